From an optimization exercise on the open Yosys and OpenROAD flow, aimed at small area and few clock cycles; shortcuts taken in it are not production practice. Function was checked by simulation only, so behaviour that the tests miss may differ from the original. Order is by start time. A run may have started before the one above it ended, and the first run may already hold edits. Some runs may be left out. An edit can pass the tests and still lose a function that they never use. Power and IR drop assume default switching activity. The flow treats the clock pin as an ideal source, which a real chip does not have.

==> run.sh <==
#!/bin/bash
# synth_recipe.tcl (not shown) runs the flow's synth.tcl, then flattens the netlist and writes it again
# the make line also repeats each setting of config.mk as NAME=value (left out here)
make -C /OpenROAD-flow-scripts/flow DESIGN_CONFIG=/design/flow/config.mk WORK_HOME=/design/flow/orfs CLKGATE_MAP_FILE= SYNTH_SCRIPT=/design/flow/synth_recipe.tcl finish
==> constraint.sdc <==
create_clock -name core_clock -period 10.0 [get_ports {clk}]
set_input_delay 2.0000 -clock core_clock [delete_from_list [all_inputs] [get_ports {clk}]]
set_output_delay 2.0000 -clock core_clock [all_outputs]
set_load 0.01 [all_outputs]
==> config.mk <==
export PLATFORM = sky130hd
export DESIGN_NAME = dpe
export DESIGN_NICKNAME = dpe
export VERILOG_FILES = /design/flow/design.v
export SDC_FILE = /design/flow/constraint.sdc
export NUM_CORES = 8
export LEC_CHECK = 0
export CAP_MARGIN = 20
export CORE_MARGIN = 2
export CORE_UTILIZATION = 35
export PLACE_DENSITY = 0.5
export SLEW_MARGIN = 20
==> design.v <==
module dpe (
    input  wire        clk,
    input  wire        rst,
    input  wire        req_valid,
    output wire        req_ready,
    input  wire [31:0] req_data,
    input  wire        din_valid,
    output wire        din_ready,
    input  wire [7:0]  din_data,
    output wire        rsp_valid,
    input  wire        rsp_ready,
    output wire [31:0] rsp_data,
    output wire        tx_valid,
    input  wire        tx_ready,
    output wire [7:0]  tx_data,
    output wire        tx_last,
    input  wire [8:0]  rd_addr,
    output reg  [7:0]  rd_data
);
    localparam [10:0] STATUS_MIN = 11'd512;
    localparam [10:0] STATUS_BUF = 11'd1024;
    localparam [3:0] OP_CRC16  = 4'h0;
    localparam [3:0] OP_TPOWER = 4'h1;
    localparam [3:0] OP_DECODE = 4'h2;
    localparam [3:0] OP_RXTO   = 4'h3;
    localparam [3:0] OP_SETVOL = 4'h4;
    localparam [3:0] OP_SETOUT = 4'h5;
    localparam [3:0] OP_DB2REG = 4'h6;
    localparam [3:0] OP_TMUTE  = 4'h7;
    localparam [3:0] OP_REG2DB = 4'h8;
    localparam [3:0] RC_OK        = 4'h0;
    localparam [3:0] RC_CSUM      = 4'h1;
    localparam [3:0] RC_MALFORMED = 4'h2;
    localparam [3:0] RC_FRAMELEN  = 4'h3;
    localparam [3:0] RC_ILLEGAL   = 4'h4;
    localparam [2:0] S_IDLE   = 3'd0;
    localparam [2:0] S_CRC    = 3'd1;
    localparam [2:0] S_SENDER = 3'd2;
    localparam [2:0] S_FRAME  = 3'd3;
    localparam [2:0] S_VOL    = 3'd4;
    localparam [2:0] S_TX     = 3'd5;
    localparam [2:0] S_RSP    = 3'd6;
    function [15:0] crc_byte;
        input [15:0] crc_in;
        input [7:0]  b;
        integer r;
        reg [15:0] c;
        begin
            c = crc_in ^ {b, 8'h00};
            for (r = 0; r < 8; r = r + 1)
                c = c[15] ? ({c[14:0], 1'b0} ^ 16'h1021) : {c[14:0], 1'b0};
            crc_byte = c;
        end
    endfunction
    function [8:0] vol_inc;
        input [8:0] k;
        begin
            if      (k <= 9'd2)   vol_inc = 9'd128;
            else if (k <= 9'd4)   vol_inc = 9'd64;
            else if (k <= 9'd8)   vol_inc = 9'd32;
            else if (k <= 9'd16)  vol_inc = 9'd16;
            else if (k <= 9'd32)  vol_inc = 9'd8;
            else if (k <= 9'd64)  vol_inc = 9'd4;
            else if (k <= 9'd128) vol_inc = 9'd2;
            else                  vol_inc = 9'd1;
        end
    endfunction
    reg [7:0]   seq;
    reg         connected;
    reg         src_valid;
    reg [31:0]  src_addr;
    reg [7:0]   name     [0:30];
    reg [14:0]  ch_present;
    reg [7:0]   ch_name  [0:239];    
    reg         powered;
    reg         muted;
    reg [3:0]   active_ch;
    reg [7:0]   vol_raw;
    reg         csum_ok;
    reg [2:0]   state;
    reg [3:0]   op;
    reg [31:0]  rsp_word;
    reg [15:0]  count;         
    reg [15:0]  crc;
    reg [10:0]  flen;          
    reg [10:0]  off;           
    reg [1:0]   sidx;          
    reg [31:0]  st_sender;
    reg [7:0]   st_name  [0:30];
    reg [7:0]   st_ch    [0:239];
    reg [14:0]  st_en;
    reg         st_pow;
    reg         st_mute;
    reg [3:0]   st_act;
    reg [7:0]   st_vol;
    reg [7:0]   st_thi;        
    reg         st_err;
    reg [4:0]   st_field;
    reg [1:0]   u_rem;         
    reg [2:0]   u_first;       
    reg         u_bad;
    reg [8:0]   v_k;
    reg [8:0]   v_kmax;
    reg [15:0]  v_acc;
    reg         v_neg;
    reg [7:0]   c_a;
    reg [7:0]   c_b;
    reg [15:0]  c_p;
    reg [1:0]   c_frame;
    reg [7:0]   c_idx;
    wire [3:0]  rq_op  = req_data[31:28];
    wire [11:0] rq_rsv = req_data[27:16];
    wire [15:0] rq_arg = req_data[15:0];
    reg rq_illegal;
    always @(*) begin
        rq_illegal = 1'b0;
        if (rq_op > OP_REG2DB || rq_rsv != 12'd0)
            rq_illegal = 1'b1;
        else if ((rq_op == OP_TPOWER || rq_op == OP_RXTO || rq_op == OP_TMUTE) && rq_arg != 16'd0)
            rq_illegal = 1'b1;
        else if (rq_op == OP_SETOUT && rq_arg[15:4] != 12'd0)
            rq_illegal = 1'b1;
        else if (rq_op == OP_REG2DB && rq_arg[15:8] != 8'd0)
            rq_illegal = 1'b1;
    end
    wire signed [16:0] rq_h    = {rq_arg[15], rq_arg};
    wire signed [16:0] rq_hc   = (rq_h < -17'sd20) ? rq_h : -17'sd20;
    wire        [16:0] rq_k    = -rq_hc;
    wire        [8:0]  rq_kmax = (rq_k > 17'd256) ? 9'd256 : rq_k[8:0];
    wire [15:0] rq_outv  = 16'h4000 | {7'd0, rq_arg[3:0], 5'd0};
    wire [15:0] rq_outp  = rq_arg[3] ? {rq_outv[15:8], 1'b0, rq_outv[7:1]} : rq_outv;
    assign req_ready = (state == S_IDLE);
    assign din_ready = (state == S_CRC) || (state == S_SENDER) || (state == S_FRAME);
    assign rsp_valid = (state == S_RSP);
    assign rsp_data  = rsp_word;
    wire req_fire = req_valid && req_ready;
    wire din_fire = din_valid && din_ready;
    wire tx_fire  = tx_valid && tx_ready;
    reg [7:0] tx_octet;
    always @(*) begin
        case (c_idx)
            8'd0:    tx_octet = 8'h44;
            8'd1:    tx_octet = 8'h72;
            8'd3:    tx_octet = seq;
            8'd5:    tx_octet = {1'b0, seq[7:1]};
            8'd6:    tx_octet = c_a;
            8'd7:    tx_octet = c_b;
            8'd8:    tx_octet = c_p[15:8];
            8'd9:    tx_octet = c_p[7:0];
            8'd12:   tx_octet = crc[15:8];
            8'd13:   tx_octet = crc[7:0];
            default: tx_octet = 8'h00;
        endcase
    end
    assign tx_valid = (state == S_TX);
    assign tx_data  = tx_octet;
    assign tx_last  = (c_idx == 8'd141);
    wire in_name   = (off >= 11'd19) && (off <= 11'd49);
    wire name_last = (off == 11'd49);
    wire [4:0] name_j = off[4:0] - 5'd19;
    reg        is_flag;
    reg        in_ch;
    reg        ch_last;
    reg [3:0]  ch_i;
    reg [3:0]  ch_j;
    integer    fi;
    always @(*) begin
        is_flag = 1'b0;
        in_ch   = 1'b0;
        ch_last = 1'b0;
        ch_i    = 4'd0;
        ch_j    = 4'd0;
        for (fi = 0; fi < 15; fi = fi + 1) begin
            if (off == 52 + 17 * fi) begin
                is_flag = 1'b1;
                ch_i    = fi[3:0];
            end
            if (off >= 53 + 17 * fi && off <= 68 + 17 * fi) begin
                in_ch = 1'b1;
                ch_i  = fi[3:0];
                ch_j  = off - (53 + 17 * fi);
                if (off == 68 + 17 * fi)
                    ch_last = 1'b1;
            end
        end
    end
    wire in_text    = in_name || in_ch;
    wire text_start = (off == 11'd19) || (in_ch && ch_j == 4'd0);
    wire text_last  = name_last || ch_last;
    localparam [2:0] U_ANY = 3'd0;    
    localparam [2:0] U_E0  = 3'd1;    
    localparam [2:0] U_ED  = 3'd2;    
    localparam [2:0] U_F0  = 3'd3;    
    localparam [2:0] U_F4  = 3'd4;    
    reg [1:0] un_rem;
    reg [2:0] un_first;
    reg       un_bad;
    reg [1:0] uc_rem;
    reg [2:0] uc_first;
    reg       uc_bad;
    always @(*) begin
        uc_rem   = text_start ? 2'd0  : u_rem;
        uc_first = text_start ? U_ANY : u_first;
        uc_bad   = text_start ? 1'b0  : u_bad;
        un_rem   = uc_rem;
        un_first = U_ANY;
        un_bad   = uc_bad;
        if (uc_rem == 2'd0) begin
            if (din_data <= 8'h7F) begin
                un_rem = 2'd0;
            end else if (din_data >= 8'hC2 && din_data <= 8'hDF) begin
                un_rem = 2'd1;
            end else if (din_data >= 8'hE0 && din_data <= 8'hEF) begin
                un_rem = 2'd2;
                if (din_data == 8'hE0) un_first = U_E0;
                if (din_data == 8'hED) un_first = U_ED;
            end else if (din_data >= 8'hF0 && din_data <= 8'hF4) begin
                un_rem = 2'd3;
                if (din_data == 8'hF0) un_first = U_F0;
                if (din_data == 8'hF4) un_first = U_F4;
            end else begin
                un_bad = 1'b1;
            end
        end else begin
            case (uc_first)
                U_E0:    if (din_data < 8'hA0 || din_data > 8'hBF) un_bad = 1'b1;
                U_ED:    if (din_data < 8'h80 || din_data > 8'h9F) un_bad = 1'b1;
                U_F0:    if (din_data < 8'h90 || din_data > 8'hBF) un_bad = 1'b1;
                U_F4:    if (din_data < 8'h80 || din_data > 8'h8F) un_bad = 1'b1;
                default: if (din_data < 8'h80 || din_data > 8'hBF) un_bad = 1'b1;
            endcase
            un_rem = uc_rem - 2'd1;
        end
    end
    wire field_bad = un_bad || (un_rem != 2'd0);
    wire field_checked = name_last || (ch_last && st_en[ch_i]);
    wire frame_ok = (crc == {st_thi, din_data});
    reg [7:0] rd_value;
    always @(*) begin
        rd_value = 8'h00;
        if (rd_addr == 9'd0)
            rd_value = seq;
        else if (rd_addr == 9'd1)
            rd_value = {3'd0, csum_ok, muted, powered, src_valid, connected};
        else if (rd_addr == 9'd2)
            rd_value = {4'd0, active_ch};
        else if (rd_addr == 9'd3)
            rd_value = vol_raw;
        else if (rd_addr == 9'd4)
            rd_value = src_addr[31:24];
        else if (rd_addr == 9'd5)
            rd_value = src_addr[23:16];
        else if (rd_addr == 9'd6)
            rd_value = src_addr[15:8];
        else if (rd_addr == 9'd7)
            rd_value = src_addr[7:0];
        else if (rd_addr == 9'd8)
            rd_value = ch_present[7:0];
        else if (rd_addr == 9'd9)
            rd_value = {1'b0, ch_present[14:8]};
        else if (rd_addr >= 9'd16 && rd_addr <= 9'd46)
            rd_value = name[rd_addr - 9'd16];
        else if (rd_addr >= 9'd48 && rd_addr <= 9'd287)
            rd_value = ch_name[rd_addr - 9'd48];
    end
    always @(posedge clk)
        rd_data <= rd_value;
    integer i;
    always @(posedge clk) begin
        if (rst) begin
            state      <= S_IDLE;
            seq        <= 8'd0;
            connected  <= 1'b0;
            src_valid  <= 1'b0;
            src_addr   <= 32'd0;
            ch_present <= 15'd0;
            powered    <= 1'b0;
            muted      <= 1'b0;
            active_ch  <= 4'd0;
            vol_raw    <= 8'd0;
            csum_ok    <= 1'b0;
            for (i = 0; i < 31; i = i + 1)
                name[i] <= 8'd0;
            for (i = 0; i < 240; i = i + 1)
                ch_name[i] <= 8'd0;
        end else begin
            case (state)
            S_IDLE: if (req_fire) begin
                op <= rq_op;
                if (rq_illegal) begin
                    rsp_word <= {RC_ILLEGAL, 28'd0};
                    state    <= S_RSP;
                end else begin
                    case (rq_op)
                    OP_CRC16: begin
                        rsp_word <= {RC_OK, 28'd0};
                        count    <= rq_arg;
                        crc      <= 16'hFFFF;
                        state    <= (rq_arg == 16'd0) ? S_RSP : S_CRC;
                    end
                    OP_DECODE: begin
                        if ({5'd0, rq_arg} < {5'd0, STATUS_MIN} || {5'd0, rq_arg} > {5'd0, STATUS_BUF}) begin
                            rsp_word <= {RC_FRAMELEN, 12'd0, rq_arg};
                            state    <= S_RSP;
                        end else begin
                            flen   <= rq_arg[10:0];
                            off    <= 11'd0;
                            sidx   <= 2'd0;
                            crc    <= 16'hFFFF;
                            st_err <= 1'b0;
                            state  <= S_SENDER;
                        end
                    end
                    OP_RXTO: begin
                        connected <= 1'b0;
                        rsp_word  <= {RC_OK, 28'd0};
                        state     <= S_RSP;
                    end
                    OP_REG2DB: begin
                        rsp_word <= {RC_OK, 12'd0, {8'd0, rq_arg[7:0]} - 16'd195};
                        state    <= S_RSP;
                    end
                    OP_DB2REG: begin
                        v_k    <= 9'd2;
                        v_kmax <= rq_kmax;
                        v_acc  <= 16'h3F00;
                        v_neg  <= rq_arg[15];
                        state  <= S_VOL;
                    end
                    default: begin
                        rsp_word <= {RC_OK, 28'd0};
                        c_frame  <= 2'd0;
                        c_idx    <= 8'd0;
                        crc      <= 16'hFFFF;
                        if (!connected) begin
                            state <= S_RSP;
                        end else begin
                            case (rq_op)
                            OP_TPOWER: begin
                                c_a <= powered ? 8'h00 : 8'h01;
                                c_b <= 8'h01;
                                c_p <= 16'h0000;
                                state <= S_TX;
                            end
                            OP_TMUTE: begin
                                c_a <= muted ? 8'h00 : 8'h01;
                                c_b <= 8'h07;
                                c_p <= 16'h0000;
                                state <= S_TX;
                            end
                            OP_SETOUT: begin
                                c_a <= 8'h00;
                                c_b <= 8'h05;
                                c_p <= rq_outp;
                                state <= S_TX;
                            end
                            default: begin  
                                c_a    <= 8'h00;
                                c_b    <= 8'h04;
                                v_k    <= 9'd2;
                                v_kmax <= rq_kmax;
                                v_acc  <= 16'h3F00;
                                v_neg  <= rq_arg[15];
                                state  <= S_VOL;
                            end
                            endcase
                        end
                    end
                    endcase
                end
            end
            S_CRC: if (din_fire) begin
                crc   <= crc_byte(crc, din_data);
                count <= count - 16'd1;
                if (count == 16'd1) begin
                    rsp_word <= {RC_OK, 12'd0, crc_byte(crc, din_data)};
                    state    <= S_RSP;
                end
            end
            S_SENDER: if (din_fire) begin
                st_sender <= {st_sender[23:0], din_data};
                sidx      <= sidx + 2'd1;
                if (sidx == 2'd3)
                    state <= S_FRAME;
            end
            S_FRAME: if (din_fire) begin
                off <= off + 11'd1;
                if (off < flen - 11'd2)
                    crc <= crc_byte(crc, din_data);
                if (off == flen - 11'd2)
                    st_thi <= din_data;
                if (in_name)
                    st_name[name_j] <= din_data;
                if (is_flag)
                    st_en[ch_i] <= (din_data == 8'h31);
                if (in_ch)
                    st_ch[{ch_i, ch_j}] <= din_data;
                if (off == 11'd307)
                    st_pow <= din_data[7];
                if (off == 11'd308) begin
                    st_mute <= din_data[1];
                    st_act  <= din_data[5:2];
                end
                if (off == 11'd310)
                    st_vol <= din_data;
                if (in_text) begin
                    u_rem   <= un_rem;
                    u_first <= un_first;
                    u_bad   <= un_bad;
                end
                if (text_last && field_checked && field_bad && !st_err) begin
                    st_err   <= 1'b1;
                    st_field <= name_last ? 5'h1F : {1'b0, ch_i};
                end
                if (off == flen - 11'd1) begin
                    state <= S_RSP;
                    if (st_err) begin
                        rsp_word <= {RC_MALFORMED, 12'd0, 11'd0, st_field};
                    end else begin
                        rsp_word  <= {frame_ok ? RC_OK : RC_CSUM, 28'd0};
                        connected <= 1'b1;
                        src_valid <= 1'b1;
                        src_addr  <= st_sender;
                        powered   <= st_pow;
                        muted     <= st_mute;
                        active_ch <= st_act;
                        vol_raw   <= st_vol;
                        csum_ok   <= frame_ok;
                        for (i = 0; i < 31; i = i + 1)
                            name[i] <= st_name[i];
                        for (i = 0; i < 240; i = i + 1)
                            if (st_en[i / 16])
                                ch_name[i] <= st_ch[i];
                        ch_present <= ch_present | st_en;
                    end
                end
            end
            S_VOL: begin
                if (v_k > v_kmax) begin
                    if (op == OP_DB2REG) begin
                        rsp_word <= {RC_OK, 12'd0, v_neg, v_acc[14:0]};
                        state    <= S_RSP;
                    end else begin
                        c_p   <= {v_neg, v_acc[14:0]};
                        state <= S_TX;
                    end
                end else begin
                    v_acc <= v_acc + {7'd0, vol_inc(v_k)};
                    v_k   <= v_k + 9'd1;
                end
            end
            S_TX: if (tx_fire) begin
                if (c_idx < 8'd12)
                    crc <= crc_byte(crc, tx_octet);
                if (c_idx == 8'd141) begin
                    c_idx <= 8'd0;
                    crc   <= 16'hFFFF;
                    seq   <= seq + 8'd1;
                    c_frame <= c_frame + 2'd1;
                    if (c_frame == 2'd3)
                        state <= S_RSP;
                end else begin
                    c_idx <= c_idx + 8'd1;
                end
            end
            S_RSP: if (rsp_ready)
                state <= S_IDLE;
            default: state <= S_IDLE;
            endcase
        end
    end
endmodule
==> impl_metrics.ini, run 1 <==
[routing]
drtIter0Drc = 25109
ant_nets = 0
wl_per_cell_um = 45.24
first_pass_iters = 19
routed_wl_um = 1070000
detail_route.vias_per_cell = 6.105
remaining_drc_errors = 0
dr_total_vias = 144342

[global_route]
grt_max_degree = 178
grt_overflow = 0
grt_pass1_wl_um = 1355000
grt_pass1_vias = 127253
antenna_found_initial = 172
grt_use_total_pct = 41.08

[power_and_ir_drop]
p_total_mw = 41.32
p_leak_nw = 62.73
ir_worst_vdd_v = 0.0001768
p_per_area_nw_per_um2 = 203.9

[die]
die_area_um2 = 504400
rows = 259
fp.dieW_um = 710.2
dieHeight_um = 710.2
core_um2 = 497100
io-pin-count = 108
start_util_pct = 35.12

[cells_and_area]
synthToLayoutAreaGrowth_pct = 16.08
drive_gt1_share_pct = 9.973
fillCellCount = 48537
finalNetCount = 16619
design_area_um2 = 202700
final-instance-count-excl-fill = 23642

[sta]
setup_viol = 0
fin_ws_ns = 1.897
max_freq_mhz = 123.4
period_needed_ns = 8.103
fin_crit_sh_pct = 81.03
finalMaxSlewViolations = 0
slew_headroom_pct = 4.483
setup_tns_ns = 0
hold_violations = 0
rsz0062_at_grt = false
worst-slew-pin-transition_ns = 1.433
clock_skew_ns = 0.05927

[worst_setup_path]
required_ns = 10.95
end_kind = flip-flop
r2r_end = st_ch[217][2]
crit_arrival_ns = 9.06
startpoint = rd_addr[3]
endpoint = rd_data[6]
r2r_slack_ns = 2.86
r2r_cells = 13
worst-path-max-fanout = 27
r2r-start = off[1]
critPathLaunchType = primary input
worstSetupPathType = primary input to flip-flop

[clock_network]
clock-root-buffer = clkbuf_16
tritoncts = done
h-tree-depth = 6
post_cts_buffers = 0
post_cts_resized = 0
clk_pin_slew_ns = 0.06
cts_buffer_depth = 4
numCtsBuffers = 518
clock-sinks = 4643
insertion_delay_ns = 1.09
postCtsHoldBufs = 0

[synthesis]
ys_ff_latch = 4643
yosys_warnings = 3
async_reset_ff_share_pct = 0
syn_inst = 16445
ys_types = 98
syn_avg_cell_area_um2 = 10.62
ys.flop_type = edfxtp_1
syn_area_um2 = 174600
synth_edf_count = 2392
seq_area_frac_synth_pct = 66.96

[place]
gp_congestion = 1.078
dp_hpwl_um = 770400
port_buffers = 94
postPlaceCellArea_um2 = 185400
pre_cts_slack_ns = 1.397
dpl.cell_count = 22623

[hold_path]
hold_path.class = flip-flop to flip-flop

[job]
drv_cap = 0

[run_status]
outcome = no timing/DRC/antenna violations
critical path: stages:
cell      delay [ns]
buf_4           0.45
buf_4           0.49
nor4b_2         0.11
buf_4           0.38
a22oi_1         0.81
o22ai_1         0.39
nor2_1          0.58
nand4_1         0.37
or4_1           0.61
nor4_2          0.71
buf_4           0.25
nand3_1         0.12
a211oi_1        0.89
buf_4           0.27
o211ai_1        0.12
o21ai_0         0.16
nand4_1         0.11
layout make-up:
type	instances	area [um2]	share of cell area, %
Timing Repair Buffer	736	6344	3.130
Inverter	66	247.7	0.1222
Antenna cell	62	155.1	0.07656
Clock inverter	181	2277	1.124
Clock buffer	767	14660	7.235
Multi-Input combinational cell	10532	53750	26.52
Sequential cell	4643	116900	57.68
Tap cell	6655	8327	4.109
registers in the layout, summed over array words and instances (netlist names), 9 cells and up:
| register | flops |
|---|---|
| st_name | 248 |
| rsp_word | 19 |
| st_ch | 1920 |
| ch_name | 1920 |
| v_k | 9 |
| v_acc | 15 |
| ch_present | 15 |
| count | 16 |
| flen | 11 |
| c_p | 16 |
| st_en | 15 |
| crc | 16 |
| src_addr | 32 |
| v_kmax | 9 |
| off | 11 |
| name | 248 |
| st_sender | 32 |
Yosys cell counts, drive strengths merged, types with 16 or more instances:
cell type | count | share of area [%]
inv | 65 | 0.14
a32o | 36 | 0.21
a32oi | 155 | 0.78
nand2 | 4714 | 10
nor3 | 103 | 0.30
a221oi | 115 | 0.58
edfxtp | 2392 | 41
a22oi | 508 | 2.2
o211ai | 32 | 0.14
mux2 | 20 | 0.13
nand2b | 43 | 0.15
nand4 | 111 | 0.40
a211oi | 35 | 0.15
ha | 66 | 0.47
buf | 221 | 0.62
xnor2 | 87 | 0.44
clkbuf | 995 | 2.1
a21oi | 2410 | 6.9
a222oi | 71 | 0.41
mux2i | 24 | 0.14
and2 | 64 | 0.23
nor4b | 16 | 0.089
nor4 | 83 | 0.30
nor2b | 36 | 0.13
o221ai | 16 | 0.080
a31oi | 49 | 0.18
o22ai | 154 | 0.55
xor2 | 60 | 0.30
o21ai | 163 | 0.47
a22o | 127 | 0.64
dfxtp | 2251 | 26
or3 | 26 | 0.093
nor2 | 658 | 1.4
nand3 | 205 | 0.59
or4 | 31 | 0.13
a221o | 17 | 0.097
o21a | 20 | 0.090
and3 | 54 | 0.19
per-layer routing:
layer	up-vias	part of all wire, %	GRT usage [%]
li1	58588	-	-
met1	74463	42	57.33
met2	9570	40	56.96
met3	1669	11	11.65
met4	52	6.6	22.70
met5	-	0.036	0
cells in the final DEF (no fill, tap or decap), types with 51 or more instances in the layout:
cell	n
nor2_1	548
edfxtp_1	2392
dfxtp_1	2251
a22o_1	127
a221oi_1	112
diode_2	62
nor4_1	72
a22oi_1	508
o21ai_0	156
o22ai_1	153
a32oi_1	154
clkbuf_8	70
clkdlybuf4s50_1	77
clkbuf_16	521
nand2_1	4681
clkbuf_1	176
a222oi_1	71
a21oi_1	2405
nand4_1	111
and3_1	51
buf_4	598
inv_1	65
nand3_1	194
nor3_1	93
ha_1	66
nor2_2	96
xnor2_1	85
xor2_1	60
cells by family (layout without fill, tap and decap cells):
kind of cell / Yosys count / count (layout) / share of synthesized area, %
other: 1 / 75 / 0.002148
AOI/OAI and AO/OA: 4044 / 4044 / 14.14
muxes: 44 / 44 / 0.2666
buffers and inverters: 1282 / 1750 / 2.897
xor gates and xnor gates: 148 / 148 / 0.7504
and+or+nand+nor: 6216 / 6216 / 14.51
adders and majority gates: 67 / 67 / 0.4845
DFF: 4643 / 4643 / 66.96
report_power, final:
| group | switching [mW] | internal [mW] |
|---|---|---|
| registers | 0.0751 | 20.1 |
| clock network | 8.46 | 10.9 |
| logic | 1.40 | 0.396 |
stage by stage:
step	hold WS, ns	utilization, %
floorplan	0.4262	-
global placement	0.4292	37.25
detailed placement	0.4337	37.30
CTS	0.4221	40.71
global route	0.4338	40.74
finish	0.4257	40.77
worst min path at each step:
| stage | startpoint | endpoint | slack [ns] | depth (start not counted) |
|---|---|---|---|---|
| after floorplan | st_sender[2] | st_sender[10] | 0.43 | 0 |
| after detailed placement | st_sender[8] | st_sender[16] | 0.43 | 0 |
| after global routing | st_sender[15] | st_sender[23] | 0.43 | 0 |
| final | st_sender[11] | st_sender[19] | 0.43 | 0 |
| after global placement | st_sender[8] | st_sender[16] | 0.43 | 0 |
| after CTS | st_sender[11] | st_sender[19] | 0.42 | 0 |
Testbench counts, summed over its fixed seeds: cycles 190,631.
==> run 2, diff against run 1 <==
==> design.v (replaced) <==
module dpe (
    input  wire        clk,
    input  wire        rst,
    input  wire        req_valid,
    output wire        req_ready,
    input  wire [31:0] req_data,
    input  wire        din_valid,
    output wire        din_ready,
    input  wire [7:0]  din_data,
    output wire        rsp_valid,
    input  wire        rsp_ready,
    output wire [31:0] rsp_data,
    output wire        tx_valid,
    input  wire        tx_ready,
    output wire [7:0]  tx_data,
    output wire        tx_last,
    input  wire [8:0]  rd_addr,
    output reg  [7:0]  rd_data
);
    localparam [3:0] OP_CRC16  = 4'h0;
    localparam [3:0] OP_TPOWER = 4'h1;
    localparam [3:0] OP_DECODE = 4'h2;
    localparam [3:0] OP_RXTO   = 4'h3;
    localparam [3:0] OP_SETVOL = 4'h4;
    localparam [3:0] OP_SETOUT = 4'h5;
    localparam [3:0] OP_DB2REG = 4'h6;
    localparam [3:0] OP_TMUTE  = 4'h7;
    localparam [3:0] OP_REG2DB = 4'h8;
    localparam [2:0] S_IDLE = 3'd0;
    localparam [2:0] S_CRC  = 3'd1;
    localparam [2:0] S_DEC  = 3'd2;
    localparam [2:0] S_TX   = 3'd3;
    localparam [2:0] S_RSP  = 3'd4;
    localparam [8:0] P_NAME0 = 9'd23;     
    localparam [8:0] P_NAME1 = 9'd39;     
    localparam [8:0] P_NAMEL = 9'd53;     
    localparam [8:0] P_CH    = 9'd56;     
    localparam [8:0] P_TEXTL = 9'd310;    
    localparam [8:0] P_POW   = 9'd311;
    localparam [8:0] P_MUTE  = 9'd312;
    localparam [8:0] P_VOL   = 9'd314;
    localparam [8:0] P_SAT   = 9'd315;
    function [15:0] crc_byte;
        input [15:0] crc_in;
        input [7:0]  b;
        integer r;
        reg [15:0] c;
        begin
            c = crc_in ^ {b, 8'h00};
            for (r = 0; r < 8; r = r + 1)
                c = c[15] ? ({c[14:0], 1'b0} ^ 16'h1021) : {c[14:0], 1'b0};
            crc_byte = c;
        end
    endfunction
    function [15:0] db2reg;
        input [15:0] h;
        reg [7:0]  kp;
        reg [15:0] mag;
        begin
            if (!h[15] || h >= 16'hFFEC)
                kp = 8'd19;
            else if (h[14:8] != 7'h7F)
                kp = 8'd255;
            else
                kp = ~h[7:0];
            if (kp[7])
                mag = 16'h3F00 + 16'd896 + {8'd0, 1'b0, kp[6:0]} + 16'd1;
            else if (kp[6])
                mag = 16'h3F00 + 16'd768 + {8'd0, kp[5:0], 1'b0} + 16'd2;
            else if (kp[5])
                mag = 16'h3F00 + 16'd640 + {8'd0, kp[4:0], 2'b0} + 16'd4;
            else
                mag = 16'h3F00 + 16'd512 + {8'd0, kp[3:0], 3'b0} + 16'd8;
            db2reg = {h[15], mag[14:0]};
        end
    endfunction
    reg [7:0]   seq;
    reg         connected;
    reg         src_valid;
    reg [14:0]  ch_present;
    reg         powered;
    reg         muted;
    reg [3:0]   active_ch;
    reg [7:0]   vol_raw;
    reg         csum_ok;
    reg [2175:0] stg;       
    reg [2175:0] arc;       
    reg [31:0]   stg_src;   
    reg [31:0]   arc_src;   
    reg [2:0]   state;
    reg [3:0]   ph;         
    reg [2:0]   code;       
    reg [15:0]  val;        
    reg [15:0]  cnt;        
    reg [9:0]   pos;        
    reg [2:0]   sop;        
    reg [4:0]   cj;         
    reg [3:0]   ci;         
    reg [14:0]  st_en;
    reg         st_err;
    reg         hi_ok;
    reg [1:0]   u_rem;
    reg [2:0]   u_first;
    reg         u_bad;
    wire [3:0]  rq_op  = req_data[31:28];
    wire [11:0] rq_rsv = req_data[27:16];
    wire [15:0] rq_arg = req_data[15:0];
    reg rq_illegal;
    always @(*) begin
        rq_illegal = 1'b0;
        if (rq_op > OP_REG2DB || rq_rsv != 12'd0)
            rq_illegal = 1'b1;
        else if ((rq_op == OP_TPOWER || rq_op == OP_RXTO || rq_op == OP_TMUTE) && rq_arg != 16'd0)
            rq_illegal = 1'b1;
        else if (rq_op == OP_SETOUT && rq_arg[15:4] != 12'd0)
            rq_illegal = 1'b1;
        else if (rq_op == OP_REG2DB && rq_arg[15:8] != 8'd0)
            rq_illegal = 1'b1;
    end
    wire [15:0] rq_vol  = db2reg(rq_arg);
    wire [15:0] rq_outp = {7'b0100000, rq_arg[3],
                           rq_arg[3] ? {1'b0, rq_arg[2:0], 4'd0} : {rq_arg[2:0], 5'd0}};
    wire in_text_zone = (pos[8:0] <= P_TEXTL);
    wire aligned      = (ph == pos[3:0]);
    assign req_ready = (state == S_IDLE);
    assign din_ready = (state == S_CRC) || (state == S_DEC && (!in_text_zone || aligned));
    assign rsp_valid = (state == S_RSP);
    assign rsp_data  = {1'b0, code, 12'd0, val};
    wire req_fire = req_valid && req_ready;
    wire din_fire = din_valid && din_ready;
    wire tx_fire  = tx_valid && tx_ready;
    wire [7:0] c_idx = pos[7:0];
    wire       c_a   = (sop == 3'd1) ? !powered : (sop == 3'd7) ? !muted : 1'b0;
    reg [7:0] tx_octet;
    always @(*) begin
        case (c_idx)
            8'd0:    tx_octet = 8'h44;
            8'd1:    tx_octet = 8'h72;
            8'd3:    tx_octet = seq;
            8'd5:    tx_octet = {1'b0, seq[7:1]};
            8'd6:    tx_octet = {7'd0, c_a};
            8'd7:    tx_octet = {5'd0, sop};
            8'd8:    tx_octet = cnt[15:8];
            8'd9:    tx_octet = cnt[7:0];
            8'd12:   tx_octet = val[15:8];
            8'd13:   tx_octet = val[7:0];
            default: tx_octet = 8'h00;
        endcase
    end
    assign tx_valid = (state == S_TX);
    assign tx_data  = tx_octet;
    assign tx_last  = (c_idx == 8'd141);
    wire [15:0] crc_next = crc_byte(val, (state == S_TX) ? tx_octet : din_data);
    wire in_name0  = (pos[8:0] >= P_NAME0) && (pos[8:0] < P_NAME1);
    wire in_name1  = (pos[8:0] >= P_NAME1) && (pos[8:0] <= P_NAMEL);
    wire in_name   = in_name0 || in_name1;
    wire name_last = (pos[8:0] == P_NAMEL);
    wire in_chreg  = (pos[8:0] >= P_CH) && (pos[8:0] <= P_TEXTL);
    wire is_flag   = in_chreg && (cj == 5'd0);
    wire in_ch     = in_chreg && (cj != 5'd0);
    wire ch_last   = in_chreg && (cj == 5'd16);
    wire in_text    = in_name || in_ch;
    wire text_start = (pos[8:0] == P_NAME0) || (in_ch && cj == 5'd1);
    wire text_last  = name_last || ch_last;
    localparam [2:0] U_ANY = 3'd0;    
    localparam [2:0] U_E0  = 3'd1;    
    localparam [2:0] U_ED  = 3'd2;    
    localparam [2:0] U_F0  = 3'd3;    
    localparam [2:0] U_F4  = 3'd4;    
    reg [1:0] un_rem;
    reg [2:0] un_first;
    reg       un_bad;
    reg [1:0] uc_rem;
    reg [2:0] uc_first;
    reg       uc_bad;
    always @(*) begin
        uc_rem   = text_start ? 2'd0  : u_rem;
        uc_first = text_start ? U_ANY : u_first;
        uc_bad   = text_start ? 1'b0  : u_bad;
        un_rem   = uc_rem;
        un_first = U_ANY;
        un_bad   = uc_bad;
        if (uc_rem == 2'd0) begin
            if (din_data <= 8'h7F) begin
                un_rem = 2'd0;
            end else if (din_data >= 8'hC2 && din_data <= 8'hDF) begin
                un_rem = 2'd1;
            end else if (din_data >= 8'hE0 && din_data <= 8'hEF) begin
                un_rem = 2'd2;
                if (din_data == 8'hE0) un_first = U_E0;
                if (din_data == 8'hED) un_first = U_ED;
            end else if (din_data >= 8'hF0 && din_data <= 8'hF4) begin
                un_rem = 2'd3;
                if (din_data == 8'hF0) un_first = U_F0;
                if (din_data == 8'hF4) un_first = U_F4;
            end else begin
                un_bad = 1'b1;
            end
        end else begin
            case (uc_first)
                U_E0:    if (din_data < 8'hA0 || din_data > 8'hBF) un_bad = 1'b1;
                U_ED:    if (din_data < 8'h80 || din_data > 8'h9F) un_bad = 1'b1;
                U_F0:    if (din_data < 8'h90 || din_data > 8'hBF) un_bad = 1'b1;
                U_F4:    if (din_data < 8'h80 || din_data > 8'h8F) un_bad = 1'b1;
                default: if (din_data < 8'h80 || din_data > 8'hBF) un_bad = 1'b1;
            endcase
            un_rem = uc_rem - 2'd1;
        end
    end
    wire field_bad     = un_bad || (un_rem != 2'd0);
    wire field_checked = name_last || (ch_last && st_en[ci]);
    wire frame_dfire = (state == S_DEC) && din_fire;
    wire copy        = (state == S_DEC) && !in_text_zone && !st_err;
    wire [2175:0] stg_n;
    wire [2175:0] arc_n;
    always @(posedge clk) begin
        stg <= stg_n;
        arc <= arc_n;
    end
    genvar gr;
    generate
        for (gr = 0; gr < 17; gr = gr + 1) begin : g_ring
            localparam integer PR = (gr == 0) ? 23 : (gr == 1) ? 39 : (57 + 17 * (gr - 2));
            localparam integer Q  = PR % 16;
            wire wr = frame_dfire &&
                      ((gr == 0) ? in_name0 :
                       (gr == 1) ? in_name1 : (in_ch && ci == (gr - 2)));
            wire cp = copy && ((gr < 2) ? 1'b1 : st_en[(gr < 2) ? 0 : gr - 2]);
            wire [127:0] s_rot = {stg[gr*128 +: 120], stg[gr*128 + 120 +: 8]};
            wire [127:0] a_rot = {arc[gr*128 +: 120], arc[gr*128 + 120 +: 8]};
            wire [7:0]   s_ins = wr ? din_data : s_rot[Q*8 +: 8];
            wire [7:0]   a_ins = cp ? s_rot[Q*8 +: 8] : a_rot[Q*8 +: 8];
            genvar gk;
            for (gk = 0; gk < 16; gk = gk + 1) begin : g_oct
                if (gk == Q) begin : g_ins
                    assign stg_n[gr*128 + gk*8 +: 8] = s_ins;
                    assign arc_n[gr*128 + gk*8 +: 8] = a_ins;
                end else begin : g_rot
                    assign stg_n[gr*128 + gk*8 +: 8] = s_rot[gk*8 +: 8];
                    assign arc_n[gr*128 + gk*8 +: 8] = a_rot[gk*8 +: 8];
                end
            end
        end
    endgenerate
    wire src_wr = frame_dfire && (pos[8:0] < 9'd4);
    always @(posedge clk) begin
        stg_src <= {stg_src[23:0], src_wr ? din_data : stg_src[31:24]};
        arc_src <= {arc_src[23:0], copy ? stg_src[31:24] : arc_src[31:24]};
    end
    wire [4:0]  rd_ring = rd_addr[8:4] - 5'd1;
    wire [3:0]  rd_p    = ph - rd_addr[3:0] - 4'd1;
    wire [8:0]  rd_slot = {rd_ring, rd_p};
    wire [7:0]  ring_octet = arc[rd_slot*8 +: 8];
    wire [1:0]  src_p   = ph[1:0] - rd_addr[1:0] - 2'd1;
    wire [7:0]  src_octet = arc_src[src_p*8 +: 8];
    reg [7:0] rd_value;
    always @(*) begin
        rd_value = 8'h00;
        if (rd_addr >= 9'd16 && rd_addr <= 9'd287) begin
            if (rd_addr != 9'd47)
                rd_value = ring_octet;
        end else if (rd_addr[8:4] == 5'd0) begin
            case (rd_addr[3:0])
                4'd0: rd_value = seq;
                4'd1: rd_value = {3'd0, csum_ok, muted, powered, src_valid, connected};
                4'd2: rd_value = {4'd0, active_ch};
                4'd3: rd_value = vol_raw;
                4'd4, 4'd5, 4'd6, 4'd7: rd_value = src_octet;
                4'd8: rd_value = ch_present[7:0];
                4'd9: rd_value = {1'b0, ch_present[14:8]};
                default: rd_value = 8'h00;
            endcase
        end
    end
    always @(posedge clk)
        rd_data <= rd_value;
    always @(posedge clk) begin
        if (rst) begin
            state      <= S_IDLE;
            ph         <= 4'd0;
            seq        <= 8'd0;
            connected  <= 1'b0;
            src_valid  <= 1'b0;
            ch_present <= 15'd0;
            powered    <= 1'b0;
            muted      <= 1'b0;
            active_ch  <= 4'd0;
            vol_raw    <= 8'd0;
            csum_ok    <= 1'b0;
        end else begin
            ph <= ph + 4'd1;
            case (state)
            S_IDLE: if (req_fire) begin
                code <= 3'd0;
                val  <= 16'd0;
                pos  <= 10'd0;
                if (rq_illegal) begin
                    code  <= 3'd4;
                    state <= S_RSP;
                end else begin
                    case (rq_op)
                    OP_CRC16: begin
                        cnt   <= rq_arg;
                        val   <= 16'hFFFF;
                        state <= (rq_arg == 16'd0) ? S_RSP : S_CRC;
                        if (rq_arg == 16'd0)
                            val <= 16'd0;
                    end
                    OP_DECODE: begin
                        if (rq_arg < 16'd512 || rq_arg > 16'd1024) begin
                            code  <= 3'd3;
                            val   <= rq_arg;
                            state <= S_RSP;
                        end else begin
                            cnt    <= rq_arg + 16'd4;
                            val    <= 16'hFFFF;
                            st_err <= 1'b0;
                            cj     <= 5'd0;
                            ci     <= 4'd0;
                            state  <= S_DEC;
                        end
                    end
                    OP_RXTO: begin
                        connected <= 1'b0;
                        state     <= S_RSP;
                    end
                    OP_REG2DB: begin
                        val   <= {8'd0, rq_arg[7:0]} - 16'd195;
                        state <= S_RSP;
                    end
                    OP_DB2REG: begin
                        val   <= rq_vol;
                        state <= S_RSP;
                    end
                    default: begin
                        sop <= rq_op[2:0];
                        cnt <= (rq_op == OP_SETVOL) ? rq_vol :
                               (rq_op == OP_SETOUT) ? rq_outp : 16'd0;
                        val <= 16'hFFFF;
                        state <= connected ? S_TX : S_RSP;
                        if (!connected)
                            val <= 16'd0;
                    end
                    endcase
                end
            end
            S_CRC: if (din_fire) begin
                val <= crc_next;
                cnt <= cnt - 16'd1;
                if (cnt == 16'd1)
                    state <= S_RSP;
            end
            S_DEC: if (din_fire) begin
                cnt <= cnt - 16'd1;
                if (pos[8:0] != P_SAT)
                    pos <= pos + 10'd1;
                if (pos[8:0] >= 9'd4 && cnt > 16'd2 && !st_err)
                    val <= crc_next;
                if (cnt == 16'd2)
                    hi_ok <= (val[15:8] == din_data);
                if (in_chreg) begin
                    if (cj == 5'd16) begin
                        cj <= 5'd0;
                        ci <= ci + 4'd1;
                    end else begin
                        cj <= cj + 5'd1;
                    end
                end
                if (is_flag)
                    st_en[ci] <= (din_data == 8'h31);
                if (in_text) begin
                    u_rem   <= un_rem;
                    u_first <= un_first;
                    u_bad   <= un_bad;
                end
                if (text_last && field_checked && field_bad && !st_err) begin
                    st_err <= 1'b1;
                    val    <= name_last ? 16'h001F : {12'd0, ci};
                end
                if (!st_err) begin
                    if (pos[8:0] == P_POW)
                        powered <= din_data[7];
                    if (pos[8:0] == P_MUTE) begin
                        muted     <= din_data[1];
                        active_ch <= din_data[5:2];
                    end
                    if (pos[8:0] == P_VOL)
                        vol_raw <= din_data;
                end
                if (cnt == 16'd1) begin
                    state <= S_RSP;
                    if (st_err) begin
                        code <= 3'd2;
                    end else begin
                        code       <= (hi_ok && val[7:0] == din_data) ? 3'd0 : 3'd1;
                        val        <= 16'd0;
                        connected  <= 1'b1;
                        src_valid  <= 1'b1;
                        csum_ok    <= hi_ok && (val[7:0] == din_data);
                        ch_present <= ch_present | st_en;
                    end
                end
            end
            S_TX: if (tx_fire) begin
                if (c_idx < 8'd12)
                    val <= crc_next;
                if (c_idx == 8'd141) begin
                    pos <= {pos[9:8] + 2'd1, 8'd0};
                    val <= 16'hFFFF;
                    seq <= seq + 8'd1;
                    if (pos[9:8] == 2'd3) begin
                        val   <= 16'd0;
                        state <= S_RSP;
                    end
                end else begin
                    pos <= pos + 10'd1;
                end
            end
            S_RSP: if (rsp_ready)
                state <= S_IDLE;
            default: state <= S_IDLE;
            endcase
        end
    end
endmodule
==> run 2 against run 1 <==
- routed wire length fell by 75%
- clock skew up 0.010 ns
- die area shrank 30%
- combinational power is 17% lower
- register-to-register slack gained 2.2 ns
- core utilization rose by 0.48 points
- first-iteration DRC count shrank 85%
- sequential share of layout area increased by 6.8 points
- worst hold slack got worse by 0.12 ns
- clock-buffer cell count fell by 185
- via count down 58%
- sequential power down 9.9%
==> impl_metrics.ini, run 2 <==
[sta]
worst-slew-pin-transition_ns = 1.135
max_freq_mhz = 154.2
period_needed_ns = 6.483
hold_violations = 0
fin_crit_sh_pct = 64.83
setup_tns_ns = 0
finalMaxSlewViolations = 0
clock_skew_ns = 0.06926
rsz0062_at_grt = false
setup_viol = 0
slew_headroom_pct = 23.89

[cells_and_area]
utilization_pct = 41.25
reg.largest.list = arc x2176, stg x2176
final_cell_mix = 4,471 x dfxtp_1, 562 x mux4_2, 555 x nand2_1
drive_gt1_share_pct = 20.74
synthToLayoutAreaGrowth_pct = 17.53
layout_commonest_cell = dfxtp_1
finalNetCount = 8211

[die]
start_util_pct = 35.09
die_area_um2 = 351000
dieHeight_um = 592.5
io-pin-count = 108
fp.dieW_um = 592.5
core_um2 = 345400
rows = 216

[worst_setup_path]
required_ns = 10.79
worstSetupPathType = primary input to flip-flop
r2r-start = ph[0]
end_kind = flip-flop
crit_arrival_ns = 7.27
critPathLaunchType = primary input
startpoint = rd_addr[1]
r2r_cells = 11
worst-path-max-fanout = 50

[global_route]
antenna_found_initial = 25
grt_pass1_vias = 62303
grt_pass1_wl_um = 405800
grt_use_total_pct = 15.23
grt_max_degree = 137
grt_overflow = 0

[place]
port_buffers = 94
gp_congestion = 0.8637
dp_hpwl_um = 168300

[synthesis]
ys_ff_latch = 4551
synth_area_leader_cell = dfxtp_1
synth_area_leaders = dfxtp_1 74%, mux4_2 10%, mux2_2 2.9%
synth_top_area_share_pct = 73.85
syn_avg_cell_area_um2 = 15.46
synth_edf_count = 80
synth_commonest_cells = 4,471 x dfxtp_1, 562 x mux4_2, 556 x nand2_1
ys.flop_type = dfxtp_1
seq_area_frac_synth_pct = 75.83
ys_types = 95
syn_area_um2 = 121200
yosys_warnings = 1
syn_inst = 7838
async_reset_ff_share_pct = 0
yosys.cell_count.top_type = dfxtp_1

[clock_network]
h-tree-depth = 5
cts_buffer_depth = 4
numCtsBuffers = 421
post_cts_buffers = 0
clock-root-buffer = clkbuf_16
insertion_delay_ns = 0.96
post_cts_resized = 0
clock-sinks = 4551
postCtsHoldBufs = 0
clk_pin_slew_ns = 0.06
tritoncts = done

[hold_path]
worstHoldStart = stg[1715]
hold_depth = 0
hold_path.class = flip-flop to flip-flop

[routing]
remaining_drc_errors = 0
dr_total_vias = 60281
routed_wl_um = 268800
ant_nets = 0
drtIter0Drc = 3668
wl_per_cell_um = 20.56
first_pass_iters = 6
detail_route.vias_per_cell = 4.611

[job]
drv_cap = 0

[power_and_ir_drop]
ir_worst_vdd_v = 0.0001644
p_per_area_nw_per_um2 = 257.0
p_leak_nw = 54.54

[run_status]
outcome = no timing/DRC/antenna violations
run 2: logic make-up (layout without fill, tap and decap cells):
logic type | count (synthesis) | count (layout) | synth area share (%)
DFF | 4551 | 4551 | 75.83
and+or+nand+nor | 1304 | 1304 | 4.955
muxes | 920 | 920 | 13.72
AOI/OAI and AO/OA | 544 | 544 | 3.057
buffers and inverters | 394 | 1026 | 1.403
xor gates and xnor gates | 92 | 92 | 0.6947
adders and majority gates | 32 | 32 | 0.3365
other | 1 | 26 | 0.003094
run 2: stage by stage:
| step | total power [mW] | area (um2) | cells | hold WS, ns | worst slack [ns] |
|---|---|---|---|---|---|
| 2_1_floorplan | 19.54 | 121300 | 7850 | 0.3096 | 4.169 |
| 3_3_place_gp | 20.13 | 127300 | 12276 | 0.3096 | 2.387 |
| 3_5_place_dp | 20.13 | 127300 | 12278 | 0.3121 | 2.457 |
| 4_1_cts | 37.06 | 142400 | 13059 | 0.2827 | 3.492 |
| 5_1_grt | 37.88 | 142400 | 13064 | 0.2978 | 3.266 |
| 6_report | 36.61 | 142500 | 13073 | 0.3008 | 3.517 |
run 2: worst paths after layout:
check	end	slack [ns]
max reg2reg	rd_data[5]	5.09
max	rd_data[5]	3.52
min	stg[1723]	0.30
min reg2reg	stg[1723]	0.30
run 2: final cells by class:
cell class | instances | area, um2
clock buffers | 582 | 12240
flip-flops and latches | 4551 | 91910
multi-input cells | 2905 | 27760
repair buffers | 197 | 1769
well taps | 4578 | 5728
inverters | 48 | 180.2
diodes | 13 | 32.53
fillers | 31328 | 202900
clock inverters | 199 | 2834
run 2: worst max-delay path: stages:
cell and delay (ns):
clkdlybuf4s50_1 0.76, inv_1 0.25, fa_4 1.31, buf_4 0.71, buf_4 0.44, mux4_2 0.35, nand2_1 0.08, a31oi_1 0.09
mux2i_1 0.51, nor2_1 0.16, o311ai_0 0.36, nand3_1 0.13
run 2: where the power goes:
group          switching (mW)  internal (mW)
clock                    6.81           10.1
combinational            1.00          0.476
sequential             0.0245           18.2
run 2: routing by layer:
metal | vias to the layer above | track usage (%) | routed length [um]
li1 | 27992 | - | -
met1 | 30306 | 21.87 | 128400
met2 | 1498 | 23.54 | 119500
met3 | 483 | 2.416 | 13050
met4 | 2 | 4.700 | 7789
met5 | - | 0 | 11
Testbench counts for the RTL of run 2, summed over its fixed seeds: cycles 186,331.
==> run 3, diff against run 2 <==
--- a/design.v
+++ b/design.v
@@ -250,7 +250,25 @@
     wire [4:0]  rd_ring = rd_addr[8:4] - 5'd1;
     wire [3:0]  rd_p    = ph - rd_addr[3:0] - 4'd1;
     wire [8:0]  rd_slot = {rd_ring, rd_p};
-    wire [7:0]  ring_octet = arc[rd_slot*8 +: 8];
+    wire [16:0] rd_rhot;
+    wire [15:0] rd_phot;
+    genvar gs;
+    generate
+        for (gs = 0; gs < 17; gs = gs + 1) begin : g_rh
+            assign rd_rhot[gs] = (rd_ring == gs);
+        end
+        for (gs = 0; gs < 16; gs = gs + 1) begin : g_ph
+            assign rd_phot[gs] = (rd_p == gs);
+        end
+    endgenerate
+    reg [7:0] ring_octet;
+    integer ra, pa;
+    always @(*) begin
+        ring_octet = 8'h00;
+        for (ra = 0; ra < 17; ra = ra + 1)
+            for (pa = 0; pa < 16; pa = pa + 1)
+                ring_octet = ring_octet | (arc[(ra*16 + pa)*8 +: 8] & {8{rd_rhot[ra] & rd_phot[pa]}});
+    end
     wire [1:0]  src_p   = ph[1:0] - rd_addr[1:0] - 2'd1;
     wire [7:0]  src_octet = arc_src[src_p*8 +: 8];
     reg [7:0] rd_value;
--- a/config.mk
+++ b/config.mk
@@ -8,5 +8,7 @@
 export CAP_MARGIN = 20
 export CORE_MARGIN = 2
 export CORE_UTILIZATION = 35
+export CTS_CLUSTER_DIAMETER = 100
+export CTS_CLUSTER_SIZE = 26
 export PLACE_DENSITY = 0.5
 export SLEW_MARGIN = 20
==> run 3 against run 2 <==
- still clean on timing, DRC and antenna
- routed wire length rose by 120%
- area after synthesis fell by 2.4%
- critical path depth is 3 higher
- sequential power hardly changed
- combinational power about the same
- die area decreased by 2.4%
==> impl_metrics.ini, run 3 <==
[cells_and_area]
finalNetCount = 8750
drive_gt1_share_pct = 13.64
fillCellCount = 31146
synthToLayoutAreaGrowth_pct = 13.11
layout_commonest_cell = dfxtp_1
final_cell_mix = 4,471 x dfxtp_1, 457 x a22oi_1, 354 x buf_4
design_area_um2 = 133800
reg.largest.list = arc x2176, stg x2176

[sta]
clock_skew_ns = 0.1085
rsz0062_at_grt = false
hold_violations = 0
worst-slew-pin-transition_ns = 1.319
max_freq_mhz = 135.6
slew_headroom_pct = 11.38
fin_crit_sh_pct = 73.76
setup_viol = 0
setup_tns_ns = 0
period_needed_ns = 7.376
finalMaxSlewViolations = 0

[clock_network]
numCtsBuffers = 203
post_cts_resized = 0
h-tree-depth = 4
post_cts_buffers = 0
postCtsHoldBufs = 0
cts_buffer_depth = 4
insertion_delay_ns = 1.03
clock-root-buffer = clkbuf_16
clock-sinks = 4551
tritoncts = done
clk_pin_slew_ns = 0.11

[hold_path]
hold_depth = 0
hold_path.class = flip-flop to flip-flop

[routing]
ant_nets = 0
detail_route.vias_per_cell = 5.857
routed_wl_um = 601000
remaining_drc_errors = 0
first_pass_iters = 10
drtIter0Drc = 13088
dr_total_vias = 77952
wl_per_cell_um = 45.16

[synthesis]
ys.flop_type = dfxtp_1
seq_area_frac_synth_pct = 77.68
yosys.cell_count.top_type = dfxtp_1
syn_area_um2 = 118300
synth_area_leaders = dfxtp_1 76%, a22oi_1 2.9%, mux2_2 2.9%
async_reset_ff_share_pct = 0
ys_ff_latch = 4551
synth_edf_count = 80
synth_top_area_share_pct = 75.65
synth_commonest_cells = 4,471 x dfxtp_1, 457 x a22oi_1, 301 x mux2_2, 301 x nand2_1, 265 x clkbuf_1
syn_avg_cell_area_um2 = 14.09
yosys_warnings = 1
synth_area_leader_cell = dfxtp_1
syn_inst = 8397
ys_types = 97

[worst_setup_path]
crit_arrival_ns = 8.21
worst-path-max-fanout = 34
r2r_cells = 13
required_ns = 10.83
end_kind = flip-flop
worstSetupPathType = primary input to flip-flop
critPathLaunchType = primary input

[die]
fp.dieW_um = 585.4
dieHeight_um = 585.4
core_um2 = 336600
start_util_pct = 35.15
io-pin-count = 108
die_area_um2 = 342700
rows = 213

[place]
gp_congestion = 1.070
postPlaceCellArea_um2 = 128000
dp_hpwl_um = 432500
port_buffers = 94

[power_and_ir_drop]
ir_worst_vdd_v = 0.0001529
p_leak_nw = 49.43
p_per_area_nw_per_um2 = 219.2
p_total_mw = 29.33

[global_route]
grt_overflow = 0
grt_use_total_pct = 34.24
grt_pass1_vias = 71832
antenna_found_initial = 130
grt_pass1_wl_um = 760600
grt_max_degree = 82

[run_status]
outcome = no timing/DRC/antenna violations

[job]
drv_cap = 0
run 3: worst paths after layout:
kind / endpoint / startpoint / slack [ns]
max reg2reg: rd_data[0] / ph[0] / 3.97
max: rd_data[0] / rd_addr[0] / 2.62
min: stg[2097] / stg[2089] / 0.25
min reg2reg: stg[2097] / stg[2089] / 0.25
run 3: cell type report:
cell class / count / area [um2] / area share (%)
Clock buffer: 213 / 5190 / 3.878
Inverter: 46 / 172.7 / 0.1290
Sequential cell: 4551 / 91910 / 68.67
Tap cell: 4515 / 5649 / 4.221
Multi-Input combinational cell: 3394 / 26340 / 19.68
Timing Repair Buffer: 470 / 3890 / 2.907
Antenna cell: 90 / 225.2 / 0.1683
Clock inverter: 30 / 452.9 / 0.3384
run 3: per-stage QoR:
stage	setup WS (ns)	std cells	utilization, %	hold slack [ns]
final	2.624	13309	39.76	0.2537
after global routing	2.854	13235	39.71	0.2882
after CTS	3.003	13218	39.69	0.2707
after detailed placement	1.974	12975	38.01	0.3121
after global placement	1.680	12958	37.94	0.3095
after floorplan	4.335	8409	-	0.3096
run 3: critical path, stage by stage:
cell and delay, ns:
clkdlybuf4s50_1 0.66, inv_1 0.23, ha_2 0.22, inv_1 0.07
fa_2 0.71, buf_4 0.39, or2_4 0.88, nor4_4 0.14
buf_4 0.40, a222oi_1 0.81, o211ai_1 0.20, o22ai_1 0.21
o311ai_0 0.18, nor4_1 0.79, a31oi_1 0.23
run 3: cell families after synthesis:
logic type / share of synthesized area (%)
XOR/XNOR: 0.7656
multiplexers: 3.641
other: 0.003169
AND/OR/NAND/NOR: 5.676
flip-flops: 77.68
adder cells (fa/ha/maj): 0.3130
AO/OA/AOI/OAI: 10.29
buffers and inverters: 1.638
run 3: layer usage:
layer | share of wire [%] | track usage (%)
met5 | 0.034 | 0
met4 | 8.1 | 24.14
met3 | 11 | 11.73
met2 | 40 | 46.89
met1 | 41 | 44.82
run 3: power breakdown:
group	leakage [nW]	total, mW	switching, mW	internal [mW]
logic	9.92	1.49	1.17	0.317
clock network	2.76	9.64	5.80	3.84
registers	36.8	18.2	0.0316	18.2
Testbench counts for the RTL of run 3, summed over its fixed seeds: cycles 186,331.
==> run 4, diff against run 3 <==
--- a/design.v
+++ b/design.v
@@ -96,11 +96,10 @@
     reg [2:0]   sop;        
     reg [4:0]   cj;         
     reg [3:0]   ci;         
-    reg [14:0]  st_en;
+    reg [14:0]  st_en;      
     reg         st_err;
     reg         hi_ok;
-    reg [1:0]   u_rem;
-    reg [2:0]   u_first;
+    reg [2:0]   u_st;
     reg         u_bad;
     wire [3:0]  rq_op  = req_data[31:28];
     wire [11:0] rq_rsv = req_data[27:16];
@@ -162,53 +161,46 @@
     wire in_text    = in_name || in_ch;
     wire text_start = (pos[8:0] == P_NAME0) || (in_ch && cj == 5'd1);
     wire text_last  = name_last || ch_last;
-    localparam [2:0] U_ANY = 3'd0;    
-    localparam [2:0] U_E0  = 3'd1;    
-    localparam [2:0] U_ED  = 3'd2;    
-    localparam [2:0] U_F0  = 3'd3;    
-    localparam [2:0] U_F4  = 3'd4;    
-    reg [1:0] un_rem;
-    reg [2:0] un_first;
+    wire d_cont = (din_data[7:6] == 2'b10);
+    reg [2:0] un_st;
     reg       un_bad;
-    reg [1:0] uc_rem;
-    reg [2:0] uc_first;
-    reg       uc_bad;
+    reg [2:0] uc_st;
     always @(*) begin
-        uc_rem   = text_start ? 2'd0  : u_rem;
-        uc_first = text_start ? U_ANY : u_first;
-        uc_bad   = text_start ? 1'b0  : u_bad;
-        un_rem   = uc_rem;
-        un_first = U_ANY;
-        un_bad   = uc_bad;
-        if (uc_rem == 2'd0) begin
-            if (din_data <= 8'h7F) begin
-                un_rem = 2'd0;
-            end else if (din_data >= 8'hC2 && din_data <= 8'hDF) begin
-                un_rem = 2'd1;
-            end else if (din_data >= 8'hE0 && din_data <= 8'hEF) begin
-                un_rem = 2'd2;
-                if (din_data == 8'hE0) un_first = U_E0;
-                if (din_data == 8'hED) un_first = U_ED;
-            end else if (din_data >= 8'hF0 && din_data <= 8'hF4) begin
-                un_rem = 2'd3;
-                if (din_data == 8'hF0) un_first = U_F0;
-                if (din_data == 8'hF4) un_first = U_F4;
-            end else begin
+        uc_st  = text_start ? 3'd0 : u_st;
+        un_bad = text_start ? 1'b0 : u_bad;
+        un_st  = 3'd0;
+        case (uc_st)
+        3'd0: begin
+            if (!din_data[7])
+                un_st = 3'd0;
+            else if (din_data >= 8'hC2 && din_data <= 8'hDF)
+                un_st = 3'd1;
+            else if (din_data == 8'hE0)
+                un_st = 3'd3;
+            else if (din_data == 8'hED)
+                un_st = 3'd4;
+            else if (din_data[7:4] == 4'hE)
+                un_st = 3'd2;
+            else if (din_data == 8'hF0)
+                un_st = 3'd6;
+            else if (din_data == 8'hF4)
+                un_st = 3'd7;
+            else if (din_data >= 8'hF1 && din_data <= 8'hF3)
+                un_st = 3'd5;
+            else
                 un_bad = 1'b1;
-            end
-        end else begin
-            case (uc_first)
-                U_E0:    if (din_data < 8'hA0 || din_data > 8'hBF) un_bad = 1'b1;
-                U_ED:    if (din_data < 8'h80 || din_data > 8'h9F) un_bad = 1'b1;
-                U_F0:    if (din_data < 8'h90 || din_data > 8'hBF) un_bad = 1'b1;
-                U_F4:    if (din_data < 8'h80 || din_data > 8'h8F) un_bad = 1'b1;
-                default: if (din_data < 8'h80 || din_data > 8'hBF) un_bad = 1'b1;
-            endcase
-            un_rem = uc_rem - 2'd1;
         end
+        3'd1: if (!d_cont) un_bad = 1'b1;
+        3'd2: begin un_st = 3'd1; if (!d_cont) un_bad = 1'b1; end
+        3'd3: begin un_st = 3'd1; if (din_data[7:5] != 3'b101) un_bad = 1'b1; end
+        3'd4: begin un_st = 3'd1; if (din_data[7:5] != 3'b100) un_bad = 1'b1; end
+        3'd5: begin un_st = 3'd2; if (!d_cont) un_bad = 1'b1; end
+        3'd6: begin un_st = 3'd2; if (!d_cont || din_data[5:4] == 2'b00) un_bad = 1'b1; end
+        default: begin un_st = 3'd2; if (din_data[7:4] != 4'h8) un_bad = 1'b1; end
+        endcase
     end
-    wire field_bad     = un_bad || (un_rem != 2'd0);
-    wire field_checked = name_last || (ch_last && st_en[ci]);
+    wire field_bad     = un_bad || (un_st != 3'd0);
+    wire field_checked = name_last || (ch_last && st_en[14]);
     wire frame_dfire = (state == S_DEC) && din_fire;
     wire copy        = (state == S_DEC) && !in_text_zone && !st_err;
     wire [2175:0] stg_n;
@@ -385,10 +377,9 @@
                     end
                 end
                 if (is_flag)
-                    st_en[ci] <= (din_data == 8'h31);
+                    st_en <= {din_data == 8'h31, st_en[14:1]};
                 if (in_text) begin
-                    u_rem   <= un_rem;
-                    u_first <= un_first;
+                    u_st    <= un_st;
                     u_bad   <= un_bad;
                 end
                 if (text_last && field_checked && field_bad && !st_err) begin
==> config.mk (replaced) <==
export PLATFORM = sky130hd
export DESIGN_NAME = dpe
export DESIGN_NICKNAME = dpe
export VERILOG_FILES = /design/flow/design.v
export SDC_FILE = /design/flow/constraint.sdc
export NUM_CORES = 8
export LEC_CHECK = 0
export CAP_MARGIN = 0
export CORE_MARGIN = 2
export CORE_UTILIZATION = 50
export CTS_CLUSTER_DIAMETER = 100
export CTS_CLUSTER_SIZE = 26
export PLACE_DENSITY = 0.6
export SLEW_MARGIN = 0
==> run 4 against run 3 <==
- now fails the layout checks on capacitance limit, slew limit
- critical path depth is 1 lower
- die area is 31% lower
- sequential share of layout area is 2.5 points higher
- sequential power hardly changed
- maximum frequency is 12% lower
- first-iteration DRC count is 14% higher
- combinational power is 22% lower
- critical path type unchanged
- critical endpoint is now rd_data[6]
- largest power group unchanged
==> impl_metrics.ini, run 4 <==
[die]
fp.dieW_um = 486.6
core_um2 = 232100
dieHeight_um = 486.6
io-pin-count = 108
start_util_pct = 50.18
die_area_um2 = 236800
rows = 177

[synthesis]
async_reset_ff_share_pct = 0
syn_inst = 8116
syn_avg_cell_area_um2 = 14.35
ys_types = 97
synth_commonest_cells = 4,471 x dfxtp_1, 434 x a22oi_1, 295 x mux2_2
syn_area_um2 = 116500
synth_edf_count = 78
seq_area_frac_synth_pct = 78.87
yosys_warnings = 1
yosys.cell_count.top_type = dfxtp_1
ys.flop_type = dfxtp_1
ys_ff_latch = 4549
synth_area_leader_cell = dfxtp_1
synth_top_area_share_pct = 76.85
synth_area_leaders = dfxtp_1 77%, mux2_2 2.9%, a22oi_1 2.8%

[routing]
wl_per_cell_um = 48.62
first_pass_iters = 10
remaining_drc_errors = 0
dr_total_vias = 77555
detail_route.vias_per_cell = 6.732
drtIter0Drc = 14945
routed_wl_um = 560100
ant_nets = 0

[job]
drv_cap = 4

[cells_and_area]
design_area_um2 = 129000
reg.largest.list = arc x2176, stg x2176
final_cell_mix = 4,471 x dfxtp_1, 434 x a22oi_1, 302 x buf_4
finalNetCount = 8427
drive_gt1_share_pct = 12.77
layout_commonest_cell = dfxtp_1
synthToLayoutAreaGrowth_pct = 10.75

[power_and_ir_drop]
p_int_mw = 22.13
p_per_area_nw_per_um2 = 223.9
p_total_mw = 28.88
swShare_pct = 23.36
p_clk_share_pct = 33.0
p_leak_nw = 48.25
p_sw_mw = 6.746
comb_power_share_pct = 4.0
p_seq_share_pct = 63.0
ir_worst_vdd_v = 0.0002148

[run_status]
violations = capacitance limit, slew limit
outcome = failed layout checks

[clock_network]
tritoncts = done
clock-root-buffer = clkbuf_16
clock-sinks = 4549
cts_buffer_depth = 3
postCtsHoldBufs = 0
numCtsBuffers = 198
post_cts_resized = 0
h-tree-depth = 4
clk_pin_slew_ns = 0.11
post_cts_buffers = 0
insertion_delay_ns = 0.97

[worst_setup_path]
r2r-start = ph[0]
startpoint = rd_addr[0]
timing.critical_path.slowest_cell_delay_ns = 1.14
crit_arrival_ns = 9.18
worst-path-max-fanout = 17
crit_top_cell = inv_1
critical_path.top_delay_family = simple AND/OR/NAND/NOR gates
slowest_stage = a2111oi_0
end_kind = flip-flop
worstSetupPathType = primary input to flip-flop
critPathLaunchType = primary input
required_ns = 10.79
worstPathCellList = clkdlybuf4s50_1 > inv_1 > ha_1 > inv_1 > fa_2 > nand2b_2 > nand2b_1 > nor2_4 > a22o_1 > a2111oi_0 > a21oi_1 > or4_1 > nor4b_1 > a32oi_1
cp_num_buf_inv = 3

[global_route]
grt_use_total_pct = 46.17
grt_pass1_vias = 72010
grt_pass1_wl_um = 712900
grt_max_degree = 63
antenna_found_initial = 107
grt_overflow = 0

[place]
port_buffers = 94
pre_cts_slack_ns = 1.214
postPlaceCellArea_um2 = 123100
gp_congestion = 1.130
dp_hpwl_um = 396400

[sta]
setup_tns_ns = 0
hold_violations = 0
rsz0062_at_grt = false
setup_viol = 0
slew_headroom_pct = -6.448
period_needed_ns = 8.396
clock_skew_ns = 0.08780
fin_crit_sh_pct = 83.96
worst-slew-pin-transition_ns = 1.597
max_freq_mhz = 119.1
fin_ws_ns = 1.604
finalMaxSlewViolations = 29

[hold_path]
worstHoldStart = arc[1383]
hold_path.class = flip-flop to flip-flop
[run 4: path summary, 6_finish.rpt]
path	to	slack, ns	depth (start not counted)
max reg2reg	rd_data[6]	3.25	12
min reg2reg	arc[1391]	0.30	0
min	arc[1391]	0.30	0
max	rd_data[6]	1.60	14
[run 4: cells by family (layout without fill, tap and decap cells)]
logic type / Yosys count / after routing / synth area share (%)
mux: 348 / 348 / 3.405
simple gates: 1110 / 1110 / 4.798
compound gates: 1563 / 1563 / 10.28
buf+inv: 419 / 680 / 1.581
flops: 4549 / 4549 / 78.87
fa+ha+maj: 27 / 27 / 0.2965
other cells: 1 / 101 / 0.003220
xor+xnor: 99 / 99 / 0.7746
[run 4: routing by layer]
| metal | wire, um | GRT usage, % | vias up |
|---|---|---|---|
| li1 | - | - | 29437 |
| met1 | 212500 | 58.30 | 38720 |
| met2 | 222000 | 62.96 | 7198 |
| met3 | 74450 | 19.34 | 2147 |
| met4 | 50370 | 33.59 | 53 |
| met5 | 829 | 0.6532 | - |
[run 4: cell type report]
class / instances / area, um2
inverters: 37 / 140.1
repair buffers: 399 / 3233
fillers: 17963 / 103100
clock buffers: 210 / 5010
diodes: 88 / 220.2
well taps: 3043 / 3807
multi-input cells: 3160 / 24060
clock inverters: 34 / 660.6
flip-flops and latches: 4549 / 91850
[run 4: power groups by stage]
stage	Sequential, mW	Clock [mW]	Combinational (mW)
6_report	18.2	9.53	1.16
3_5_place_dp	18.6	0	1.07
2_1_floorplan	18.6	0	0.473
4_1_cts	18.2	9.49	1.07
3_3_place_gp	18.6	0	1.07
5_1_grt	18.2	10.1	1.11
[run 4: per-stage QoR]
stage / cells / utilization, % / hold slack [ns]
3_3_place_gp: 11188 / 53.04 / 0.3095
3_5_place_dp: 11188 / 53.04 / 0.3121
2_1_floorplan: 8128 / - / 0.3096
4_1_cts: 11432 / 55.48 / 0.2859
5_1_grt: 11436 / 55.48 / 0.2950
6_report: 11520 / 55.57 / 0.2958
Testbench counts for the RTL of run 4, summed over its fixed seeds: cycles 186,331.
==> run 5, diff against run 4 <==
--- a/design.v
+++ b/design.v
@@ -123,8 +123,12 @@
     wire aligned      = (ph == pos[3:0]);
     assign req_ready = (state == S_IDLE);
     assign din_ready = (state == S_CRC) || (state == S_DEC && (!in_text_zone || aligned));
-    assign rsp_valid = (state == S_RSP);
-    assign rsp_data  = {1'b0, code, 12'd0, val};
+    wire frame_ok  = hi_ok && (val[7:0] == din_data);
+    wire dec_end   = (state == S_DEC) && din_valid && din_ready && (cnt == 16'd1);
+    wire tx_end    = (state == S_TX) && tx_ready && (pos[9:8] == 2'd3) && (pos[7:0] == 8'd141);
+    assign rsp_valid = (state == S_RSP) || dec_end || tx_end;
+    assign rsp_data  = (state == S_DEC) ? {2'b00, st_err, !st_err && !frame_ok, 12'd0, st_err ? val : 16'd0}
+                                        : {1'b0, code, 12'd0, val};
     wire req_fire = req_valid && req_ready;
     wire din_fire = din_valid && din_ready;
     wire tx_fire  = tx_valid && tx_ready;
@@ -240,19 +244,21 @@
         arc_src <= {arc_src[23:0], copy ? stg_src[31:24] : arc_src[31:24]};
     end
     wire [4:0]  rd_ring = rd_addr[8:4] - 5'd1;
-    wire [3:0]  rd_p    = ph - rd_addr[3:0] - 4'd1;
-    wire [8:0]  rd_slot = {rd_ring, rd_p};
-    wire [16:0] rd_rhot;
-    wire [15:0] rd_phot;
-    genvar gs;
-    generate
-        for (gs = 0; gs < 17; gs = gs + 1) begin : g_rh
-            assign rd_rhot[gs] = (rd_ring == gs);
-        end
-        for (gs = 0; gs < 16; gs = gs + 1) begin : g_ph
-            assign rd_phot[gs] = (rd_p == gs);
-        end
-    endgenerate
+    wire [3:0]  rd_p    = ph - rd_addr[3:0];
+    wire        rd_in_ring = (rd_addr >= 9'd16) && (rd_addr <= 9'd287) && (rd_addr != 9'd47);
+    reg  [16:0] rd_rhot;
+    reg  [15:0] rd_phot;
+    reg         rd_small;
+    reg  [3:0]  rd_sa;
+    integer ri;
+    always @(posedge clk) begin
+        for (ri = 0; ri < 17; ri = ri + 1)
+            rd_rhot[ri] <= rd_in_ring && (rd_ring == ri);
+        for (ri = 0; ri < 16; ri = ri + 1)
+            rd_phot[ri] <= (rd_p == ri);
+        rd_small <= (rd_addr[8:4] == 5'd0);
+        rd_sa    <= rd_addr[3:0];
+    end
     reg [7:0] ring_octet;
     integer ra, pa;
     always @(*) begin
@@ -261,29 +267,26 @@
             for (pa = 0; pa < 16; pa = pa + 1)
                 ring_octet = ring_octet | (arc[(ra*16 + pa)*8 +: 8] & {8{rd_rhot[ra] & rd_phot[pa]}});
     end
-    wire [1:0]  src_p   = ph[1:0] - rd_addr[1:0] - 2'd1;
+    wire [1:0]  src_p     = ph[1:0] - rd_sa[1:0] - 2'd1;
     wire [7:0]  src_octet = arc_src[src_p*8 +: 8];
-    reg [7:0] rd_value;
+    reg [7:0] small_value;
     always @(*) begin
-        rd_value = 8'h00;
-        if (rd_addr >= 9'd16 && rd_addr <= 9'd287) begin
-            if (rd_addr != 9'd47)
-                rd_value = ring_octet;
-        end else if (rd_addr[8:4] == 5'd0) begin
-            case (rd_addr[3:0])
-                4'd0: rd_value = seq;
-                4'd1: rd_value = {3'd0, csum_ok, muted, powered, src_valid, connected};
-                4'd2: rd_value = {4'd0, active_ch};
-                4'd3: rd_value = vol_raw;
-                4'd4, 4'd5, 4'd6, 4'd7: rd_value = src_octet;
-                4'd8: rd_value = ch_present[7:0];
-                4'd9: rd_value = {1'b0, ch_present[14:8]};
-                default: rd_value = 8'h00;
+        small_value = 8'h00;
+        if (rd_small) begin
+            case (rd_sa)
+                4'd0: small_value = seq;
+                4'd1: small_value = {3'd0, csum_ok, muted, powered, src_valid, connected};
+                4'd2: small_value = {4'd0, active_ch};
+                4'd3: small_value = vol_raw;
+                4'd4, 4'd5, 4'd6, 4'd7: small_value = src_octet;
+                4'd8: small_value = ch_present[7:0];
+                4'd9: small_value = {1'b0, ch_present[14:8]};
+                default: small_value = 8'h00;
             endcase
         end
     end
-    always @(posedge clk)
-        rd_data <= rd_value;
+    always @(*)
+        rd_data = ring_octet | small_value;
     always @(posedge clk) begin
         if (rst) begin
             state      <= S_IDLE;
@@ -397,15 +400,15 @@
                         vol_raw <= din_data;
                 end
                 if (cnt == 16'd1) begin
-                    state <= S_RSP;
+                    state <= rsp_ready ? S_IDLE : S_RSP;
                     if (st_err) begin
                         code <= 3'd2;
                     end else begin
-                        code       <= (hi_ok && val[7:0] == din_data) ? 3'd0 : 3'd1;
+                        code       <= frame_ok ? 3'd0 : 3'd1;
                         val        <= 16'd0;
                         connected  <= 1'b1;
                         src_valid  <= 1'b1;
-                        csum_ok    <= hi_ok && (val[7:0] == din_data);
+                        csum_ok    <= frame_ok;
                         ch_present <= ch_present | st_en;
                     end
                 end
@@ -413,14 +416,15 @@
             S_TX: if (tx_fire) begin
                 if (c_idx < 8'd12)
                     val <= crc_next;
+                if (c_idx == 8'd13)
+                    val <= 16'd0;
                 if (c_idx == 8'd141) begin
                     pos <= {pos[9:8] + 2'd1, 8'd0};
-                    val <= 16'hFFFF;
                     seq <= seq + 8'd1;
-                    if (pos[9:8] == 2'd3) begin
-                        val   <= 16'd0;
-                        state <= S_RSP;
-                    end
+                    if (pos[9:8] == 2'd3)
+                        state <= rsp_ready ? S_IDLE : S_RSP;
+                    else
+                        val <= 16'hFFFF;
                 end else begin
                     pos <= pos + 10'd1;
                 end
--- a/config.mk
+++ b/config.mk
@@ -5,10 +5,10 @@
 export SDC_FILE = /design/flow/constraint.sdc
 export NUM_CORES = 8
 export LEC_CHECK = 0
-export CAP_MARGIN = 0
+export CAP_MARGIN = 20
 export CORE_MARGIN = 2
 export CORE_UTILIZATION = 50
 export CTS_CLUSTER_DIAMETER = 100
 export CTS_CLUSTER_SIZE = 26
 export PLACE_DENSITY = 0.6
-export SLEW_MARGIN = 0
+export SLEW_MARGIN = 20
==> run 5 against run 4 <==
- now clean on timing, DRC and antenna
- routed wire length fell by 16%
- combinational power fell by 34%
- setup slack improved by 0.74 ns
- critical path depth fell by 4
- total power fell by 1.5%
- sequential share of layout area rose by 0.63 points
- core utilization fell by 0.82 points
- area after synthesis rose by 1.5%
- die area rose by 1.5%
- first-iteration DRC count fell by 22%
- non-clock buffer count fell by 105
- synthesized cell count rose by 3.7%
- largest power group unchanged
==> impl_metrics.ini, run 5 <==
[run_status]
outcome = no timing/DRC/antenna violations

[routing]
detail_route.vias_per_cell = 6.300
ant_nets = 0
remaining_drc_errors = 0
dr_total_vias = 73396
wl_per_cell_um = 40.26
first_pass_iters = 9
drtIter0Drc = 11676
routed_wl_um = 469100

[worst_setup_path]
worst-path-max-fanout = 20
required_ns = 8.00
end_kind = output pin
crit_arrival_ns = 5.66
r2r-start = state[2]
startpoint = rd_sa[0]
critPathLaunchType = flip-flop
r2r_cells = 11
worstSetupPathType = flip-flop to output pin

[die]
fp.dieW_um = 490.3
dieHeight_um = 490.3
die_area_um2 = 240400
start_util_pct = 50.28
io-pin-count = 108
rows = 178
core_um2 = 235200

[sta]
max_freq_mhz = 130.6
rsz0062_at_grt = false
clock_skew_ns = 0.07546
worst-slew-pin-transition_ns = 1.357
finalMaxSlewViolations = 0
fin_crit_sh_pct = 76.57
slew_headroom_pct = 9.531
fin_hold_ws_ns = 0.2862
setup_tns_ns = 0
setup_viol = 0
hold_violations = 0
period_needed_ns = 7.657

[place]
dp_hpwl_um = 326200
port_buffers = 94
gp_congestion = 1.076

[power_and_ir_drop]
p_clk_share_pct = 32.7
p_per_area_nw_per_um2 = 220.8
p_seq_share_pct = 64.6
p_int_mw = 22.12
p_sw_mw = 6.315
ir_worst_vdd_v = 0.0001996
p_total_mw = 28.43
comb_power_share_pct = 2.7
p_leak_nw = 48.70
swShare_pct = 22.21

[clock_network]
numCtsBuffers = 197
post_cts_buffers = 0
cts_buffer_depth = 3
clock-sinks = 4579
tritoncts = done
insertion_delay_ns = 0.93
clk_pin_slew_ns = 0.10
postCtsHoldBufs = 0
h-tree-depth = 4
clock-root-buffer = clkbuf_16
post_cts_resized = 0

[global_route]
antenna_found_initial = 71
grt_pass1_wl_um = 616500
grt_pass1_vias = 68966
grt_use_total_pct = 37.85
grt_max_degree = 65
grt_overflow = 0

[cells_and_area]
layout_commonest_cell = dfxtp_1
fillCellCount = 19331
drive_gt1_share_pct = 10.07
final_cell_mix = 4,468 x dfxtp_1, 331 x nand3_1, 292 x a22oi_1
synthToLayoutAreaGrowth_pct = 8.903
finalNetCount = 8509
utilization_pct = 54.76
reg.largest.list = arc x2176, stg x2176

[synthesis]
ys_ff_latch = 4579
syn_avg_cell_area_um2 = 14.06
yosys.cell_count.top_type = dfxtp_1
ys.flop_type = dfxtp_1
synth_edf_count = 78
synth_area_leaders = dfxtp_1 76%, mux2_2 2.7%, a32oi_1 2.0%
synth_top_area_share_pct = 76.20
synth_commonest_cells = 4,501 x dfxtp_1, 335 x nand3_1, 333 x clkbuf_1
synth_area_leader_cell = dfxtp_1
yosys_warnings = 1
async_reset_ff_share_pct = 0
seq_area_frac_synth_pct = 78.18
syn_area_um2 = 118300
ys_types = 91
syn_inst = 8413

[job]
drv_cap = 0

[hold_path]
worstHoldStart = stg_src[17]
hold_depth = 0
hold_path.class = flip-flop to flip-flop
run 5: changes by cell type in the layout (fill, tap and decap cells not counted), moves of 58 or more:
cell      delta
a22oi_1    -142
and2_1      +64
nand3_1    +158
a222oi_1    -95
a32o_1      +58
a32oi_1    +260
buf_4      -116
run 5: power by group through the flow:
stage	registers (mW)	clock network [mW]	logic [mW]
final	18.4	9.30	0.769
after global routing	18.4	10.0	0.736
after CTS	18.4	9.38	0.713
after detailed placement	18.8	0	0.713
after global placement	18.8	0	0.711
after floorplan	18.7	0	0.331
run 5: final timing paths:
path                  to  slack (ns)
max           rd_data[0]        2.34
min          stg_src[25]        0.29
max reg2reg     stg[331]        5.30
min reg2reg  stg_src[25]        0.29
run 5: logic make-up (layout without fill, tap and decap cells):
| family | after synthesis | after routing | synth area share [%] |
|---|---|---|---|
| DFF | 4579 | 4579 | 78.18 |
| AOI/OAI and AO/OA | 1499 | 1499 | 10.00 |
| and+or+nand+nor | 1316 | 1316 | 5.682 |
| buffers and inverters | 557 | 593 | 1.848 |
| muxes | 331 | 331 | 3.211 |
| xor gates and xnor gates | 102 | 102 | 0.7734 |
| adders and majority gates | 28 | 28 | 0.3026 |
| other | 1 | 53 | 0.003171 |
run 5: through the flow:
| step | instances | worst slack (ns) | cell area (um2) |
|---|---|---|---|
| finish | 11651 | 2.343 | 128800 |
| global route | 11622 | 2.318 | 128700 |
| CTS | 11610 | 2.532 | 128700 |
| detailed placement | 11376 | 3.486 | 123100 |
| global placement | 11369 | 3.542 | 123000 |
| floorplan | 8425 | 4.953 | 118300 |
run 5: area by class of cell:
cell class	instances	area [um2]	share of cell area (%)
diodes	40	100.1	0.07773
clock buffers	210	5021	3.899
clock inverters	24	516.7	0.4013
inverters	65	244.0	0.1895
multi-input cells	3289	23860	18.53
flip-flops and latches	4579	92520	71.84
well taps	3150	3941	3.060
repair buffers	294	2580	2.003
run 5: critical path, stage by stage (launching register included):
cell and delay, ns:
dfxtp_1 0.79, inv_1 0.25, ha_1 0.26, xor2_1 0.15
xnor2_1 0.77, mux4_2 0.36, a21oi_1 0.07, o32ai_1 0.60
nand2_1 0.49, nand4_1 0.44, clkdlybuf4s50_1 0.61
run 5: routing by layer:
metal | routed length (um) | track usage (%) | vias up
li1 | - | - | 29910
met1 | 184200 | 49.66 | 36216
met2 | 185500 | 51.95 | 5611
met3 | 58480 | 13.36 | 1617
met4 | 40400 | 26.35 | 42
met5 | 471 | 0.05952 | -
Testbench counts for the RTL of run 5, summed over its fixed seeds: cycles 185,920.
==> run 6, diff against run 5 <==
--- a/design.v
+++ b/design.v
@@ -55,23 +55,32 @@
     function [15:0] db2reg;
         input [15:0] h;
         reg [7:0]  kp;
-        reg [15:0] mag;
+        reg [1:0]  m2;
+        reg [6:0]  nrm;
+        reg [7:0]  f;
+        reg [2:0]  hi;
         begin
-            if (!h[15] || h >= 16'hFFEC)
+            if (!h[15] || h[15:5] == 11'h7FF && h[4:0] >= 5'h0C)
                 kp = 8'd19;
             else if (h[14:8] != 7'h7F)
                 kp = 8'd255;
             else
                 kp = ~h[7:0];
-            if (kp[7])
-                mag = 16'h3F00 + 16'd896 + {8'd0, 1'b0, kp[6:0]} + 16'd1;
-            else if (kp[6])
-                mag = 16'h3F00 + 16'd768 + {8'd0, kp[5:0], 1'b0} + 16'd2;
-            else if (kp[5])
-                mag = 16'h3F00 + 16'd640 + {8'd0, kp[4:0], 2'b0} + 16'd4;
-            else
-                mag = 16'h3F00 + 16'd512 + {8'd0, kp[3:0], 3'b0} + 16'd8;
-            db2reg = {h[15], mag[14:0]};
+            if (kp[7]) begin
+                m2 = 2'd3; nrm = kp[6:0];
+                f = {1'b0, nrm} + 8'd1;
+            end else if (kp[6]) begin
+                m2 = 2'd2; nrm = {kp[5:0], 1'b0};
+                f = {1'b0, nrm} + 8'd2;
+            end else if (kp[5]) begin
+                m2 = 2'd1; nrm = {kp[4:0], 2'b0};
+                f = {1'b0, nrm} + 8'd4;
+            end else begin
+                m2 = 2'd0; nrm = {kp[3:0], 3'b0};
+                f = {1'b0, nrm} + 8'd8;
+            end
+            hi = {1'b0, m2} + {2'b0, f[7]} + 3'd2;
+            db2reg = {h[15], 1'b1, 4'b0000, hi, f[6:0]};
         end
     endfunction
     reg [7:0]   seq;
@@ -224,8 +233,10 @@
             wire cp = copy && ((gr < 2) ? 1'b1 : st_en[(gr < 2) ? 0 : gr - 2]);
             wire [127:0] s_rot = {stg[gr*128 +: 120], stg[gr*128 + 120 +: 8]};
             wire [127:0] a_rot = {arc[gr*128 +: 120], arc[gr*128 + 120 +: 8]};
-            wire [7:0]   s_ins = wr ? din_data : s_rot[Q*8 +: 8];
-            wire [7:0]   a_ins = cp ? s_rot[Q*8 +: 8] : a_rot[Q*8 +: 8];
+            wire [7:0]   s_ins;
+            wire [7:0]   a_ins;
+            dpe_sel2 #(.W(8)) u_sins (.s(wr), .sn(!wr), .a(din_data), .b(s_rot[Q*8 +: 8]), .y(s_ins));
+            dpe_sel2 #(.W(8)) u_ains (.s(cp), .sn(!cp), .a(s_rot[Q*8 +: 8]), .b(a_rot[Q*8 +: 8]), .y(a_ins));
             genvar gk;
             for (gk = 0; gk < 16; gk = gk + 1) begin : g_oct
                 if (gk == Q) begin : g_ins
@@ -239,34 +250,41 @@
         end
     endgenerate
     wire src_wr = frame_dfire && (pos[8:0] < 9'd4);
+    wire [7:0] src_ins;
+    wire [7:0] asrc_ins;
+    dpe_sel2 #(.W(8)) u_srcins  (.s(src_wr), .sn(!src_wr), .a(din_data), .b(stg_src[31:24]), .y(src_ins));
+    dpe_sel2 #(.W(8)) u_asrcins (.s(copy), .sn(!copy), .a(stg_src[31:24]), .b(arc_src[31:24]), .y(asrc_ins));
     always @(posedge clk) begin
-        stg_src <= {stg_src[23:0], src_wr ? din_data : stg_src[31:24]};
-        arc_src <= {arc_src[23:0], copy ? stg_src[31:24] : arc_src[31:24]};
+        stg_src <= {stg_src[23:0], src_ins};
+        arc_src <= {arc_src[23:0], asrc_ins};
     end
     wire [4:0]  rd_ring = rd_addr[8:4] - 5'd1;
     wire [3:0]  rd_p    = ph - rd_addr[3:0];
     wire        rd_in_ring = (rd_addr >= 9'd16) && (rd_addr <= 9'd287) && (rd_addr != 9'd47);
-    reg  [16:0] rd_rhot;
-    reg  [15:0] rd_phot;
+    reg  [16:0] rd_rhot_n;    
+    reg  [15:0] rd_phot_n;    
     reg         rd_small;
     reg  [3:0]  rd_sa;
     integer ri;
     always @(posedge clk) begin
         for (ri = 0; ri < 17; ri = ri + 1)
-            rd_rhot[ri] <= rd_in_ring && (rd_ring == ri);
+            rd_rhot_n[ri] <= !(rd_in_ring && (rd_ring == ri));
         for (ri = 0; ri < 16; ri = ri + 1)
-            rd_phot[ri] <= (rd_p == ri);
+            rd_phot_n[ri] <= (rd_p != ri);
         rd_small <= (rd_addr[8:4] == 5'd0);
         rd_sa    <= rd_addr[3:0];
     end
-    reg [7:0] ring_octet;
-    integer ra, pa;
-    always @(*) begin
-        ring_octet = 8'h00;
-        for (ra = 0; ra < 17; ra = ra + 1)
-            for (pa = 0; pa < 16; pa = pa + 1)
-                ring_octet = ring_octet | (arc[(ra*16 + pa)*8 +: 8] & {8{rd_rhot[ra] & rd_phot[pa]}});
-    end
+    wire [271:0] rd_sel;
+    genvar gx, gy;
+    generate
+        for (gx = 0; gx < 17; gx = gx + 1) begin : g_selr
+            for (gy = 0; gy < 16; gy = gy + 1) begin : g_selp
+                assign rd_sel[gx*16 + gy] = !(rd_rhot_n[gx] | rd_phot_n[gy]);
+            end
+        end
+    endgenerate
+    wire [7:0] ring_octet;
+    dpe_rdmux u_rdmux (.sel(rd_sel), .d(arc), .q(ring_octet));
     wire [1:0]  src_p     = ph[1:0] - rd_sa[1:0] - 2'd1;
     wire [7:0]  src_octet = arc_src[src_p*8 +: 8];
     reg [7:0] small_value;
@@ -436,3 +454,41 @@
         end
     end
 endmodule
+module dpe_rdmux (
+    input  wire [271:0]  sel,
+    input  wire [2175:0] d,
+    output wire [7:0]    q
+);
+    localparam integer NG = 91;    
+    wire [273:0]  sel_x = {2'b00, sel};
+    wire [2191:0] d_x   = {16'd0, d};
+    wire [8*NG-1:0] g;
+    genvar b, k;
+    generate
+        for (b = 0; b < 8; b = b + 1) begin : g_bit
+            for (k = 0; k < NG; k = k + 1) begin : g_grp
+                dpe_aoi3 u_aoi (
+                    .s0(sel_x[3*k]),     .d0(d_x[(3*k)*8 + b]),
+                    .s1(sel_x[3*k + 1]), .d1(d_x[(3*k + 1)*8 + b]),
+                    .s2(sel_x[3*k + 2]), .d2(d_x[(3*k + 2)*8 + b]),
+                    .y(g[b*NG + k]));
+            end
+            assign q[b] = ~&g[b*NG +: NG];
+        end
+    endgenerate
+endmodule
+module dpe_aoi3 (
+    input  wire s0, d0, s1, d1, s2, d2,
+    output wire y
+);
+    assign y = ~((s0 & d0) | (s1 & d1) | (s2 & d2));
+endmodule
+module dpe_sel2 #(parameter integer W = 8) (
+    input  wire         s,
+    input  wire         sn,
+    input  wire [W-1:0] a,
+    input  wire [W-1:0] b,
+    output wire [W-1:0] y
+);
+    assign y = ({W{s}} & a) | ({W{sn}} & b);
+endmodule
==> flow/run.sh (new file) <==
#!/bin/bash
set -euo pipefail
export CTS_ARGS="-sink_clustering_enable -repair_clock_nets -dont_use_dummy_load -sink_clustering_size 26 -sink_clustering_max_diameter 100"
export BUFFER_PORTS_ARGS="-buffer_cell sky130_fd_sc_hd__buf_1"
bash standard.sh finish > standard.log 2>&1
==> standard.sh (new file) <==
#!/bin/bash
# synth_recipe.tcl (not shown) runs the flow's synth.tcl, then flattens the netlist and writes it again
# the make line also repeats each setting of config.mk as NAME=value (left out here)
make -C /OpenROAD-flow-scripts/flow DESIGN_CONFIG=/design/flow/config.mk WORK_HOME=/design/flow/orfs CLKGATE_MAP_FILE= SYNTH_SCRIPT=/design/flow/synth_recipe.tcl "${@:-finish}"
--- a/config.mk
+++ b/config.mk
@@ -12,3 +12,4 @@
 export CTS_CLUSTER_SIZE = 26
 export PLACE_DENSITY = 0.6
 export SLEW_MARGIN = 20
+export SYNTH_HIERARCHICAL = 1
removed: run.sh
==> run 6 against run 5 <==
- sequential power barely moved
- maximum frequency rose by 2.8%
- flip-flop and latch count did not move
- total power fell by 3.5%
- register-to-register slack improved by 0.45 ns
- cell area fell by 5.2%
- area after synthesis fell by 3.9%
- final cell count fell by 8.2%
- worst hold slack got worse by 0.024 ns
- sequential share of layout area rose by 3.9 points
==> impl_metrics.ini, run 6 <==
[die]
fp.dieW_um = 480.7
die_area_um2 = 231000
start_util_pct = 50.42
io-pin-count = 108
core_um2 = 225300
dieHeight_um = 480.7
rows = 174

[clock_network]
post_cts_resized = 0
postCtsHoldBufs = 0
h-tree-depth = 4
cts_buffer_depth = 3
clock-root-buffer = clkbuf_16
clk_pin_slew_ns = 0.10
numCtsBuffers = 196
post_cts_buffers = 0
insertion_delay_ns = 0.91
tritoncts = done
clock-sinks = 4579

[routing]
remaining_drc_errors = 0
first_pass_iters = 11
ant_nets = 0
drtIter0Drc = 10036
routed_wl_um = 296800
detail_route.vias_per_cell = 5.815
dr_total_vias = 62176
wl_per_cell_um = 27.76

[sta]
slew_headroom_pct = 15.98
period_needed_ns = 7.450
rsz0062_at_grt = false
fin_crit_sh_pct = 74.50
clock_skew_ns = 0.1431
setup_tns_ns = 0
finalMaxSlewViolations = 0
hold_violations = 0
setup_viol = 0
fin_ws_ns = 2.550
max_freq_mhz = 134.2
worst-slew-pin-transition_ns = 1.260

[worst_setup_path]
r2r_cells = 10
worstSetupPathType = flip-flop to output pin
required_ns = 8.00
worst-path-max-fanout = 11
crit_arrival_ns = 5.45
end_kind = output pin
critPathLaunchType = flip-flop

[synthesis]
ys_types = 92
synth_top_area_share_pct = 79.32
syn_inst = 7537
ys.flop_type = dfxtp_1
seq_area_frac_synth_pct = 81.38
syn_area_um2 = 113600
synth_commonest_cells = 4,501 x dfxtp_1, 731 x a222oi_1, 417 x nor2_1
synth_area_leader_cell = dfxtp_1
syn_avg_cell_area_um2 = 15.07
async_reset_ff_share_pct = 0
synth_area_leaders = dfxtp_1 79%, a222oi_1 6.4%, a22o_1 2.2%
yosys_warnings = 7
synth_edf_count = 78
yosys.cell_count.top_type = dfxtp_1
ys_ff_latch = 4579

[power_and_ir_drop]
p_seq_share_pct = 66.9
comb_power_share_pct = 1.5
p_clk_share_pct = 31.6
p_int_mw = 21.89
swShare_pct = 20.21
p_leak_nw = 45.54
p_sw_mw = 5.544
p_per_area_nw_per_um2 = 224.7
p_total_mw = 27.43
ir_worst_vdd_v = 0.0001913

[cells_and_area]
reg.largest.list = arc x2176, stg x2176
synthToLayoutAreaGrowth_pct = 7.475
final_cell_mix = 4,488 x dfxtp_1, 731 x a222oi_1, 417 x nor2_1
final-instance-count-excl-fill = 10693
layout_commonest_cell = dfxtp_1
drive_gt1_share_pct = 4.593
finalNetCount = 7773

[place]
port_buffers = 94
pre_cts_slack_ns = 3.289
dp_hpwl_um = 215800
dpl.cell_count = 10481
gp_congestion = 0.9967

[hold_path]
hold_depth = 0
hold_path.class = flip-flop to flip-flop

[global_route]
antenna_found_initial = 24
grt_max_degree = 56
grt_overflow = 0
grt_pass1_wl_um = 418200
grt_use_total_pct = 25.02
grt_pass1_vias = 58095

[run_status]
outcome = no timing/DRC/antenna violations

[job]
drv_cap = 0
==> run 6: cell types whose count changed in the layout (fill, tap and decap cells not counted), sizes merged, moves of 87 or more <==
| cell | previous run | this run |
|---|---|---|
| a222oi | 72 | 731 |
| a22oi | 292 | 12 |
| mux2 | 287 | 9 |
| nand3 | 339 | 72 |
| a32oi | 270 | 5 |
| nor2 | 218 | 417 |
| a221oi | 113 | 8 |
| a22o | 199 | 291 |
| clkdlybuf4s50 | 87 | 0 |
==> run 6: worst paths after layout <==
path | from | endpoint | slack (ns)
setup / recovery | rd_phot_n[11] | rd_data[7] | 2.55
hold / removal | stg[1949] | stg[1957] | 0.26
setup reg to reg | pos[2] | stg[1970] | 5.75
hold reg to reg | stg[1949] | stg[1957] | 0.26
==> run 6: area by class of cell <==
cell class | count | area [um2]
multi-input combinational | 2669 | 19760
timing repair buffer | 167 | 904.6
antenna | 15 | 37.54
tap | 2992 | 3744
inverter | 75 | 281.5
fill | 18421 | 103200
sequential | 4579 | 92460
clock buffer | 196 | 4905
==> run 6: power groups by stage <==
stage               registers (mW)  clock network, mW  logic [mW]
floorplan                     18.7                  0       0.214
global placement              18.8                  0       0.406
detailed placement            18.8                  0       0.405
CTS                           18.3               8.87       0.406
global route                  18.4               9.50       0.427
finish                        18.3               8.67       0.413
==> run 6: cells by family after synthesis <==
| logic type | after synthesis | synth area share [%] |
|---|---|---|
| simple gates | 1108 | 4.804 |
| xor+xnor | 95 | 0.7853 |
| other cells | 2 | 0.006611 |
| compound gates | 1352 | 10.68 |
| fa+ha+maj | 30 | 0.3370 |
| buf+inv | 316 | 1.392 |
| mux | 55 | 0.6157 |
| flops | 4579 | 81.38 |
==> run 6: worst max-delay path, cell delays in order (launching register included) <==
cell	delay [ns]
dfxtp_2	0.61
buf_4	0.41
nor2_1	0.24
a222oi_1	0.46
nand4_1	0.53
nor4_1	1.13
and4_1	0.44
nand3_1	0.27
o21bai_1	0.29
buf_1	0.16
==> run 6: Yosys stat by module, one instance, submodules excluded, excerpt <==
| module | times used | cells |
|---|---|---|
| dpe_rdmux | 1 | 249 |
| dpe | 1 | 6200 |
| dpe_aoi3 | 728 | 1 |
==> run 6: through the flow <==
| stage | area, um2 | utilization [%] | hold WS (ns) |
|---|---|---|---|
| floorplan | 113700 | - | 0.3096 |
| global placement | 117100 | 51.97 | 0.3095 |
| detailed placement | 117100 | 51.98 | 0.3121 |
| CTS | 122000 | 54.16 | 0.2598 |
| global route | 122100 | 54.17 | 0.2767 |
| finish | 122100 | 54.19 | 0.2625 |
==> run 6: metal layers <==
layer	up-vias	share of wire, %	track usage [%]
met1	31001	46	37.10
met3	511	7.8	4.260
li1	27842	-	-
met5	-	0.024	0
met4	10	3.8	8.370
met2	2812	43	37.03
Testbench counts for the RTL of run 6, summed over its fixed seeds: cycles 185,920.
==> run 7, diff against run 6 <==
--- a/design.v
+++ b/design.v
@@ -258,22 +258,27 @@
         stg_src <= {stg_src[23:0], src_ins};
         arc_src <= {arc_src[23:0], asrc_ins};
     end
-    wire [4:0]  rd_ring = rd_addr[8:4] - 5'd1;
-    wire [3:0]  rd_p    = ph - rd_addr[3:0];
     wire        rd_in_ring = (rd_addr >= 9'd16) && (rd_addr <= 9'd287) && (rd_addr != 9'd47);
-    reg  [16:0] rd_rhot_n;    
-    reg  [15:0] rd_phot_n;    
+    reg  [4:0]  rd_rq;        
     reg         rd_small;
-    reg  [3:0]  rd_sa;
-    integer ri;
+    reg  [3:0]  rd_sa;        
     always @(posedge clk) begin
-        for (ri = 0; ri < 17; ri = ri + 1)
-            rd_rhot_n[ri] <= !(rd_in_ring && (rd_ring == ri));
-        for (ri = 0; ri < 16; ri = ri + 1)
-            rd_phot_n[ri] <= (rd_p != ri);
+        rd_rq    <= rd_in_ring ? (rd_addr[8:4] - 5'd1) : 5'd31;
         rd_small <= (rd_addr[8:4] == 5'd0);
         rd_sa    <= rd_addr[3:0];
     end
+    wire [3:0]  rd_pq = ph - rd_sa - 4'd1;    
+    wire [16:0] rd_rhot_n;
+    wire [15:0] rd_phot_n;
+    genvar gh;
+    generate
+        for (gh = 0; gh < 17; gh = gh + 1) begin : g_rh
+            assign rd_rhot_n[gh] = (rd_rq != gh);
+        end
+        for (gh = 0; gh < 16; gh = gh + 1) begin : g_ph
+            assign rd_phot_n[gh] = (rd_pq != gh);
+        end
+    endgenerate
     wire [271:0] rd_sel;
     genvar gx, gy;
     generate
==> run 7 against run 6 <==
- register-to-register slack got worse by 1.1 ns
- cell area decreased by 0.44%
- routed wire length shrank 0.33%
- critical endpoint is now rd_data[0]
==> impl_metrics.ini, run 7 <==
[place]
gp_congestion = 0.9733
pre_cts_slack_ns = 1.605
dp_hpwl_um = 214000
port_buffers = 94

[routing]
wl_met1_um = 131700
first_pass_iters = 13
topRoutingLayerUsed = met5
detail_route.vias_per_cell = 5.821
routed_wl_um = 295900
ant_nets = 0
remaining_drc_errors = 0
drtIter0Drc = 10072
dr_total_vias = 62093
wl_met3_um = 22440
wl_per_cell_um = 27.74
met2WireLength_um = 129000

[cells_and_area]
drive_gt1_share_pct = 4.630
reg.largest.list = arc x2176, stg x2176
ff_latch_area_um2 = 91890
fillCellCount = 18401
finalNetCount = 7757
multi_input_area_um2 = 19830
final_cell_mix = 4,473 x dfxtp_1, 732 x a222oi_1, 423 x nor2_1
synthToLayoutAreaGrowth_pct = 7.564
layout_commonest_cell = dfxtp_1

[synthesis]
synth-compound-area-share_pct = 10.61
synth-xor-area-share_pct = 0.7927
synth_area_leaders = dfxtp_1 79%, a222oi_1 6.5%, a22o_1 2.3%
yosys_warnings = 7
syn_avg_cell_area_um2 = 15.08
async_reset_ff_share_pct = 0
syn_area_um2 = 113000
yosys.area_share.simple_pct = 5.066
synth_fa_ha_area_share_pct = 0.3609
synth_mux_area_share_pct = 0.5215
synth_top_area_share_pct = 79.24
ys_types = 95
seq_area_frac_synth_pct = 81.31
ys_ff_latch = 4551
synth_commonest_cells = 4,473 x dfxtp_1, 732 x a222oi_1, 424 x nor2_1
synth_edf_count = 78
syn_inst = 7496
ys.flop_type = dfxtp_1
synth_area_leader_cell = dfxtp_1
yosys.cell_count.top_type = dfxtp_1
synth_comb_area_leader = compound AO/OA/AOI/OAI gates

[die]
fp.dieW_um = 479.4
io-pin-count = 108
rows = 174
dieHeight_um = 479.4
core_um2 = 224700
start_util_pct = 50.30
die_area_um2 = 229800

[sta]
fin_hold_ws_ns = 0.2449
finalMaxSlewViolations = 0
hold_violations = 0
fin_ws_ns = 0.6108
rsz0062_at_grt = false
setup_viol = 0
clock_skew_ns = 0.1049
worst-slew-pin-transition_ns = 1.187
fin_crit_sh_pct = 93.89
period_needed_ns = 9.389
slew_headroom_pct = 20.16
setup_tns_ns = 0
max_freq_mhz = 106.5

[global_route]
grt_pass1_vias = 58400
grt_pass1_wl_um = 417100
grt_overflow = 0
grt_use_total_pct = 25.04
antenna_found_initial = 18
grt_max_degree = 41

[power_and_ir_drop]
p_leak_nw = 45.44
ir_worst_vdd_v = 0.0001778
p_per_area_nw_per_um2 = 224.0

[worst_setup_path]
end_kind = output pin
critPathLaunchType = flip-flop
cp_num_buf_inv = 3
crit_arrival_ns = 7.39
worstPathCellList = inv_1 > ha_1 > inv_1 > fa_1 > nor2_1 > nand2_2 > nor2_1 > a222oi_1 > nand4_1 > nor4_1 > and4_1 > nand3_1 > a21o_1 > buf_1
slowest_stage = a222oi_1
critical_path.top_delay_family = simple AND/OR/NAND/NOR gates
worst-path-max-fanout = 17
worstSetupPathType = flip-flop to output pin
timing.critical_path.slowest_cell_delay_ns = 0.97
required_ns = 8.00

[job]
drv_cap = 0

[clock_network]
insertion_delay_ns = 0.91
tritoncts = done
clk_pin_slew_ns = 0.10
post_cts_buffers = 0
h-tree-depth = 4
clock-root-buffer = clkbuf_16
numCtsBuffers = 195
post_cts_resized = 0
cts_buffer_depth = 3
postCtsHoldBufs = 0
clock-sinks = 4551

[run_status]
outcome = no timing/DRC/antenna violations

[hold_path]
hold_path.class = flip-flop to flip-flop
## run 7: stage by stage
stage          power (mW)  util [%]  std cells  instance area (um2)
2_1_floorplan       18.80         -       7523               113100
3_3_place_gp        19.02     51.90      10463               116600
3_5_place_dp        19.02     51.92      10465               116700
4_1_cts             27.43     54.09      10660               121500
5_1_grt             28.10     54.10      10661               121500
6_report            27.23     54.10      10667               121600
## run 7: worst paths after layout
| check | cells after the start | end | from | slack [ns] |
|---|---|---|---|---|
| worst min register to register | 0 | stg[1040] | stg[1032] | 0.24 |
| worst max-delay path | 14 | rd_data[0] | rd_sa[0] | 0.61 |
| worst max register to register | 7 | stg[600] | state[1] | 4.64 |
| worst min-delay path | 0 | stg[1040] | stg[1032] | 0.24 |
## run 7: final cells by class
class / instances / area share [%]
inverters: 74 / 0.2285
diodes: 7 / 0.01441
repair buffers: 168 / 0.7565
multi-input cells: 2680 / 16.32
flip-flops and latches: 4551 / 75.59
clock buffers: 195 / 4.014
well taps: 2992 / 3.080
## run 7: layer usage
metal | vias up | global-route usage (%)
met3 | 499 | 4.058
met1 | 30978 | 35.98
li1 | 27780 | -
met4 | 2 | 9.863
met2 | 2834 | 37.89
met5 | - | 0
## run 7: power breakdown
| part | total, mW | internal [mW] | switching (mW) |
|---|---|---|---|
| Clock | 8.62 | 3.49 | 5.14 |
| Sequential | 18.2 | 18.2 | 0.0300 |
| Combinational | 0.416 | 0.0984 | 0.318 |
## run 7: cell families (layout without fill, tap and decap cells)
| kind of cell | after synthesis | in the layout |
|---|---|---|
| adder cells (fa/ha/maj) | 32 | 32 |
| AO/OA/AOI/OAI | 1337 | 1337 |
| other | 2 | 36 |
| AND/OR/NAND/NOR | 1137 | 1137 |
| XOR/XNOR | 98 | 98 |
| multiplexers | 47 | 47 |
| flip-flops | 4551 | 4551 |
| buffers and inverters | 292 | 437 |
## run 7: per-module statistics from Yosys, one instance, submodules excluded, excerpt
module     area (um2)  flip-flops and latches
dpe            101100                    4551
dpe_rdmux        1545                       0
dpe_aoi3        10.01                       0
Testbench counts for the RTL of run 7, summed over its fixed seeds: cycles 185,920.
==> run 8, diff against run 7 <==
--- a/design.v
+++ b/design.v
@@ -143,22 +143,23 @@
     wire tx_fire  = tx_valid && tx_ready;
     wire [7:0] c_idx = pos[7:0];
     wire       c_a   = (sop == 3'd1) ? !powered : (sop == 3'd7) ? !muted : 1'b0;
-    reg [7:0] tx_octet;
-    always @(*) begin
-        case (c_idx)
-            8'd0:    tx_octet = 8'h44;
-            8'd1:    tx_octet = 8'h72;
-            8'd3:    tx_octet = seq;
-            8'd5:    tx_octet = {1'b0, seq[7:1]};
-            8'd6:    tx_octet = {7'd0, c_a};
-            8'd7:    tx_octet = {5'd0, sop};
-            8'd8:    tx_octet = cnt[15:8];
-            8'd9:    tx_octet = cnt[7:0];
-            8'd12:   tx_octet = val[15:8];
-            8'd13:   tx_octet = val[7:0];
-            default: tx_octet = 8'h00;
-        endcase
-    end
+    wire       c_low = (c_idx[7:4] == 4'd0);
+    wire [7:0] tx_octet;
+    wire [9:0] tx_sel;
+    assign tx_sel[0] = c_low && (c_idx[3:0] == 4'd0);
+    assign tx_sel[1] = c_low && (c_idx[3:0] == 4'd1);
+    assign tx_sel[2] = c_low && (c_idx[3:0] == 4'd3);
+    assign tx_sel[3] = c_low && (c_idx[3:0] == 4'd5);
+    assign tx_sel[4] = c_low && (c_idx[3:0] == 4'd6);
+    assign tx_sel[5] = c_low && (c_idx[3:0] == 4'd7);
+    assign tx_sel[6] = c_low && (c_idx[3:0] == 4'd8);
+    assign tx_sel[7] = c_low && (c_idx[3:0] == 4'd9);
+    assign tx_sel[8] = c_low && (c_idx[3:0] == 4'd12);
+    assign tx_sel[9] = c_low && (c_idx[3:0] == 4'd13);
+    dpe_rdmux #(.N(10)) u_txmux (
+        .sel(tx_sel),
+        .d({val[7:0], val[15:8], cnt[7:0], cnt[15:8], 5'd0, sop, 7'd0, c_a, 1'b0, seq[7:1], seq, 8'h72, 8'h44}),
+        .q(tx_octet));
     assign tx_valid = (state == S_TX);
     assign tx_data  = tx_octet;
     assign tx_last  = (c_idx == 8'd141);
@@ -288,28 +289,26 @@
             end
         end
     endgenerate
-    wire [7:0] ring_octet;
-    dpe_rdmux u_rdmux (.sel(rd_sel), .d(arc), .q(ring_octet));
-    wire [1:0]  src_p     = ph[1:0] - rd_sa[1:0] - 2'd1;
-    wire [7:0]  src_octet = arc_src[src_p*8 +: 8];
-    reg [7:0] small_value;
-    always @(*) begin
-        small_value = 8'h00;
-        if (rd_small) begin
-            case (rd_sa)
-                4'd0: small_value = seq;
-                4'd1: small_value = {3'd0, csum_ok, muted, powered, src_valid, connected};
-                4'd2: small_value = {4'd0, active_ch};
-                4'd3: small_value = vol_raw;
-                4'd4, 4'd5, 4'd6, 4'd7: small_value = src_octet;
-                4'd8: small_value = ch_present[7:0];
-                4'd9: small_value = {1'b0, ch_present[14:8]};
-                default: small_value = 8'h00;
-            endcase
-        end
-    end
+    wire [1:0]  src_p   = ph[1:0] - rd_sa[1:0] - 2'd1;
+    wire        rd_srcr = rd_small && (rd_sa[3:2] == 2'b01);
+    wire [9:0]  sm_sel;
+    assign sm_sel[0] = rd_small && (rd_sa == 4'd0);
+    assign sm_sel[1] = rd_small && (rd_sa == 4'd1);
+    assign sm_sel[2] = rd_small && (rd_sa == 4'd2);
+    assign sm_sel[3] = rd_small && (rd_sa == 4'd3);
+    assign sm_sel[4] = rd_srcr && (src_p == 2'd0);
+    assign sm_sel[5] = rd_srcr && (src_p == 2'd1);
+    assign sm_sel[6] = rd_srcr && (src_p == 2'd2);
+    assign sm_sel[7] = rd_srcr && (src_p == 2'd3);
+    assign sm_sel[8] = rd_small && (rd_sa == 4'd8);
+    assign sm_sel[9] = rd_small && (rd_sa == 4'd9);
+    wire [79:0] sm_d = {1'b0, ch_present[14:8], ch_present[7:0], arc_src,
+                        vol_raw, 4'd0, active_ch,
+                        3'd0, csum_ok, muted, powered, src_valid, connected, seq};
+    wire [7:0] rd_q;
+    dpe_rdmux #(.N(282)) u_rdmux (.sel({sm_sel, rd_sel}), .d({sm_d, arc}), .q(rd_q));
     always @(*)
-        rd_data = ring_octet | small_value;
+        rd_data = rd_q;
     always @(posedge clk) begin
         if (rst) begin
             state      <= S_IDLE;
@@ -459,14 +458,14 @@
         end
     end
 endmodule
-module dpe_rdmux (
-    input  wire [271:0]  sel,
-    input  wire [2175:0] d,
-    output wire [7:0]    q
+module dpe_rdmux #(parameter integer N = 272) (
+    input  wire [N-1:0]   sel,
+    input  wire [8*N-1:0] d,
+    output wire [7:0]     q
 );
-    localparam integer NG = 91;    
-    wire [273:0]  sel_x = {2'b00, sel};
-    wire [2191:0] d_x   = {16'd0, d};
+    localparam integer NG = (N + 2) / 3;    
+    wire [3*NG-1:0]   sel_x = {{(3*NG-N){1'b0}}, sel};
+    wire [24*NG-1:0]  d_x   = {{(24*NG-8*N){1'b0}}, d};
     wire [8*NG-1:0] g;
     genvar b, k;
     generate
==> run 8 against run 7 <==
- highest routed layer unchanged
- combinational power is 5.5% lower
- via count is 0.13% higher
- critical endpoint unchanged
- worst hold slack worse by 0.023 ns
- flip-flop and latch count stayed put
- still clean on timing, DRC and antenna
- register-to-register slack better by 0.68 ns
- clock-buffer cell count is 1 higher
- area after synthesis is 0.42% lower
- total power hardly changed
- die area is 0.41% lower
- clock power is 0.5% higher
- largest cell class unchanged
==> impl_metrics.ini, run 8 <==
[job]
drv_cap = 0

[worst_setup_path]
worstSetupPathType = flip-flop to output pin
r2r_slack_ns = 5.32
crit_arrival_ns = 6.57
r2r_cells = 10
worst-path-max-fanout = 13
required_ns = 8.00
critPathLaunchType = flip-flop
r2r-start = pos[3]
end_kind = output pin
r2r_end = stg[875]

[synthesis]
async_reset_ff_share_pct = 0
syn_inst = 7439
yosys.cell_count.top_type = dfxtp_1
syn_area_um2 = 112500
syn_avg_cell_area_um2 = 15.13
synth_top_area_share_pct = 79.57
synth_edf_count = 78
seq_area_frac_synth_pct = 81.65
synth_area_leaders = dfxtp_1 80%, a222oi_1 7.0%, a22o_1 2.2%
synth_area_leader_cell = dfxtp_1
yosys_warnings = 7
synth_commonest_cells = 4,473 x dfxtp_1, 786 x a222oi_1, 426 x nor2_1
ys.flop_type = dfxtp_1
ys_types = 90
ys_ff_latch = 4551

[global_route]
grt_overflow = 0
antenna_found_initial = 18
grt-busiest-layer = met1
grt_max_degree = 55
grt_pass1_vias = 58374
grt_use_total_pct = 25.97
met1_usage_pct = 38.68
grt_util_met2_pct = 37.54
gr-usage-met3_pct = 4.842
grt_pass1_wl_um = 428600

[routing]
drtIter0Drc = 10732
first_pass_iters = 11
dr_total_vias = 62173
routed_wl_um = 304700
detail_route.vias_per_cell = 5.817
wl_per_cell_um = 28.51
ant_nets = 0
remaining_drc_errors = 0

[clock_network]
postCtsHoldBufs = 0
clock-sinks = 4551
post_cts_resized = 0
tritoncts = done
h-tree-depth = 4
insertion_delay_ns = 0.89
clock-root-buffer = clkbuf_16
cts_buffer_depth = 3
post_cts_buffers = 0
numCtsBuffers = 196
clk_pin_slew_ns = 0.10

[power_and_ir_drop]
swShare_pct = 20.14
p_clk_share_pct = 31.8
p_per_area_nw_per_um2 = 224.4
ir_worst_vdd_v = 0.0001732
p_leak_nw = 45.29
comb_power_share_pct = 1.4
p_seq_share_pct = 66.8
p_total_mw = 27.24
p_int_mw = 21.75
p_sw_mw = 5.484

[cells_and_area]
final_cell_mix = 4,473 x dfxtp_1, 786 x a222oi_1, 425 x nor2_1
fillCellCount = 18347
ff_latch_area_um2 = 91890
drive_gt1_share_pct = 4.215
utilization_pct = 54.13
finalNetCount = 7776
design_area_um2 = 121400
layout_commonest_cell = dfxtp_1
final-instance-count-excl-fill = 10688
multi_input_area_um2 = 19670
reg.largest.list = arc x2176, stg x2176
synthToLayoutAreaGrowth_pct = 7.866

[place]
gp_congestion = 1.036
postPlaceCellArea_um2 = 116500
pre_cts_slack_ns = 2.366
dpl.cell_count = 10483
port_buffers = 94
dp_hpwl_um = 223500

[sta]
finalMaxSlewViolations = 0
clock_skew_ns = 0.1135
fin_hold_ws_ns = 0.2221
period_needed_ns = 8.575
setup_tns_ns = 0
rsz0062_at_grt = false
slew_headroom_pct = 16.43
max_freq_mhz = 116.6
hold_violations = 0
worst-slew-pin-transition_ns = 1.249
setup_viol = 0
fin_crit_sh_pct = 85.75
fin_ws_ns = 1.425

[die]
start_util_pct = 50.19
io-pin-count = 108
rows = 174
fp.dieW_um = 478.4
core_um2 = 224200
die_area_um2 = 228900
dieHeight_um = 478.4

[run_status]
outcome = no timing/DRC/antenna violations

[hold_path]
worstHoldEndpoint = stg[1967]
worstHoldStart = stg[1959]
hold_depth = 0
hold_path.class = flip-flop to flip-flop
[run 8: cells by family (layout without fill, tap and decap cells)]
logic type / Yosys count / count (layout) / share of synthesized area [%]
flops: 4551 / 4551 / 81.65
mux: 28 / 28 / 0.2502
compound gates: 1344 / 1344 / 10.81
xor+xnor: 96 / 96 / 0.7471
other cells: 3 / 91 / 0.01001
buf+inv: 262 / 431 / 1.241
fa+ha+maj: 32 / 32 / 0.3625
simple gates: 1123 / 1123 / 4.932
[run 8: worst max path at each step]
| stage | from | to | slack, ns | cells after the start |
|---|---|---|---|---|
| after floorplan | req_data[7] | val[7] | 4.61 | 17 |
| after global placement | rd_sa[1] | rd_data[6] | 2.28 | 14 |
| after detailed placement | rd_sa[1] | rd_data[6] | 2.37 | 14 |
| after CTS | rd_sa[1] | rd_data[6] | 1.39 | 14 |
| after global routing | rd_sa[1] | rd_data[0] | 1.32 | 14 |
| final | rd_sa[0] | rd_data[0] | 1.43 | 13 |
[run 8: worst max-delay path: stages (launching register included)]
cell and delay, ns:
dfxtp_1 0.41, inv_1 0.08, ha_1 0.19, inv_1 0.08
fa_1 0.56, nor2b_1 0.28, nand2_2 0.74, nor2_1 0.33
a222oi_1 0.80, nand4_1 0.38, nor4_1 0.89, and4_1 0.35
nand3_1 0.34, buf_1 0.25
[run 8: routing by layer]
metal | share of wire (%) | routed length (um)
met5 | 0.012 | 37
met4 | 4.1 | 12520
met3 | 8.7 | 26550
met2 | 42 | 127300
met1 | 45 | 138300
[run 8: Yosys stat by module, one instance, submodules excluded, a selection]
| module | times used | cells | cell area, um2 | flip-flops and latches |
|---|---|---|---|---|
| dpe | 1 | 6030 | 99940 | 4551 |
| dpe_aoi3 | 784 | 1 | 10.01 | 0 |
[run 8: power by group through the flow]
stage / combinational, mW / clock, mW / sequential [mW]
after floorplan: 0.185 / 0 / 18.6
after global placement: 0.382 / 0 / 18.6
after detailed placement: 0.385 / 0 / 18.6
after CTS: 0.387 / 8.84 / 18.2
after global routing: 0.408 / 9.49 / 18.2
final: 0.393 / 8.66 / 18.2
[run 8: cell type report]
| class | count | area share [%] |
|---|---|---|
| inverter | 70 | 0.2165 |
| antenna | 9 | 0.01855 |
| sequential | 4551 | 75.70 |
| clock buffer | 196 | 4.040 |
| tap | 2992 | 3.084 |
| timing repair buffer | 165 | 0.7390 |
| multi-input combinational | 2705 | 16.20 |
Testbench counts for the RTL of run 8, summed over its fixed seeds: cycles 185,920.
==> run 9, diff against run 8 <==
==> flow/run.sh (replaced) <==
#!/bin/bash
set -euo pipefail
export CTS_ARGS="-sink_clustering_enable -repair_clock_nets -dont_use_dummy_load -sink_clustering_size 30 -sink_clustering_max_diameter 80"
export BUFFER_PORTS_ARGS="-buffer_cell sky130_fd_sc_hd__buf_1"
bash standard.sh finish > standard.log 2>&1
--- a/config.mk
+++ b/config.mk
@@ -8,8 +8,6 @@
 export CAP_MARGIN = 20
 export CORE_MARGIN = 2
 export CORE_UTILIZATION = 50
-export CTS_CLUSTER_DIAMETER = 100
-export CTS_CLUSTER_SIZE = 26
 export PLACE_DENSITY = 0.6
 export SLEW_MARGIN = 20
 export SYNTH_HIERARCHICAL = 1
==> run 9 against run 8 <==
- combinational power about the same
- synthesized cell count unchanged
- clock power down 4.0%
- clock skew up 0.014 ns
- flip-flop and latch count unchanged
- area after synthesis unchanged
- sequential share of layout area up 0.26 points
- clock-buffer cell count down 16
- core utilization down 0.18 points
- non-clock buffer count unchanged
- critical endpoint unchanged
- highest routed layer unchanged
==> impl_metrics.ini, run 9 <==
[run_status]
outcome = no timing/DRC/antenna violations

[worst_setup_path]
crit_top_cell = nor2_1
worstPathCellList = inv_1 > ha_1 > a21o_1 > a21oi_1 > xor2_1 > nor2_1 > nand2_2 > nor2_1 > a222oi_1 > nand4_1 > nor4_1 > and4_1 > nand3_1 > buf_1
critical_path.top_delay_family = simple AND/OR/NAND/NOR gates
cp_num_buf_inv = 2
timing.critical_path.slowest_cell_delay_ns = 0.92
r2r_slack_ns = 5.37
end_kind = output pin
slowest_stage = nor4_1
crit_arrival_ns = 6.59
r2r-start = pos[3]
r2r_end = stg[879]
r2r_cells = 10
worst-path-max-fanout = 13
worstSetupPathType = flip-flop to output pin
critPathLaunchType = flip-flop
required_ns = 8.00

[die]
rows = 174
start_util_pct = 50.19
fp.dieW_um = 478.4
core_um2 = 224200
dieHeight_um = 478.4
io-pin-count = 108
die_area_um2 = 228900

[clock_network]
post_cts_resized = 0
postCtsHoldBufs = 0
numCtsBuffers = 180
cts_buffer_depth = 3
clock-sinks = 4551
post_cts_buffers = 0
h-tree-depth = 4
clock-root-buffer = clkbuf_16
tritoncts = done
clk_pin_slew_ns = 0.10
insertion_delay_ns = 0.90

[hold_path]
hold_path.class = flip-flop to flip-flop
hold_depth = 0
worstHoldEndpoint = stg[1769]
worstHoldStart = stg[1761]

[power_and_ir_drop]
ir_worst_vdd_v = 0.0001816
p_total_mw = 26.89
p_leak_nw = 45.10
p_per_area_nw_per_um2 = 222.3

[place]
port_buffers = 94
postPlaceCellArea_um2 = 116500
pre_cts_slack_ns = 2.366
gp_congestion = 1.036
dp_hpwl_um = 223500

[global_route]
grt_overflow = 0
grt_max_degree = 55
grt_pass1_vias = 58048
antenna_found_initial = 21
grt_pass1_wl_um = 426400
grt_use_total_pct = 25.86

[synthesis]
synth_area_leaders = dfxtp_1 80%, a222oi_1 7.0%, a22o_1 2.2%
syn_avg_cell_area_um2 = 15.13
ys_ff_latch = 4551
synth_edf_count = 78
async_reset_ff_share_pct = 0
seq_area_frac_synth_pct = 81.65
ys_types = 90
syn_inst = 7439
yosys.cell_count.top_type = dfxtp_1
synth_top_area_share_pct = 79.57
synth_area_leader_cell = dfxtp_1
synth_commonest_cells = 4,473 x dfxtp_1, 786 x a222oi_1, 426 x nor2_1
ys.flop_type = dfxtp_1
syn_area_um2 = 112500
yosys_warnings = 7

[sta]
setup_tns_ns = 0
hold_violations = 0
clock_skew_ns = 0.1275
period_needed_ns = 8.594
rsz0062_at_grt = false
finalMaxSlewViolations = 0
max_freq_mhz = 116.4
slew_headroom_pct = 21.45
fin_ws_ns = 1.406
worst-slew-pin-transition_ns = 1.174
setup_viol = 0
fin_crit_sh_pct = 85.94

[cells_and_area]
synthToLayoutAreaGrowth_pct = 7.504
fillCellCount = 18377
drive_gt1_share_pct = 4.015
design_area_um2 = 121000
reg.largest.list = arc x2176, stg x2176
finalNetCount = 7760
final_cell_mix = 4,473 x dfxtp_1, 786 x a222oi_1, 425 x nor2_1
layout_commonest_cell = dfxtp_1
multi_input_area_um2 = 19670
ff_latch_area_um2 = 91890

[routing]
ant_nets = 0
remaining_drc_errors = 0
wl_per_cell_um = 28.48
drtIter0Drc = 10661
first_pass_iters = 17
routed_wl_um = 303900
dr_total_vias = 62043
detail_route.vias_per_cell = 5.815

[job]
drv_cap = 0
## run 9: cell counts after synthesis
Identical to the previous run, type by type.
## run 9: cell type report
class                      count  share of cell area, %
sequential                  4551                  75.95
multi-input combinational   2705                  16.26
clock buffer                 180                  3.723
tap                         2992                  3.094
timing repair buffer         165                 0.7415
inverter                      70                 0.2172
antenna                        6                0.01241
## run 9: worst reg2reg max path, stage by stage, from the launching register on
cell and delay (ns):
edfxtp_1 0.67, xor2_1 0.26, nor4_1 0.74, a21oi_1 0.23, nor3b_1 0.25, buf_4 0.18
nand3_1 0.08, nor2_1 0.80, nand2_1 0.71, inv_1 0.46, a22o_1 0.22
## run 9: where the power goes
group	internal (mW)	switching [mW]	total, mW
sequential	18.2	0.0221	18.2
clock	3.24	5.07	8.31
combinational	0.0862	0.307	0.394
total	21.5	5.40	26.9
## run 9: cells by family after synthesis
family	count (synthesis)	share of synthesized area (%)
DFF	4551	81.65
AOI/OAI and AO/OA	1344	10.81
and+or+nand+nor	1123	4.932
buffers and inverters	262	1.241
xor gates and xnor gates	96	0.7471
adders and majority gates	32	0.3625
muxes	28	0.2502
other	3	0.01001
## run 9: metal layers
metal / routed length [um] / global-route usage, %
met5: 76 / 0
met4: 11990 / 9.311
met3: 25900 / 4.865
met2: 127100 / 37.49
met1: 138800 / 38.46
## run 9: through the flow
| step | hold slack (ns) | utilization, % | instances |
|---|---|---|---|
| after detailed placement | 0.3121 | 51.94 | 10483 |
| after floorplan | 0.3096 | - | 7518 |
| after global placement | 0.3095 | 51.91 | 10482 |
| final | 0.2369 | 53.95 | 10669 |
| after global routing | 0.2267 | 53.95 | 10665 |
| after CTS | 0.2215 | 53.94 | 10663 |
## run 9: how the worst max path moves through the flow
stage | from | endpoint | cells past startpoint
global placement | rd_sa[1] | rd_data[6] | 14
floorplan | req_data[7] | val[7] | 17
global route | rd_sa[1] | rd_data[2] | 14
finish | rd_sa[1] | rd_data[0] | 14
CTS | rd_sa[1] | rd_data[6] | 14
detailed placement | rd_sa[1] | rd_data[6] | 14
## run 9: Yosys stat by module, one instance, submodules excluded, excerpt
module / cells inside / flip-flops and latches / area [um2] / times used
dpe_aoi3: 1 / 0 / 10.01 / 784
dpe: 6030 / 4551 / 99940 / 1

## re-timing with driven ports
Ports are ideal in the flow. The routed layouts listed here were re-timed in OpenROAD.
Step 1 assumes that a clkbuf_16 drives the clock port and a buf_2 every other input.
Step 2 also shifts input and output timing later by t, the mid clock arrival at the registers, as if the neighbouring blocks saw the same clock.
Three values: ideal ports, drivers, drivers and shift; two values: the first two.
run	shift t [ns]	slack for setup (ns)	slew at the worst register clock pin (ns)	pins driven straight from the clock port
run 1	1.198	1.897 / 2.003 / 0.805	0.09 / 0.09	1
run 2	1.032	3.517 / 3.528 / 2.496	0.07 / 0.07	1
run 3	1.090	2.624 / 2.707 / 1.618	0.12 / 0.12	1
run 4	1.029	1.604 / 1.681 / 0.652	0.11 / 0.11	1
run 5	0.990	2.343 / 2.249 / 3.238	0.12 / 0.12	1
run 6	0.922	2.550 / 2.464 / 3.239	0.11 / 0.11	1
run 7	0.942	0.611 / 0.521 / 1.463	0.11 / 0.11	1
run 8	0.931	1.425 / 1.335 / 2.267	0.11 / 0.11	1
run 9	0.922	1.406 / 1.317 / 2.239	0.12 / 0.12	1
For run 1, which loses most, drivers alone change the setup slack by +0.106 ns; drivers and shift together by -1.092 ns.
